Background: an optimization exercise with open tools, aiming at small area. Do not read the settings as production practice. Where RTL was checked, it was by simulation tests only, not by an equivalence proof against the original. The runs stand in the order in which they began. Some may have run side by side, so a run need not build on the results above it, and the first need not be the original design. Not every run is shown, and edits may drop behaviour that the tests do not exercise. For run 1, only the layout was checked, not whether the RTL still works. Power is estimated from default activity; no workload was simulated.

==> flow/config.mk <==
export PLATFORM = sky130hd
export DESIGN_NAME = eeprog_pe
export DESIGN_NICKNAME = eeprog_pe
export VERILOG_FILES = /design/flow/design.v
export SDC_FILE = /design/flow/constraint.sdc
export NUM_CORES = 4
export LEC_CHECK = 0
export CAP_MARGIN = 20
export CORE_MARGIN = 2
export CORE_UTILIZATION = 30
export SLEW_MARGIN = 20
==> flow/constraint.sdc <==
create_clock -name core_clock -period 10.0 [get_ports {CLK}]
set_input_delay 2.0000 -clock core_clock [delete_from_list [all_inputs] [get_ports {CLK}]]
set_output_delay 2.0000 -clock core_clock [all_outputs]
set_load 0.01 [all_outputs]
==> flow/design.v <==
module eeprog_pe (
    input  wire        CLK,
    input  wire        RST,
    input  wire        H_SEL,
    input  wire        H_WE,
    input  wire [3:0]  H_ADDR,
    input  wire [15:0] H_WDATA,
    output reg  [15:0] H_RDATA,
    input  wire [7:0]  DQ_IN,
    output wire [7:0]  DQ_OUT,
    output wire        DQ_OE,
    output wire        CE_N,
    output wire        OE_N,
    output wire        VPP_EN,
    output wire        HV_EN,
    output wire        LAT_SER,
    output wire        LAT_SCK,
    output wire        LAT_STB
);
    localparam BUF_LOG2    = 8;
    localparam BUF_SIZE    = 1 << BUF_LOG2;
    localparam RETRY_LIMIT = 20;
    localparam [15:0] MAX_ADDR = 16'h07FF;
    localparam T_SCK  = 2;
    localparam T_LAT  = 2;
    localparam T_LATS = 3;
    localparam S_CE   = 2;
    localparam S_OE   = 3;
    localparam S_VPP  = 5;
    localparam S_HV   = 5;
    localparam T_DS   = 2;
    localparam T_AS   = 2;
    localparam T_PW   = 25;
    localparam T_PPS  = 4;
    localparam T_VFY  = 3;
    localparam T_VS   = 10;
    localparam T_EPW  = 3000;
    localparam T_ERS  = 10;
    localparam DCNT_W = 12;
    localparam R_CMD = 4'h0, R_STATUS = 4'h1, R_ADDR = 4'h2, R_LEN = 4'h3,
               R_WDATA = 4'h4, R_RDATA = 4'h5, R_FAILADDR = 4'h6,
               R_COUNT = 4'h7, R_ATTEMPTS = 4'h8, R_LATADDR = 4'h9,
               R_BUFPTR = 4'hA, R_BUFDATA = 4'hB, R_INFO = 4'hC,
               R_MAXADDR = 4'hD;
    localparam OP_LATCH = 4'h1, OP_READ = 4'h2, OP_READ_PAGE = 4'h3,
               OP_BLANK = 4'h4, OP_ERASE = 4'h5, OP_PROG_BYTE = 4'h6,
               OP_PROG_BUF = 4'h7;
    localparam RES_OK = 3'd0, RES_VFAIL = 3'd1, RES_NOT_BLANK = 3'd2,
               RES_BAD_LEN = 3'd3, RES_BAD_OP = 3'd4;
    localparam [5:0]
        P_IDLE    = 6'd0,
        P_DIRR    = 6'd1,    
        P_L_STB0  = 6'd2,    
        P_L_BIT   = 6'd3,    
        P_L_CLK   = 6'd4,    
        P_L_END   = 6'd5,    
        P_L_STB1  = 6'd6,    
        P_L_STB0B = 6'd7,    
        P_R_CE1   = 6'd8,
        P_R_OE1   = 6'd9,
        P_R_SMP   = 6'd10,
        P_R_OE0   = 6'd11,
        P_R_CE0   = 6'd12,
        P_E_HV1   = 6'd13,
        P_E_VPP1  = 6'd14,
        P_E_WVS   = 6'd15,
        P_E_CE1   = 6'd16,
        P_E_WEPW  = 6'd17,
        P_E_CE0   = 6'd18,
        P_E_WERS  = 6'd19,
        P_E_VPP0  = 6'd20,
        P_E_HV0   = 6'd21,
        P_P_DIRD  = 6'd22,   
        P_P_VPP1  = 6'd23,   
        P_Q_VPP1  = 6'd24,   
        P_Q_DIRD  = 6'd25,   
        P_P_WDS   = 6'd26,
        P_P_DRV   = 6'd27,
        P_P_WAS   = 6'd28,
        P_P_CE1   = 6'd29,
        P_P_WPW   = 6'd30,
        P_P_CE0   = 6'd31,
        P_P_WPPS  = 6'd32,
        P_V_OE1   = 6'd33,
        P_V_DIRR  = 6'd34,
        P_V_VPP0  = 6'd35,
        P_V_CE1   = 6'd36,
        P_V_WVFY  = 6'd37,
        P_V_SMP   = 6'd38,
        P_V_CE0   = 6'd39,
        P_V_OE0   = 6'd40;
    reg        ce, oe, vpp, hv, dir;
    reg [7:0]  dout;
    reg        ser, sck, stb;
    reg        busy, done, rej, lav;
    reg [2:0]  res;
    reg [15:0] addr_r, len_r;
    reg [7:0]  wdata_r, rdata_r;
    reg [15:0] failaddr_r, count_r, lataddr_r;
    reg [4:0]  attempts_r;
    reg [BUF_LOG2-1:0] bufptr;
    reg [7:0]  buf_mem [0:BUF_SIZE-1];
    reg [5:0]  pos;
    reg [DCNT_W-1:0] dcnt;
    reg [3:0]  op_r;
    reg [15:0] off;
    reg [4:0]  att;
    reg [15:0] ca;
    reg [7:0]  cv;
    reg [3:0]  bi;
    assign DQ_OUT  = dout;
    assign DQ_OE   = dir;
    assign CE_N    = ~ce;
    assign OE_N    = ~oe;
    assign VPP_EN  = vpp;
    assign HV_EN   = hv;
    assign LAT_SER = ser;
    assign LAT_SCK = sck;
    assign LAT_STB = stb;
    wire [1:0]  bstate = !busy ? 2'd0 : (dir ? 2'd2 : 2'd1);
    wire [15:0] status_w = {2'b00, dir, hv, vpp, oe, ce, bstate, lav, rej, res, done, busy};
    wire [7:0]  buf_host_rd = buf_mem[bufptr];
    always @(*) begin
        H_RDATA = 16'h0000;
        if (H_SEL && !H_WE) begin
            case (H_ADDR)
                R_STATUS:   H_RDATA = status_w;
                R_ADDR:     H_RDATA = addr_r;
                R_LEN:      H_RDATA = len_r;
                R_WDATA:    H_RDATA = {8'h00, wdata_r};
                R_RDATA:    H_RDATA = {8'h00, rdata_r};
                R_FAILADDR: H_RDATA = failaddr_r;
                R_COUNT:    H_RDATA = count_r;
                R_ATTEMPTS: H_RDATA = {11'd0, attempts_r};
                R_LATADDR:  H_RDATA = lataddr_r;
                R_BUFPTR:   H_RDATA = {{(16-BUF_LOG2){1'b0}}, bufptr};
                R_BUFDATA:  H_RDATA = {8'h00, buf_host_rd};
                R_INFO:     H_RDATA = {8'd20, 4'h0, 4'd8};
                R_MAXADDR:  H_RDATA = MAX_ADDR;
                default:    H_RDATA = 16'h0000;
            endcase
        end
    end
    wire host_wr = H_SEL && H_WE;
    wire host_rd = H_SEL && !H_WE;
    wire wr_operand = host_wr && (H_ADDR == R_CMD || H_ADDR == R_ADDR ||
                                  H_ADDR == R_LEN || H_ADDR == R_WDATA ||
                                  H_ADDR == R_BUFPTR || H_ADDR == R_BUFDATA);
    wire [3:0] cmd_op   = H_WDATA[3:0];
    wire       cmd_wr   = host_wr && (H_ADDR == R_CMD) && !busy;
    wire       op_bad   = (cmd_op == 4'h0) || (cmd_op > OP_PROG_BUF);
    wire       op_len   = (cmd_op == OP_READ_PAGE) || (cmd_op == OP_PROG_BUF);
    wire       len_bad  = op_len && (len_r > BUF_SIZE);
    wire       len_zero = op_len && (len_r == 16'd0);
    wire       accept   = cmd_wr && !op_bad && !len_bad && !len_zero;
    wire        step   = busy && (dcnt == 1);
    wire [15:0] off_p1 = off + 16'd1;
    wire        last_byte = (off_p1 == len_r);
    wire [7:0]  buf_seq_rd = buf_mem[off_p1[BUF_LOG2-1:0]];
    wire [7:0]  smp = DQ_IN;
    wire [3:0]  bi_next = (pos == P_L_STB0) ? 4'd15 : bi - 4'd1;
    reg  [5:0]  np;           
    reg         fin;          
    reg  [2:0]  fin_code;
    always @(*) begin
        np = pos;
        fin = 1'b0;
        fin_code = RES_OK;
        if (accept) begin
            case (cmd_op)
                OP_LATCH:     np = P_L_STB0;
                OP_PROG_BYTE: np = P_P_DIRD;
                OP_PROG_BUF:  np = P_P_DIRD;
                default:      np = P_DIRR;
            endcase
        end else if (step) begin
            case (pos)
                P_DIRR:    np = (op_r == OP_ERASE) ? P_E_HV1 : P_L_STB0;
                P_L_STB0:  np = P_L_BIT;
                P_L_BIT:   np = P_L_CLK;
                P_L_CLK:   np = (bi == 4'd0) ? P_L_END : P_L_BIT;
                P_L_END:   np = P_L_STB1;
                P_L_STB1:  np = P_L_STB0B;
                P_L_STB0B: begin
                    if (op_r == OP_LATCH) begin
                        fin = 1'b1;
                        np = P_IDLE;
                    end else if (op_r == OP_PROG_BYTE || op_r == OP_PROG_BUF)
                        np = P_P_WDS;
                    else
                        np = P_R_CE1;
                end
                P_R_CE1:   np = P_R_OE1;
                P_R_OE1:   np = P_R_SMP;
                P_R_SMP:   np = P_R_OE0;
                P_R_OE0:   np = P_R_CE0;
                P_R_CE0: begin
                    case (op_r)
                        OP_READ: begin
                            fin = 1'b1;
                            np = P_IDLE;
                        end
                        OP_READ_PAGE: begin
                            if (last_byte) begin
                                fin = 1'b1;
                                np = P_IDLE;
                            end else
                                np = P_L_STB0;
                        end
                        default: begin  
                            if (rdata_r != 8'hFF) begin
                                fin = 1'b1;
                                fin_code = RES_NOT_BLANK;
                                np = P_IDLE;
                            end else if (off == MAX_ADDR) begin
                                fin = 1'b1;
                                np = P_IDLE;
                            end else
                                np = P_L_STB0;
                        end
                    endcase
                end
                P_E_HV1:   np = P_E_VPP1;
                P_E_VPP1:  np = P_E_WVS;
                P_E_WVS:   np = P_E_CE1;
                P_E_CE1:   np = P_E_WEPW;
                P_E_WEPW:  np = P_E_CE0;
                P_E_CE0:   np = P_E_WERS;
                P_E_WERS:  np = P_E_VPP0;
                P_E_VPP0:  np = P_E_HV0;
                P_E_HV0: begin
                    fin = 1'b1;
                    np = P_IDLE;
                end
                P_P_DIRD:  np = P_P_VPP1;
                P_P_VPP1:  np = P_L_STB0;
                P_Q_VPP1:  np = P_Q_DIRD;
                P_Q_DIRD:  np = P_L_STB0;
                P_P_WDS:   np = P_P_DRV;
                P_P_DRV:   np = P_P_WAS;
                P_P_WAS:   np = P_P_CE1;
                P_P_CE1:   np = P_P_WPW;
                P_P_WPW:   np = P_P_CE0;
                P_P_CE0:   np = P_P_WPPS;
                P_P_WPPS:  np = P_V_OE1;
                P_V_OE1:   np = P_V_DIRR;
                P_V_DIRR:  np = P_V_VPP0;
                P_V_VPP0:  np = P_V_CE1;
                P_V_CE1:   np = P_V_WVFY;
                P_V_WVFY:  np = P_V_SMP;
                P_V_SMP:   np = P_V_CE0;
                P_V_CE0:   np = P_V_OE0;
                P_V_OE0: begin
                    if (rdata_r == cv) begin
                        if (op_r == OP_PROG_BUF && !last_byte)
                            np = P_P_DIRD;
                        else begin
                            fin = 1'b1;
                            np = P_IDLE;
                        end
                    end else if (att == RETRY_LIMIT) begin
                        fin = 1'b1;
                        fin_code = RES_VFAIL;
                        np = P_IDLE;
                    end else
                        np = P_Q_VPP1;
                end
                default: begin
                    fin = 1'b1;
                    np = P_IDLE;
                end
            endcase
        end
    end
    reg [DCNT_W-1:0] np_dur;
    always @(*) begin
        case (np)
            P_L_BIT, P_L_CLK, P_L_END:         np_dur = T_SCK;
            P_L_STB1:                          np_dur = T_LAT;
            P_L_STB0B:                         np_dur = T_LATS;
            P_R_CE1, P_R_CE0, P_E_CE1, P_E_CE0,
            P_P_CE1, P_P_CE0, P_V_CE1, P_V_CE0: np_dur = S_CE;
            P_R_OE1, P_R_OE0, P_V_OE1, P_V_OE0: np_dur = S_OE;
            P_E_VPP1, P_E_VPP0, P_P_VPP1, P_Q_VPP1,
            P_V_VPP0:                          np_dur = S_VPP;
            P_E_HV1, P_E_HV0:                  np_dur = S_HV;
            P_E_WVS:                           np_dur = T_VS;
            P_E_WEPW:                          np_dur = T_EPW;
            P_E_WERS:                          np_dur = T_ERS;
            P_P_WDS:                           np_dur = T_DS;
            P_P_WAS:                           np_dur = T_AS;
            P_P_WPW:                           np_dur = T_PW;
            P_P_WPPS:                          np_dur = T_PPS;
            P_V_WVFY:                          np_dur = T_VFY;
            default:                           np_dur = 1;
        endcase
    end
    wire buf_host_we = host_wr && (H_ADDR == R_BUFDATA) && !busy;
    wire buf_seq_we  = step && (pos == P_R_CE0) && (op_r == OP_READ_PAGE);
    always @(posedge CLK) begin
        if (!RST) begin
            if (buf_host_we)
                buf_mem[bufptr] <= H_WDATA[7:0];
            else if (buf_seq_we)
                buf_mem[off[BUF_LOG2-1:0]] <= rdata_r;
        end
    end
    always @(posedge CLK) begin
        if (RST) begin
            addr_r  <= 16'h0000;
            len_r   <= 16'h0000;
            wdata_r <= 8'h00;
            bufptr  <= {BUF_LOG2{1'b0}};
            rej     <= 1'b0;
        end else begin
            if (host_wr && !busy) begin
                case (H_ADDR)
                    R_ADDR:    addr_r  <= H_WDATA;
                    R_LEN:     len_r   <= H_WDATA;
                    R_WDATA:   wdata_r <= H_WDATA[7:0];
                    R_BUFPTR:  bufptr  <= H_WDATA[BUF_LOG2-1:0];
                    R_BUFDATA: bufptr  <= bufptr + 1'b1;
                    default: ;
                endcase
            end
            if (host_rd && H_ADDR == R_BUFDATA)
                bufptr <= bufptr + 1'b1;
            if (wr_operand && busy)
                rej <= 1'b1;
            else if (host_wr && H_ADDR == R_STATUS && H_WDATA[5])
                rej <= 1'b0;
        end
    end
    always @(posedge CLK) begin
        if (RST) begin
            ce <= 1'b0; oe <= 1'b0; vpp <= 1'b0; hv <= 1'b0; dir <= 1'b0;
            dout <= 8'h00;
            ser <= 1'b0; sck <= 1'b0; stb <= 1'b0;
            busy <= 1'b0; done <= 1'b0; res <= RES_OK; lav <= 1'b0;
            rdata_r <= 8'h00;
            failaddr_r <= 16'h0000; count_r <= 16'h0000;
            lataddr_r <= 16'h0000; attempts_r <= 5'd0;
            pos <= P_IDLE; dcnt <= {DCNT_W{1'b0}};
            op_r <= 4'h0; off <= 16'h0000; att <= 5'd0;
            ca <= 16'h0000; cv <= 8'h00; bi <= 4'd0;
        end else begin
            if (host_wr && H_ADDR == R_STATUS && H_WDATA[1])
                done <= 1'b0;
            if (cmd_wr) begin
                if (op_bad) begin
                    done <= 1'b1;
                    res  <= RES_BAD_OP;
                end else if (len_bad) begin
                    done <= 1'b1;
                    res  <= RES_BAD_LEN;
                end else if (len_zero) begin
                    done    <= 1'b1;
                    res     <= RES_OK;
                    count_r <= 16'h0000;
                end else begin
                    busy <= 1'b1;
                    done <= 1'b0;
                    res  <= RES_OK;
                    op_r <= cmd_op;
                    case (cmd_op)
                        OP_LATCH: ca <= addr_r;
                        OP_PROG_BYTE: begin
                            ca  <= addr_r;
                            cv  <= wdata_r;
                            att <= 5'd1;
                        end
                        OP_PROG_BUF: begin
                            off <= 16'h0000;
                            ca  <= addr_r;
                            cv  <= buf_mem[0];
                            att <= 5'd1;
                        end
                        default: ;
                    endcase
                end
            end
            if (busy) begin
                if (dcnt > 1)
                    dcnt <= dcnt - 1'b1;
            end
            if (step && (pos == P_R_SMP || pos == P_V_SMP))
                rdata_r <= smp;
            if (step) begin
                case (pos)
                    P_DIRR: begin
                        if (op_r == OP_BLANK) begin
                            off <= 16'h0000;
                            ca  <= 16'h0000;
                        end else if (op_r == OP_READ_PAGE) begin
                            off <= 16'h0000;
                            ca  <= addr_r;
                        end else
                            ca <= addr_r;
                    end
                    P_L_CLK: bi <= bi - 1'b1;
                    P_R_CE0: begin
                        if (op_r == OP_READ)
                            count_r <= 16'd1;
                        else if (op_r == OP_READ_PAGE) begin
                            if (last_byte)
                                count_r <= len_r;
                            else begin
                                off <= off_p1;
                                ca  <= addr_r + off_p1;
                            end
                        end else begin
                            if (rdata_r != 8'hFF)
                                failaddr_r <= off;
                            else if (off != MAX_ADDR) begin
                                off <= off_p1;
                                ca  <= off_p1;
                            end
                        end
                    end
                    P_V_OE0: begin
                        if (rdata_r == cv) begin
                            if (op_r == OP_PROG_BUF && !last_byte) begin
                                off <= off_p1;
                                ca  <= addr_r + off_p1;
                                cv  <= buf_seq_rd;
                                att <= 5'd1;
                            end else begin
                                attempts_r <= att;
                                count_r    <= (op_r == OP_PROG_BUF) ? len_r : 16'd1;
                            end
                        end else if (att == RETRY_LIMIT) begin
                            attempts_r <= att;
                            count_r    <= (op_r == OP_PROG_BUF) ? off : 16'd0;
                            failaddr_r <= ca;
                        end else
                            att <= att + 1'b1;
                    end
                    default: ;
                endcase
            end
            if (accept || step) begin
                pos <= np;
                if (fin) begin
                    busy <= 1'b0;
                    done <= 1'b1;
                    res  <= fin_code;
                end else begin
                    dcnt <= np_dur;
                    case (np)
                        P_DIRR, P_V_DIRR:   dir <= 1'b0;
                        P_P_DIRD, P_Q_DIRD: dir <= 1'b1;
                        P_L_STB0: begin
                            stb <= 1'b0;
                            sck <= 1'b0;
                            bi  <= 4'd15;
                        end
                        P_L_BIT: begin
                            ser <= ca[bi_next];
                            sck <= 1'b0;
                        end
                        P_L_CLK:  sck <= 1'b1;
                        P_L_END: begin
                            sck <= 1'b0;
                            ser <= 1'b0;
                        end
                        P_L_STB1: begin
                            stb       <= 1'b1;
                            lataddr_r <= ca;
                            lav       <= 1'b1;
                        end
                        P_L_STB0B: stb <= 1'b0;
                        P_R_CE1, P_E_CE1, P_P_CE1, P_V_CE1: ce <= 1'b1;
                        P_R_CE0, P_E_CE0, P_P_CE0, P_V_CE0: ce <= 1'b0;
                        P_R_OE1, P_V_OE1:   oe <= 1'b1;
                        P_R_OE0, P_V_OE0:   oe <= 1'b0;
                        P_E_VPP1, P_P_VPP1, P_Q_VPP1: vpp <= 1'b1;
                        P_E_VPP0, P_V_VPP0: vpp <= 1'b0;
                        P_E_HV1:            hv <= 1'b1;
                        P_E_HV0:            hv <= 1'b0;
                        P_P_DRV:            dout <= cv;
                        default: ;
                    endcase
                end
            end
        end
    end
endmodule
==> flow/run.sh <==
#!/bin/bash
# synth_recipe.tcl (not shown) runs the flow's synth.tcl, then flattens the netlist and writes it again
# the make line also repeats each setting of config.mk as NAME=value (left out here)
make -C /OpenROAD-flow-scripts/flow DESIGN_CONFIG=/design/flow/config.mk WORK_HOME=/design/flow/orfs CLKGATE_MAP_FILE= SYNTH_SCRIPT=/design/flow/synth_recipe.tcl finish
==> out/metrics.cfg, run 1 <==
[status]
status=finished clean

[clock_network]
cts.sinks=2259
clockBufferDepth=4
cts_resized=0
cts.reportedPaths.clkPinSlew_ps=70
cts_root_buf=clkbuf_16
cts_max_level=4
cts_hold_buf=0
postCtsSetupRepairBufs=0
cts_tree=built
numCtsBuffers=238
clk_latency_ps=930

[floorplan]
start_util=0.302
core-area_um2=363000
ios=64
die_y_um=608
fp-row-count=221
dieArea_um2=369000
die_x_um=608

[routing]
via_count=66574
dr.first_iter.drc_count=10575
routed_wl_um=356000
dr.pass1.iters=19
drcViolationCount=0
ant_nets=0
wl_per_cell_um=31.9
via_per_inst=5.97

[critical_path]
cp_slowest_stage_delay_ps=830
reg2reg_depth=17
cpMaxStageDelayCell=dfxtp_4
end_kind=primary output
cp.arrival_ps=5940
path_cells=buf_12 -> mux4_2 -> mux4_2 -> mux4_2 -> mux4_2 -> a221oi_1 -> nor2_1 -> clkdlybuf4s50_1
critical-path-top-cell-by-count=mux4_2
crit_fanout=73
cp_data_required_time_ps=8000
startpoint_type=flip-flop
critical_path_class=reg -> out

[yosys]
synth_top_area_share=0.562
yosysSeqAreaShare=0.601
ys_seq_elements=2259
synth_area_leaders=edfxtp_1, mux4_2, dfxtp_1, nor2_1, nand2_1
synth_flop_cell=edfxtp_1
synth_cell_types=91
async_flop_share=0
synth_nets=6291
yosysMostFrequentCell=edfxtp_1
ys_top_cells_by_count=edfxtp_1, mux4_2, nor2_1
avgSynthCellArea_um2=17.6
synth_edf_count=2048
synth.cell_area_um2=109000
yosys.area.top_type=edfxtp_1
netlist_instances=6229
ys.warnings.count=1

[placed_design]
dp_hpwl_um=233000
pre_cts_ws_ps=2280
io_buffer_count=63
gp_congestion=0.928

[sta]
finClkSkew_ps=81.8
timing.final.crit_share=0.794
setup_ws_ps=2060
whs_ps=456
rsz0062_at_grt=false
fin_crit_ps=7940
slew_violations=0
fin_tns_setup_ps=0
finalHoldViolations=0
max_slew_margin=0.200
setup_viol=0
worstMarginPinSlew_ps=1190
max_clock_freq_mhz=126

[pwr]
pwr_density_cell_nw_per_um2=161
seq_power_share=0.519
cell_internal_pwr_w=0.0156
p_leak_nw=35.7
p_comb_frac=0.030
p_total_w=0.0198
swShare=0.212
clkPwrFrac=0.451
switchingPower_w=0.00420
irDropWorstVdd_v=0.000137

[cells_and_area]
seq_area_um2=65700
syn2layout_area_growth_pct=12.9
multi_input_area_um2=41800
nFillCells=33748
nets=6227
final_util=0.341
drive_gt1_frac=0.294

[min_path]
hold_class=reg -> reg
hold_depth=2

[global_route]
grt.overflow.total=0
gr-usage-all-layers=0.188
grt_max_degree=129
antenna_found_initial=14
grt_pass1_vias=64616
grt_pass1_wl_um=506000

[flow_run]
drv_cap=0

-- path summary, 6_finish.rpt --
path	to	slack, ps	start
worst max-delay path	H_RDATA[4]	2060	flip-flop
worst min-delay path	rej$_SDFFE_PP0P_	460	rej$_SDFFE_PP0P_
worst max register to register	lataddr_r[1]$_SDFFE_PP0P_	2810	off[0]$_SDFF_PP0_
worst min register to register	rej$_SDFFE_PP0P_	460	rej$_SDFFE_PP0P_
-- layer usage --
layer,wire [um],share of wire,GRT usage
met5,335,0.00094,0
met3,44100,0.12,0.0525
met2,159000,0.45,0.282
met1,139000,0.39,0.262
met4,13800,0.039,0.0631
-- worst max-delay path, delay by kind of cell (launching register included) --
family                 cells  cell delay (ps)
DFF                        1              830
buffers and inverters      2             1080
and+or+nand+nor            1               90
AOI/OAI and AO/OA          1              410
muxes                      4             2450
-- power by group through the flow --
stage                     clock network (W)  registers, W  logic [W]
after floorplan                           0        0.0105   0.000306
after global placement                    0        0.0105   0.000572
after detailed placement                  0        0.0105   0.000577
after CTS                           0.00900        0.0103   0.000579
after global routing                0.00936        0.0103   0.000605
final                               0.00894        0.0103   0.000587
-- sequential cells by signal, summed over array words and instances (netlist names), 16 cells and up, named ones only --
register / count
off: 16
failaddr_r: 16
addr_r: 16
lataddr_r: 16
ca: 16
buf_mem: 2048
count_r: 16
len_r: 16
-- logic make-up (layout without fill, tap and decap cells) --
logic type / after synthesis / count (layout) / share of synthesized area
AOI/OAI and AO/OA: 650 / 650 / 0.0391
xor gates and xnor gates: 64 / 64 / 0.00532
adders and majority gates: 30 / 30 / 0.00350
buffers and inverters: 567 / 688 / 0.0200
DFF: 2259 / 2259 / 0.601
muxes: 1420 / 1420 / 0.281
other: 0 / 7 / 0
and+or+nand+nor: 1239 / 1239 / 0.0499
-- layout by cell type (no fill, tap or decap), types with 20 or more instances in the layout --
cell type / n
and3_1: 29
clkbuf_16: 241
buf_12: 26
edfxtp_1: 2048
mux2i_1: 88
dfxtp_1: 204
a211oi_1: 28
nor2_1: 472
o22ai_1: 36
xnor2_1: 35
a221oi_1: 27
clkinv_1: 51
a31oi_1: 48
clkdlybuf4s50_1: 62
nor3_1: 41
xor2_1: 21
o21ai_0: 106
nand2_1: 402
a21oi_1: 188
a22oi_1: 34
clkinv_2: 37
nand4_1: 20
clkbuf_1: 48
buf_4: 109
ha_1: 28
mux4_2: 1320
bufinv_16: 30
inv_1: 63
a311oi_1: 20
nand3_1: 119
-- per-stage QoR --
| stage | instances | area [um^2] |
|---|---|---|
| 2_1_floorplan | 6229 | 109000 |
| 3_3_place_gp | 10719 | 116000 |
| 3_5_place_dp | 10719 | 116000 |
| 4_1_cts | 11144 | 123000 |
| 5_1_grt | 11146 | 123000 |
| 6_report | 11151 | 123000 |
-- cell type report --
class	count	share of cell area
repair buffers	198	0.0160
well taps	4794	0.0486
clock buffers	290	0.0504
multi-input cells	3403	0.339
flip-flops and latches	2259	0.533
diodes	7	0.000142
clock inverters	135	0.0116
inverters	65	0.00198
==> run 2: changes to the inputs <==
==> flow/design.v (replaced) <==
module eeprog_pe (
    input  wire        CLK,
    input  wire        RST,
    input  wire        H_SEL,
    input  wire        H_WE,
    input  wire [3:0]  H_ADDR,
    input  wire [15:0] H_WDATA,
    output reg  [15:0] H_RDATA,
    input  wire [7:0]  DQ_IN,
    output wire [7:0]  DQ_OUT,
    output wire        DQ_OE,
    output wire        CE_N,
    output wire        OE_N,
    output wire        VPP_EN,
    output wire        HV_EN,
    output wire        LAT_SER,
    output wire        LAT_SCK,
    output wire        LAT_STB
);
    localparam R_CMD = 4'h0, R_STATUS = 4'h1, R_ADDR = 4'h2, R_LEN = 4'h3,
               R_WDATA = 4'h4, R_RDATA = 4'h5, R_FAILADDR = 4'h6,
               R_COUNT = 4'h7, R_ATTEMPTS = 4'h8, R_LATADDR = 4'h9,
               R_BUFPTR = 4'hA, R_BUFDATA = 4'hB, R_INFO = 4'hC,
               R_MAXADDR = 4'hD;
    localparam OP_LATCH = 3'd1, OP_READ = 3'd2, OP_READ_PAGE = 3'd3,
               OP_BLANK = 3'd4, OP_ERASE = 3'd5, OP_PROG_BYTE = 3'd6,
               OP_PROG_BUF = 3'd7;
    localparam [2:0] S_DIR = 3'd0,     
                     S_LATCH = 3'd1,   
                     S_BREAD = 3'd2,   
                     S_ERASE = 3'd3,   
                     S_PPRE = 3'd4,    
                     S_PTAIL = 3'd5;   
    reg        ce, oe, vpp, hv, dir;
    reg [7:0]  dout;
    reg        ser, sck, stb;
    reg        busy, done, rej, lav;
    reg [2:0]  res;
    reg [15:0] addr_r, len_r;
    reg [7:0]  wdata_r, rdata_r;
    reg [15:0] failaddr_r, lataddr_r;
    reg [8:0]  count_r;
    reg [4:0]  attempts_r;
    reg [7:0]  bufptr;
    reg [7:0]  bdata;
    reg [7:0]  buf_mem [0:255];
    reg [2:0]  seg;
    reg [6:0]  t;
    reg [2:0]  op;
    reg [10:0] off;
    reg [4:0]  att;
    reg [7:0]  q0, q1;
    reg        v0, v1, drv;
    assign DQ_OUT  = dout;
    assign DQ_OE   = dir;
    assign CE_N    = ~ce;
    assign OE_N    = ~oe;
    assign VPP_EN  = vpp;
    assign HV_EN   = hv;
    assign LAT_SER = ser;
    assign LAT_SCK = sck;
    assign LAT_STB = stb;
    wire host_wr  = H_SEL && H_WE;
    wire host_rd  = H_SEL && !H_WE;
    wire bufrd    = host_rd && (H_ADDR == R_BUFDATA);
    wire [7:0] off_p1 = off[7:0] + 8'd1;
    reg  [7:0] ft;
    wire [7:0] rd;
    wire       hw_idle = host_wr && !busy;
    wire       bp_ld   = hw_idle && (H_ADDR == R_BUFPTR);
    wire       bp_inc  = bufrd || (hw_idle && (H_ADDR == R_BUFDATA));
    wire       bp_chg  = RST || bp_ld || bp_inc;
    wire [7:0] bp_inc1 = bufptr + 8'd1;
    wire [7:0] bp_next = RST ? 8'd0 : (bp_ld ? H_WDATA[7:0] : bp_inc1);
    wire [7:0]    ra  = bp_chg ? bp_next : ft;
    wire [15:0]   rlo = 16'd1 << ra[3:0];
    wire [15:0]   rhi = 16'd1 << ra[7:4];
    wire [255:0]  rsel;
    wire [2047:0] mem_flat;
    genvar gw;
    generate
        for (gw = 0; gw < 256; gw = gw + 1) begin : g_flat
            assign rsel[gw] = rhi[gw/16] & rlo[gw%16];
            assign mem_flat[gw*8 +: 8] = buf_mem[gw];
        end
    endgenerate
    eeprog_pe_rdmux u_rdmux (.m(mem_flat), .sel(rsel), .rd(rd));
    wire [1:0]  bstate = !busy ? 2'd0 : (dir ? 2'd2 : 2'd1);
    wire [15:0] status_w = {2'b00, dir, hv, vpp, oe, ce, bstate, lav, rej, res, done, busy};
    always @(*) begin
        H_RDATA = 16'h0000;
        if (host_rd) begin
            case (H_ADDR)
                R_STATUS:   H_RDATA = status_w;
                R_ADDR:     H_RDATA = addr_r;
                R_LEN:      H_RDATA = len_r;
                R_WDATA:    H_RDATA = {8'h00, wdata_r};
                R_RDATA:    H_RDATA = {8'h00, rdata_r};
                R_FAILADDR: H_RDATA = failaddr_r;
                R_COUNT:    H_RDATA = {7'd0, count_r};
                R_ATTEMPTS: H_RDATA = {11'd0, attempts_r};
                R_LATADDR:  H_RDATA = lataddr_r;
                R_BUFPTR:   H_RDATA = {8'h00, bufptr};
                R_BUFDATA:  H_RDATA = {8'h00, bdata};
                R_INFO:     H_RDATA = 16'h1408;
                R_MAXADDR:  H_RDATA = 16'h07FF;
                default:    H_RDATA = 16'h0000;
            endcase
        end
    end
    wire [3:0] cmd_op   = H_WDATA[3:0];
    wire       cmd_wr   = host_wr && (H_ADDR == R_CMD) && !busy;
    wire       op_bad   = (cmd_op == 4'h0) || cmd_op[3];
    wire       op_len   = (cmd_op == 4'd3) || (cmd_op == 4'd7);
    wire       len_bad  = op_len && (len_r > 16'd256);
    wire       len_zero = op_len && (len_r == 16'd0);
    wire       accept   = cmd_wr && !op_bad && !len_bad && !len_zero;
    wire is_prog = op[2] & op[1];                      
    wire [15:0] ca = ((op == OP_BLANK) ? 16'd0 : addr_r) + {5'd0, off};
    wire last_byte = ({off[8:0]} + 9'd1) == len_r[8:0];
    wire end_dir   = (seg == S_DIR);
    wire [11:0] et = {off[4:0], t};
    wire end_latch = (seg == S_LATCH) && (t == 7'd71);
    wire end_bread = (seg == S_BREAD) && (t == 7'd10);
    wire end_erase = (seg == S_ERASE) && (et == 12'd3043);
    wire end_ppre  = (seg == S_PPRE)  && (t == 7'd5);
    wire end_ptail = (seg == S_PTAIL) && (t == 7'd57);
    wire match     = (rdata_r == dout);
    wire next_byte = end_ptail && match && (op == OP_PROG_BUF) && !last_byte;
    wire seq_we    = busy && end_bread && (op == OP_READ_PAGE);
    wire       host_bwe = host_wr && (H_ADDR == R_BUFDATA) && !busy;
    wire [7:0] wa = busy ? off[7:0] : bufptr;
    wire [7:0] wd = busy ? rdata_r : H_WDATA[7:0];
    wire       we = !RST && (host_bwe || seq_we);
    genvar gh, gl;
    wire [15:0] wlo = {16{we}} & (16'd1 << wa[3:0]);
    wire [15:0] whi = 16'd1 << wa[7:4];
    generate
        for (gh = 0; gh < 16; gh = gh + 1) begin : g_wgrp
            for (gl = 0; gl < 16; gl = gl + 1) begin : g_wcol
                always @(posedge CLK)
                    if (whi[gh] && wlo[gl])
                        buf_mem[gh*16+gl] <= wd;
            end
        end
    endgenerate
    wire       fetch = busy && (op == OP_PROG_BUF) && !v1 && (!bufrd || bp_inc1 == ft);
    wire       f0  = fetch && !v0;
    wire       f1  = fetch && v0;
    wire [7:0] q0f = f0 ? rd : q0;
    wire [7:0] q1f = f1 ? rd : q1;
    wire       adv = busy && (seg == S_PTAIL) && (t == 7'd1) && !drv;
    always @(posedge CLK) begin
        if (accept) begin
            q0 <= buf_mem[0];
            q1 <= buf_mem[1];
            v0 <= 1'b1;
            v1 <= 1'b1;
            ft <= 8'd2;
        end else if (adv) begin
            if (fetch)
                ft <= ft + 8'd1;
            q0 <= q1f;
            v0 <= v1 | f1;
            v1 <= 1'b0;
        end else begin
            if (fetch)
                ft <= ft + 8'd1;
            q0 <= q0f;
            q1 <= q1f;
            v0 <= v0 | f0;
            v1 <= v1 | f1;
        end
    end
    wire st_hit = seq_we && !RST && (off[7:0] == (bufrd ? bp_inc1 : bufptr));
    always @(posedge CLK) begin
        if (st_hit)
            bdata <= rdata_r;
        else if (bp_chg)
            bdata <= rd;
    end
    wire [15:0] hwd = RST ? 16'h0000 : H_WDATA;
    always @(posedge CLK) begin
        if (RST || (hw_idle && H_ADDR == R_ADDR))
            addr_r <= hwd;
        if (RST || (hw_idle && H_ADDR == R_LEN))
            len_r <= hwd;
        if (RST || (hw_idle && H_ADDR == R_WDATA))
            wdata_r <= hwd[7:0];
    end
    wire [15:0] cag      = RST ? 16'h0000 : ca;
    wire        lat_load = busy && (seg == S_LATCH) && (t == 7'd66);
    wire        fail_ld  = busy && ((end_bread && op == OP_BLANK && rdata_r != 8'hFF) ||
                                    (end_ptail && !match && att == 5'd20));
    always @(posedge CLK) begin
        if (RST || lat_load)
            lataddr_r <= cag;
        if (RST || fail_ld)
            failaddr_r <= cag;
    end
    always @(posedge CLK) begin
        if (RST) begin
            bufptr  <= 8'h00;
            rej     <= 1'b0;
        end else begin
            if (host_wr && !busy) begin
                case (H_ADDR)
                    R_BUFPTR:  bufptr  <= H_WDATA[7:0];
                    R_BUFDATA: bufptr  <= bufptr + 8'd1;
                    default: ;
                endcase
            end
            if (bufrd)
                bufptr <= bufptr + 8'd1;
            if (host_wr && busy && (H_ADDR == R_CMD || H_ADDR == R_ADDR ||
                                    H_ADDR == R_LEN || H_ADDR == R_WDATA ||
                                    H_ADDR == R_BUFPTR || H_ADDR == R_BUFDATA))
                rej <= 1'b1;
            else if (host_wr && H_ADDR == R_STATUS && H_WDATA[5])
                rej <= 1'b0;
        end
    end
    always @(posedge CLK) begin
        if (RST) begin
            ce <= 1'b0; oe <= 1'b0; vpp <= 1'b0; hv <= 1'b0; dir <= 1'b0;
            dout <= 8'h00;
            ser <= 1'b0; sck <= 1'b0; stb <= 1'b0;
            busy <= 1'b0; done <= 1'b0; res <= 3'd0; lav <= 1'b0;
            rdata_r <= 8'h00;
            count_r <= 9'd0;
            attempts_r <= 5'd0;
        end else begin
            if (host_wr && H_ADDR == R_STATUS && H_WDATA[1])
                done <= 1'b0;
            t <= t + 7'd1;
            if (cmd_wr) begin
                if (op_bad) begin
                    done <= 1'b1;
                    res  <= 3'd4;
                end else if (len_bad) begin
                    done <= 1'b1;
                    res  <= 3'd3;
                end else if (len_zero) begin
                    done    <= 1'b1;
                    res     <= 3'd0;
                    count_r <= 9'd0;
                end else begin
                    busy <= 1'b1;
                    done <= 1'b0;
                    res  <= 3'd0;
                    op   <= cmd_op[2:0];
                    off  <= 11'd0;
                    att  <= 5'd1;
                    drv  <= 1'b0;
                    t    <= 7'd0;
                    case (cmd_op[2:0])
                        OP_LATCH: seg <= S_LATCH;
                        OP_PROG_BYTE, OP_PROG_BUF: begin
                            seg <= S_PPRE;
                            dir <= 1'b1;
                        end
                        default: begin
                            seg <= S_DIR;
                            dir <= 1'b0;
                        end
                    endcase
                end
            end
            if (busy) begin
                case (seg)
                    S_DIR: begin
                        t <= 7'd0;
                        if (op == OP_ERASE) begin
                            seg <= S_ERASE;
                            hv  <= 1'b1;
                        end else
                            seg <= S_LATCH;
                    end
                    S_LATCH: begin
                        sck <= !t[6] & t[1];
                        ser <= !t[6] & ca[~t[5:2]];
                        if (t == 7'd66) begin
                            stb       <= 1'b1;
                            lav       <= 1'b1;
                        end
                        if (t == 7'd68)
                            stb <= 1'b0;
                        if (end_latch) begin
                            t <= 7'd0;
                            if (op == OP_LATCH) begin
                                busy <= 1'b0;
                                done <= 1'b1;
                                res  <= 3'd0;
                            end else if (is_prog)
                                seg <= S_PTAIL;
                            else begin
                                seg <= S_BREAD;
                                ce  <= 1'b1;
                            end
                        end
                    end
                    S_BREAD: begin
                        if (t == 7'd1)  oe <= 1'b1;
                        if (t == 7'd5) begin
                            oe      <= 1'b0;
                            rdata_r <= DQ_IN;
                        end
                        if (t == 7'd8)  ce <= 1'b0;
                        if (end_bread) begin
                            t <= 7'd0;
                            if (op == OP_READ) begin
                                count_r <= 9'd1;
                                busy <= 1'b0;
                                done <= 1'b1;
                                res  <= 3'd0;
                            end else if (op == OP_READ_PAGE) begin
                                if (last_byte) begin
                                    count_r <= len_r[8:0];
                                    busy <= 1'b0;
                                    done <= 1'b1;
                                    res  <= 3'd0;
                                end else begin
                                    off <= off + 11'd1;
                                    seg <= S_LATCH;
                                end
                            end else begin
                                if (rdata_r != 8'hFF) begin
                                    busy <= 1'b0;
                                    done <= 1'b1;
                                    res  <= 3'd2;
                                end else if (off == 11'h7FF) begin
                                    busy <= 1'b0;
                                    done <= 1'b1;
                                    res  <= 3'd0;
                                end else begin
                                    off <= off + 11'd1;
                                    seg <= S_LATCH;
                                end
                            end
                        end
                    end
                    S_ERASE: begin
                        if (t == 7'd127)    off <= off + 11'd1;
                        if (et == 12'd4)    vpp <= 1'b1;
                        if (et == 12'd19)   ce  <= 1'b1;
                        if (et == 12'd3021) ce  <= 1'b0;
                        if (et == 12'd3033) vpp <= 1'b0;
                        if (et == 12'd3038) hv  <= 1'b0;
                        if (end_erase) begin
                            busy <= 1'b0;
                            done <= 1'b1;
                            res  <= 3'd0;
                        end
                    end
                    S_PPRE: begin
                        if (t == 7'd0 && att == 5'd1) vpp <= 1'b1;
                        if (t == 7'd4 && att != 5'd1) dir <= 1'b1;
                        if (end_ppre) begin
                            t   <= 7'd0;
                            seg <= S_LATCH;
                        end
                    end
                    default: begin  
                        if (t == 7'd1) begin
                            if (op == OP_PROG_BUF) begin
                                if (!drv) dout <= q0;
                            end else
                                dout <= wdata_r;
                            drv <= 1'b1;
                        end
                        if (t == 7'd4)  ce   <= 1'b1;
                        if (t == 7'd31) ce   <= 1'b0;
                        if (t == 7'd37) oe   <= 1'b1;
                        if (t == 7'd40) dir  <= 1'b0;
                        if (t == 7'd41) vpp  <= 1'b0;
                        if (t == 7'd46) ce   <= 1'b1;
                        if (t == 7'd52) begin
                            ce      <= 1'b0;
                            rdata_r <= DQ_IN;
                        end
                        if (t == 7'd54) oe   <= 1'b0;
                        if (end_ptail) begin
                            t <= 7'd0;
                            if (match) begin
                                if (next_byte) begin
                                    off <= off + 11'd1;
                                    att <= 5'd1;
                                    drv <= 1'b0;
                                    seg <= S_PPRE;
                                    dir <= 1'b1;
                                end else begin
                                    attempts_r <= att;
                                    count_r    <= (op == OP_PROG_BUF) ? len_r[8:0] : 9'd1;
                                    busy <= 1'b0;
                                    done <= 1'b1;
                                    res  <= 3'd0;
                                end
                            end else if (att == 5'd20) begin
                                attempts_r <= att;
                                count_r    <= (op == OP_PROG_BUF) ? off[8:0] : 9'd0;
                                busy <= 1'b0;
                                done <= 1'b1;
                                res  <= 3'd1;
                            end else begin
                                att <= att + 5'd1;
                                seg <= S_PPRE;
                                vpp <= 1'b1;
                            end
                        end
                    end
                endcase
            end
        end
    end
endmodule
module eeprog_pe_rdmux (
    input  wire [2047:0] m,
    input  wire [255:0]  sel,
    output wire [7:0]    rd
);
    genvar gb, gk;
    generate
        for (gb = 0; gb < 8; gb = gb + 1) begin : g_rbit
            wire [87:0] t1;
            for (gk = 0; gk < 85; gk = gk + 1) begin : g_t1
                eeprog_pe_ao222n u (
                    .a1(sel[3*gk]),   .a2(m[(3*gk)*8+gb]),
                    .b1(sel[3*gk+1]), .b2(m[(3*gk+1)*8+gb]),
                    .c1(sel[3*gk+2]), .c2(m[(3*gk+2)*8+gb]),
                    .y(t1[gk]));
            end
            assign t1[85] = ~(sel[255] & m[255*8+gb]);
            assign t1[87:86] = 2'b11;
            wire [23:0] t2;
            for (gk = 0; gk < 22; gk = gk + 1) begin : g_t2
                assign t2[gk] = ~&t1[4*gk +: 4];
            end
            assign t2[23:22] = 2'b00;
            wire [5:0] t3;
            for (gk = 0; gk < 6; gk = gk + 1) begin : g_t3
                assign t3[gk] = ~|t2[4*gk +: 4];
            end
            assign rd[gb] = ~&t3;
        end
    endgenerate
endmodule
module eeprog_pe_ao222n (
    input  wire a1, a2, b1, b2, c1, c2,
    output wire y
);
    assign y = ~((a1 & a2) | (b1 & b2) | (c1 & c2));
endmodule
--- a/flow/config.mk
+++ b/flow/config.mk
@@ -7,5 +7,10 @@
 export LEC_CHECK = 0
 export CAP_MARGIN = 20
 export CORE_MARGIN = 2
-export CORE_UTILIZATION = 30
+export CORE_UTILIZATION = 45
+export CTS_CLUSTER_DIAMETER = 80
+export CTS_CLUSTER_SIZE = 24
+export GPL_TIMING_DRIVEN = 0
 export SLEW_MARGIN = 20
+export SYNTH_HIERARCHICAL = 1
+export SYNTH_MINIMUM_KEEP_SIZE = 0
==> out/metrics.cfg, run 2 <==
[yosys]
synth_flop_cell=edfxtp_1
synth-compound-area-share=0.115  ; +0.0758
ys.warnings.count=8  ; +7
synth_mux_area_frac=0.00636  ; -0.275
ys_seq_elements=2237  ; -0.97%
synth_comb_area_leader=compound AO/OA/AOI/OAI gates
yosys.area.top_type=edfxtp_1
synth-xor-area-share=0.00715  ; +0.00183
yosysSeqAreaShare=0.779  ; +0.178
synth-simple-area-share=0.0787  ; +0.0287
synth_cell_types=92  ; +1.1%
yosysMostFrequentCell=edfxtp_1
ys_top_cells_by_count=edfxtp_1, a222oi_1, nor2_1
synthAdderAreaFrac=0.00331  ; -0.000191
async_flop_share=0  ; unchanged
avgSynthCellArea_um2=16.7  ; -4.8%
synth.cell_area_um2=85400  ; -22%
synth_nets=5163  ; -18%
synth_top_area_share=0.764  ; +0.202
synth_area_leaders=edfxtp_1, a222oi_1, nor2_1, dfxtp_1, nand4_1
synth_edf_count=2174  ; +6.2%
netlist_instances=5109  ; -18%

[cells_and_area]
nFillCells=15731  ; -53%
syn2layout_area_growth_pct=9.59
seq_area_um2=66500  ; +1.2%
final_cell_mix=edfxtp_1, a222oi_1, nor2_1
largest_register_ffs=2048  ; unchanged
drive_gt1_frac=0.0677  ; -0.226
regMostFlops=buf_mem
finalInstanceArea_um2=93600  ; -24%
multi_input_area_um2=18200  ; -56%
nets=5379  ; -14%
layout_commonest_cell=edfxtp_1

[placed_design]
io_buffer_count=61  ; -3.2%
dpl-instance-area_um2=90200  ; -22%
dp_hpwl_um=173000  ; -26%
pre_cts_ws_ps=-65.4  ; -2350 ps
gp_congestion=0.957  ; +3.1%

[clock_network]
clockBufferDepth=3  ; -1
cts.reportedPaths.clkPinSlew_ps=90  ; +20 ps
clk_latency_ps=800  ; -130 ps
cts_tree=built
cts_resized=0  ; unchanged
cts.sinks=2237  ; -0.97%
postCtsSetupRepairBufs=0  ; unchanged
cts_root_buf=clkbuf_16
cts_max_level=3  ; -1
cts_hold_buf=0  ; unchanged
numCtsBuffers=113  ; -53%

[pwr]
cell_internal_pwr_w=0.0127  ; -19%
irDropWorstVdd_v=0.000190  ; +39%
pwr_density_cell_nw_per_um2=173  ; +7.5%
clkPwrFrac=0.318  ; -0.133
seq_power_share=0.642  ; +0.123
p_comb_frac=0.040  ; +0.010
p_leak_nw=27.8  ; -22%
swShare=0.217  ; +0.00526
switchingPower_w=0.00351  ; -16%
p_total_w=0.0162  ; -18%

[routing]
ant_nets=0  ; unchanged
via_count=52771  ; -21%
routed_wl_um=261000  ; -27%
drcViolationCount=0  ; unchanged
dr.first_iter.drc_count=10390  ; -1.7%
dr.pass1.iters=10  ; -9
via_per_inst=6.70  ; +12%
wl_per_cell_um=33.2  ; +3.8%

[flow_run]
drv_cap=0  ; unchanged

[critical_path]
startpoint_type=input pin
cp.arrival_ps=10170  ; +4230 ps
crit_fanout=10  ; -86%
critical_path_class=in -> reg
end_kind=flip-flop
cp_data_required_time_ps=10530  ; +2530 ps

[global_route]
grtUsageMet3=0.0556  ; +0.00314
use_met1=0.373  ; +0.111
gr-usage-all-layers=0.264  ; +0.0763
grt_pass1_vias=49851  ; -23%
grt.busiest_layer=met2
grt_pass1_wl_um=367000  ; -27%
grt.overflow.total=0  ; unchanged
grt.met2_usage=0.413  ; +0.131
grt_max_degree=122  ; -5.4%
antenna_found_initial=7  ; -7

[sta]
slew_violations=0  ; unchanged
worstMarginPinSlew_ps=1280  ; +88.2 ps
whs_ps=464  ; +8.11 ps
setup_ws_ps=363  ; -1700 ps
max_clock_freq_mhz=104  ; -18%
finalHoldViolations=0  ; unchanged
rsz0062_at_grt=false
max_slew_margin=0.145  ; -0.0552
timing.final.crit_share=0.964  ; +0.170
fin_crit_ps=9640  ; +1700 ps
setup_viol=0  ; unchanged
finClkSkew_ps=43.9  ; -37.8 ps

[floorplan]
dieArea_um2=193000  ; -48%
ios=64  ; unchanged
core-area_um2=188000  ; -48%
die_x_um=440  ; -28%
start_util=0.454  ; +0.152
fp-row-count=159  ; -28%
die_y_um=440  ; -28%

[min_path]
hold_class=reg -> reg

[status]
status=finished clean

run 2: cell types whose count changed after synthesis, sizes merged, moves of 90 or more:
cell    before   now
mux4      1320     0
a222oi       7   683
clkbuf     355   100
nor2       474   656
nand2      418   243
nand4       22   189
dfxtp      211    63
edfxtp    2048  2174
a21oi      189    99
run 2: layer usage:
metal  share of wire  up-vias
li1                -    22188
met4           0.035        0
met5               0        -
met2            0.46     3129
met1            0.39    27052
met3            0.11      402
run 2: worst max-delay path: stages:
cell and delay, ps:
clkdlybuf4s50_1 490, buf_2 220, nor2b_1 440, nand2_1 160
o21ai_0 250, buf_2 270, o211ai_1 120, a21oi_1 370
nor2_1 150, nand2_1 530, buf_2 790, nor2_1 360
a222oi_1 630, nand4_1 520, or4_1 810, nor4_2 890
nand4_1 600, mux2_2 470
run 2: worst paths after layout:
check	start	end	slack, ps	cells after the start
worst max-delay path	H_ADDR[3]	bdata[0]$_DFFE_PP_	360	18
worst min-delay path	lav$_SDFFE_PP0P_	lav$_SDFFE_PP0P_	460	2
worst max register to register	busy$_SDFF_PP0_	bdata[0]$_DFFE_PP_	1820	17
worst min register to register	lav$_SDFFE_PP0P_	lav$_SDFFE_PP0P_	460	2
run 2: cell families (layout without fill, tap and decap cells):
family,after synthesis,in the layout
AO/OA/AOI/OAI,1119,1119
multiplexers,52,52
adder cells (fa/ha/maj),22,22
other,0,2
XOR/XNOR,65,65
AND/OR/NAND/NOR,1405,1405
buffers and inverters,209,477
flip-flops,2237,2237
run 2: per-stage QoR:
stage | util | setup TNS (ps) | cells
after floorplan | - | 0 | 5109
after global placement | 0.474 | -14140 | 7665
after detailed placement | 0.479 | -65.4 | 7705
after CTS | 0.497 | 0 | 7872
after global routing | 0.497 | 0 | 7873
final | 0.497 | 0 | 7874
run 2: area by class of cell:
class,instances,share of cell area
multi-input cells,2663,0.195
clock inverters,35,0.00424
plain buffers,172,0.00833
diodes,2,0.0000535
repair buffers,101,0.0154
flip-flops and latches,2237,0.711
clock buffers,132,0.0316
inverters,37,0.00148
well taps,2495,0.0333
run 2: power by group through the flow:
stage | clock (W) | combinational, W | sequential [W]
CTS | 0.00519 | 0.000631 | 0.0104
global route | 0.00548 | 0.000681 | 0.0104
floorplan | 0 | 0.000324 | 0.0106
finish | 0.00514 | 0.000643 | 0.0104
detailed placement | 0 | 0.000629 | 0.0106
global placement | 0 | 0.000582 | 0.0106
run 2: modules after synthesis, one instance, submodules excluded:
module            flops+latches  area [um^2]  cells  copies in the design
eeprog_pe_ao222n              0         10.0      1                   680
eeprog_pe_rdmux               0         1540    232                     1
eeprog_pe                  2237        77100   4197                     1
==> run 3: changes to the inputs <==
--- a/flow/design.v
+++ b/flow/design.v
@@ -64,7 +64,7 @@
     wire host_rd  = H_SEL && !H_WE;
     wire bufrd    = host_rd && (H_ADDR == R_BUFDATA);
     wire [7:0] off_p1 = off[7:0] + 8'd1;
-    reg  [7:0] ft;
+    wire [7:0] ft     = off[7:0] + {7'd0, drv} + {7'd0, v0} + {7'd0, v1};
     wire [7:0] rd;
     wire       hw_idle = host_wr && !busy;
     wire       bp_ld   = hw_idle && (H_ADDR == R_BUFPTR);
@@ -156,16 +156,11 @@
             q1 <= buf_mem[1];
             v0 <= 1'b1;
             v1 <= 1'b1;
-            ft <= 8'd2;
         end else if (adv) begin
-            if (fetch)
-                ft <= ft + 8'd1;
             q0 <= q1f;
             v0 <= v1 | f1;
             v1 <= 1'b0;
         end else begin
-            if (fetch)
-                ft <= ft + 8'd1;
             q0 <= q0f;
             q1 <= q1f;
             v0 <= v0 | f0;
--- a/flow/config.mk
+++ b/flow/config.mk
@@ -9,7 +9,7 @@
 export CORE_MARGIN = 2
 export CORE_UTILIZATION = 45
 export CTS_CLUSTER_DIAMETER = 80
-export CTS_CLUSTER_SIZE = 24
+export CTS_CLUSTER_SIZE = 28
 export GPL_TIMING_DRIVEN = 0
 export SLEW_MARGIN = 20
 export SYNTH_HIERARCHICAL = 1
==> out/metrics.cfg, run 3 <==
[yosys]
yosysMostFrequentCell=edfxtp_1
synth.cell_area_um2=84800  ; -0.75%
yosys.area.top_type=edfxtp_1
ys.warnings.count=8  ; unchanged
async_flop_share=0  ; unchanged
synth_edf_count=2174  ; unchanged
synth_cell_types=89  ; -3.3%
avgSynthCellArea_um2=16.8  ; +0.53%
synth_nets=5101  ; -1.2%
ys_seq_elements=2229  ; -0.36%
synth_top_area_share=0.770  ; +0.00580
synth_area_leaders=edfxtp_1, a222oi_1, nor2_1, dfxtp_1, nand4_1
yosysSeqAreaShare=0.783  ; +0.00402
synth_flop_cell=edfxtp_1
ys_top_cells_by_count=edfxtp_1, a222oi_1, nor2_1
netlist_instances=5044  ; -1.3%

[cells_and_area]
nets=5302  ; -1.4%
final_cell_mix=edfxtp_1, a222oi_1, nor2_1
nFillCells=15589  ; -0.90%
drive_gt1_frac=0.0601  ; -0.00762
largest_register_ffs=2048  ; unchanged
layout_commonest_cell=edfxtp_1
syn2layout_area_growth_pct=9.62  ; about the same
regMostFlops=buf_mem
instances_no_fill=7807  ; -0.85%

[sta]
setup_viol=3  ; +3
whs_ps=472  ; +7.12 ps
finalHoldViolations=0  ; unchanged
setup_ws_ps=-242  ; -605 ps
slew_violations=0  ; unchanged
max_slew_margin=0.152  ; +0.00707
timing.final.crit_share=1.02  ; +0.0605
max_clock_freq_mhz=97.6  ; -5.9%
fin_crit_ps=10240  ; +605 ps
rsz0062_at_grt=false
finClkSkew_ps=41.4  ; -2.50 ps
worstMarginPinSlew_ps=1270  ; -7.97 ps
fin_tns_setup_ps=-409  ; -409 ps

[critical_path]
cp.arrival_ps=10770  ; +600 ps
crit_fanout=10  ; unchanged
cp_slowest_stage_delay_ps=1140  ; +250 ps
startpoint_type=input pin
end_kind=flip-flop
path_cells=clkdlybuf4s50_1 -> clkbuf_1 -> nor4bb_1 -> clkbuf_1 -> nand2_1 -> a211oi_1 -> o21a_1 -> nor2_1 -> nand2_1 -> clkbuf_4 -> nor2_1 -> a222oi_1 -> nand4_1 -> or4_1 -> nor4_1 -> nand4_1 -> mux2_2
r2r_end=bdata[0]$_DFFE_PP_
cpMaxStageDelayCell=a222oi_1
critPathTopFamily=simple AND/OR/NAND/NOR gates
reg2reg_depth=16  ; -1
cp.depth=17  ; -1
critPathBufInv=4  ; unchanged
rrSetupSlack_ps=1250  ; -570 ps
cp_data_required_time_ps=10530  ; about the same
timing.rr.start=off[0]$_DFFE_PN_
crit_end=bdata[0]$_DFFE_PP_
critical_path_class=in -> reg
crit_start=H_ADDR[0]

[clock_network]
cts_root_buf=clkbuf_16
cts.sinks=2229  ; -0.36%
cts_max_level=3  ; unchanged
cts_tree=built
cts.reportedPaths.clkPinSlew_ps=100  ; about the same
clockBufferDepth=3  ; unchanged
clk_latency_ps=790  ; about the same
numCtsBuffers=103  ; -8.8%
postCtsSetupRepairBufs=0  ; unchanged

[routing]
via_count=52828  ; +0.11%
drcViolationCount=0  ; unchanged
highest_layer=met5
met1Wirelength_um=105000  ; +2.4%
ant_nets=0  ; unchanged
route.met2.wl_um=118000  ; -3.0%
dr_wl_met3_um=30300  ; +7.9%
dr.first_iter.drc_count=10655  ; +2.6%
dr.pass1.iters=10  ; unchanged
routed_wl_um=262000  ; +0.28%
wl_per_cell_um=33.5  ; +1.1%
via_per_inst=6.77  ; +0.97%

[global_route]
grt_pass1_wl_um=366000  ; -0.20%
grt_max_degree=113  ; -7.4%
gr-usage-all-layers=0.266  ; +0.00110
grt.overflow.total=0  ; unchanged
grt_pass1_vias=49430  ; -0.84%
antenna_found_initial=13  ; +6

[pwr]
irDropWorstVdd_v=0.000147  ; -22%
pwr_density_cell_nw_per_um2=176  ; +2.1%
p_leak_nw=27.5  ; -0.97%

[placed_design]
dp_cells=7635  ; -0.91%
io_buffer_count=63  ; +3.3%
gp_congestion=0.962  ; +0.48%
pre_cts_ws_ps=-786  ; -720 ps
dp_hpwl_um=172000  ; -0.26%

[status]
status=finished with violations
so.violations=setup timing

[min_path]
hold_class=reg -> reg

[floorplan]
core-area_um2=187000  ; -0.42%
dieArea_um2=192000  ; -0.74%
die_y_um=438  ; -0.37%
start_util=0.452  ; -0.00150
ios=64  ; unchanged
fp-row-count=159  ; unchanged
die_x_um=438  ; -0.37%

[flow_run]
drv_cap=0  ; unchanged

-- run 3: repair_timing --
action | 4_1_cts | 5_1_grt
endpoints found under the hold margin | 0 | 0
hold buffers | 0 | 0
gates resized for setup | 0 | 5
endpoints found under the setup margin | 0 | 3
-- run 3: worst register-to-register path, delay by kind of cell (launching register included) --
| kind | cells | cell delay (ps) |
|---|---|---|
| adders and majority gates | 3 | 1270 |
| buffers and inverters | 2 | 500 |
| muxes | 1 | 460 |
| AOI/OAI and AO/OA | 2 | 1600 |
| DFF | 1 | 600 |
| and+or+nand+nor | 8 | 4070 |
-- run 3: area by class of cell --
cell class	instances	area [um^2]	share of cell area
clock inverters	58	729	0.00785
plain buffers	166	713	0.00767
flip-flops and latches	2229	66400	0.714
well taps	2495	3120	0.0336
multi-input cells	2609	17900	0.192
repair buffers	96	1310	0.0141
inverters	40	150	0.00162
clock buffers	112	2650	0.0286
diodes	2	5.00	0.0000539
-- run 3: worst min path at each step --
stage	from	endpoint	slack, ps	cells after the start
floorplan	lav$_SDFFE_PP0P_	lav$_SDFFE_PP0P_	420	2
global placement	rej$_SDFFE_PP0P_	rej$_SDFFE_PP0P_	450	2
detailed placement	rej$_SDFFE_PP0P_	rej$_SDFFE_PP0P_	450	2
CTS	rej$_SDFFE_PP0P_	rej$_SDFFE_PP0P_	470	2
global route	rej$_SDFFE_PP0P_	rej$_SDFFE_PP0P_	500	2
finish	rej$_SDFFE_PP0P_	rej$_SDFFE_PP0P_	470	2
-- run 3: report_power, final --
| part | switching, W | internal (W) |
|---|---|---|
| logic | 0.000657 | 0.000218 |
| registers | 0.0000496 | 0.0103 |
| clock network | 0.00302 | 0.00215 |
| total | 0.00372 | 0.0127 |
-- run 3: Yosys stat by module, one instance, submodules excluded --
module,area [um^2],copies in the design
eeprog_pe,76400,1
eeprog_pe_ao222n,10.0,680
eeprog_pe_rdmux,1540,1
-- run 3: metal layers --
metal | up-vias | track usage
li1 | 21915 | -
met3 | 432 | 0.0474
met4 | 2 | 0.0837
met5 | - | 0
met1 | 27061 | 0.391
met2 | 3418 | 0.403
-- run 3: through the flow --
stage / power [W] / util / instance area [um^2]
global route: 0.0168 / 0.496 / 92900
CTS: 0.0164 / 0.496 / 92900
global placement: 0.0114 / 0.472 / 88500
floorplan: 0.0110 / - / 84800
detailed placement: 0.0114 / 0.478 / 89500
finish: 0.0164 / 0.496 / 92900
-- run 3: cells by family (layout without fill, tap and decap cells) --
group | after synthesis | after routing | synth area share
flops | 2229 | 2229 | 0.783
compound gates | 1098 | 1098 | 0.114
buf+inv | 206 | 472 | 0.00976
other cells | 0 | 2 | 0
xor+xnor | 71 | 71 | 0.00766
mux | 43 | 43 | 0.00542
simple gates | 1372 | 1372 | 0.0757
fa+ha+maj | 25 | 25 | 0.00396
==> run 4: changes to the inputs <==
--- a/flow/config.mk
+++ b/flow/config.mk
@@ -9,7 +9,7 @@
 export CORE_MARGIN = 2
 export CORE_UTILIZATION = 45
 export CTS_CLUSTER_DIAMETER = 80
-export CTS_CLUSTER_SIZE = 28
+export CTS_CLUSTER_SIZE = 31
 export GPL_TIMING_DRIVEN = 0
 export SLEW_MARGIN = 20
 export SYNTH_HIERARCHICAL = 1
==> out/metrics.cfg, run 4 <==
[yosys]
synth_area_leaders=edfxtp_1, a222oi_1, nor2_1, dfxtp_1, nand4_1
synth_flop_cell=edfxtp_1
yosysMostFrequentCell=edfxtp_1
ys_seq_elements=2229  ; unchanged
synth_cell_types=89  ; unchanged
synth_top_area_share=0.770  ; unchanged
yosys.area.top_type=edfxtp_1
synth.cell_area_um2=84800  ; unchanged
synth_nets=5101  ; unchanged
async_flop_share=0  ; unchanged
netlist_instances=5044  ; unchanged
avgSynthCellArea_um2=16.8  ; unchanged
yosysSeqAreaShare=0.783  ; unchanged
ys_top_cells_by_count=edfxtp_1, a222oi_1, nor2_1
ys.warnings.count=8  ; unchanged
synth_edf_count=2174  ; unchanged

[floorplan]
die_x_um=438  ; unchanged
fp-row-count=159  ; unchanged
die_y_um=438  ; unchanged
ios=64  ; unchanged
start_util=0.452  ; unchanged
core-area_um2=187000  ; unchanged
dieArea_um2=192000  ; unchanged

[min_path]
min-delay-start=rej$_SDFFE_PP0P_
min_to=rej$_SDFFE_PP0P_
hold_class=reg -> reg
hold_depth=2  ; unchanged

[critical_path]
cpMaxStageDelayCell=a222oi_1
crit_fanout=10  ; unchanged
r2r_end=bdata[0]$_DFFE_PP_
timing.rr.start=off[0]$_DFFE_PN_
startpoint_type=input pin
cp_data_required_time_ps=10530  ; about the same
cp.depth=17  ; unchanged
cp_slowest_stage_delay_ps=1150  ; about the same
critPathBufInv=4  ; unchanged
reg2reg_depth=16  ; unchanged
critical_path_class=in -> reg
end_kind=flip-flop
rrSetupSlack_ps=1190  ; -60 ps
path_cells=clkdlybuf4s50_1 -> clkbuf_1 -> nor4bb_1 -> clkbuf_1 -> nand2_1 -> a211oi_1 -> o21a_1 -> nor2_1 -> nand2_1 -> buf_2 -> nor2_1 -> a222oi_1 -> nand4_1 -> or4_1 -> nor4_2 -> nand4_1 -> mux2_2
cp.arrival_ps=10600  ; -170 ps
critPathTopFamily=simple AND/OR/NAND/NOR gates

[placed_design]
pre_cts_ws_ps=-786  ; unchanged
io_buffer_count=63  ; unchanged
gp_congestion=0.962  ; unchanged
dp_hpwl_um=172000  ; unchanged

[clock_network]
clockBufferDepth=3  ; unchanged
cts_max_level=3  ; unchanged
clk_latency_ps=770  ; -20 ps
postCtsSetupRepairBufs=0  ; unchanged
cts_tree=built
cts_root_buf=clkbuf_16
cts.reportedPaths.clkPinSlew_ps=120  ; +20 ps
numCtsBuffers=99  ; -3.9%
cts.sinks=2229  ; unchanged

[cells_and_area]
largest_register_ffs=2048  ; unchanged
regMostFlops=buf_mem
final_cell_mix=edfxtp_1, a222oi_1, nor2_1
drive_gt1_frac=0.0607  ; +0.000611
nets=5298  ; -0.075%
syn2layout_area_growth_pct=9.56  ; about the same
layout_commonest_cell=edfxtp_1

[pwr]
pwr_density_cell_nw_per_um2=176  ; -0.19%
irDropWorstVdd_v=0.000141  ; -4.7%
p_leak_nw=27.5  ; -0.14%

[sta]
setup_viol=2  ; -1
max_clock_freq_mhz=99.3  ; +1.7%
timing.final.crit_share=1.01  ; -0.0168
max_slew_margin=0.174  ; +0.0220
rsz0062_at_grt=false
worstMarginPinSlew_ps=1240  ; -33.0 ps
whs_ps=461  ; -10.1 ps
finalHoldViolations=0  ; unchanged
slew_violations=0  ; unchanged
finClkSkew_ps=37.7  ; -3.70 ps
setup_ws_ps=-74.3  ; +168 ps
fin_crit_ps=10070  ; -168 ps

[global_route]
grt_pass1_wl_um=367000  ; about the same
grt_max_degree=113  ; unchanged
grt_pass1_vias=49454  ; +0.049%
grtUsageMet3=0.0454  ; -0.00208
grt.overflow.total=0  ; unchanged
gr-usage-all-layers=0.266  ; about the same
use_met1=0.392  ; +0.00109
grt.busiest_layer=met2
antenna_found_initial=10  ; -3
grt.met2_usage=0.404  ; +0.00115

[flow_run]
drv_cap=0  ; unchanged

[routing]
wl_per_cell_um=33.5  ; about the same
ant_nets=0  ; unchanged
routed_wl_um=262000  ; about the same
dr.pass1.iters=9  ; -1
via_count=52674  ; -0.29%
drcViolationCount=0  ; unchanged
dr.first_iter.drc_count=10923  ; +2.5%
via_per_inst=6.75  ; -0.24%

[status]
status=finished with violations
so.violations=setup timing

run 4: how the worst max path moves through the flow:
stage | startpoint | endpoint | slack (ps)
final | H_ADDR[0] | bdata[0]$_DFFE_PP_ | -70
after global routing | H_ADDR[0] | bdata[0]$_DFFE_PP_ | 110
after CTS | H_ADDR[0] | bdata[0]$_DFFE_PP_ | 20
after detailed placement | H_ADDR[0] | bdata[0]$_DFFE_PP_ | -790
after global placement | H_ADDR[0] | bdata[0]$_DFFE_PP_ | -1670
after floorplan | H_ADDR[0] | bdata[0]$_DFFE_PP_ | 3780
run 4: area by class of cell:
cell class              instances  area [um^2]
fillers                     15582        94500
flip-flops and latches       2229        66400
multi-input cells            2609        17900
well taps                    2495         3120
clock buffers                 106         2550
repair buffers                 96         1310
clock inverters                60          785
plain buffers                 166          709
inverters                      40          150
diodes                          2         5.00
run 4: where the power goes:
group          total, W  switching [W]  internal [W]
clock network   0.00512        0.00308       0.00204
registers        0.0104      0.0000503        0.0103
logic          0.000873       0.000655      0.000218
total            0.0164        0.00379        0.0126
run 4: kinds of logic after synthesis:
group / synth area share
simple gates: 0.0757
flops: 0.783
fa+ha+maj: 0.00396
xor+xnor: 0.00766
compound gates: 0.114
mux: 0.00542
buf+inv: 0.00976
run 4: per-module statistics from Yosys, one instance, submodules excluded:
module | flip-flops and latches | copies in the design | area (um^2)
eeprog_pe | 2229 | 1 | 76400
eeprog_pe_ao222n | 0 | 680 | 10.0
eeprog_pe_rdmux | 0 | 1 | 1540
run 4: routing by layer:
layer / wire length, um / up-vias / part of all wire
met4: 8790 / 2 / 0.034
met3: 28900 / 400 / 0.11
li1: - / 21920 / -
met5: 13 / - / 0.000050
met1: 106000 / 27127 / 0.41
met2: 118000 / 3225 / 0.45
run 4: stage by stage:
step	util	setup TNS (ps)	power (W)	std cells	area, um^2
after floorplan	-	0	0.0110	5044	84800
after global placement	0.472	-32060	0.0114	7602	88500
after detailed placement	0.478	-5270	0.0114	7635	89500
after CTS	0.495	0	0.0164	7801	92900
after global routing	0.496	0	0.0167	7801	92900
final	0.496	-76.1	0.0164	7803	92900
run 4: repair_timing:
item | CTS | global route
resized for setup | 0 | 3
hold endpoints to repair | 0 | 0
endpoints found under the setup margin | 0 | 3
hold buffers | 0 | 0
run 4: tightest hold or removal path, cell delays in order (launching register included):
cell     delay [ps]
dfxtp_1         320
nand3_1          60
nand2_1          50
==> run 5: changes to the inputs <==
--- a/flow/design.v
+++ b/flow/design.v
@@ -64,7 +64,7 @@
     wire host_rd  = H_SEL && !H_WE;
     wire bufrd    = host_rd && (H_ADDR == R_BUFDATA);
     wire [7:0] off_p1 = off[7:0] + 8'd1;
-    wire [7:0] ft     = off[7:0] + {7'd0, drv} + {7'd0, v0} + {7'd0, v1};
+    reg  [7:0] ft;
     wire [7:0] rd;
     wire       hw_idle = host_wr && !busy;
     wire       bp_ld   = hw_idle && (H_ADDR == R_BUFPTR);
@@ -156,11 +156,16 @@
             q1 <= buf_mem[1];
             v0 <= 1'b1;
             v1 <= 1'b1;
+            ft <= 8'd2;
         end else if (adv) begin
+            if (fetch)
+                ft <= ft + 8'd1;
             q0 <= q1f;
             v0 <= v1 | f1;
             v1 <= 1'b0;
         end else begin
+            if (fetch)
+                ft <= ft + 8'd1;
             q0 <= q0f;
             q1 <= q1f;
             v0 <= v0 | f0;
==> flow/config.mk (replaced) <==
export PLATFORM = sky130hd
export DESIGN_NAME = eeprog_pe
export DESIGN_NICKNAME = eeprog_pe
export VERILOG_FILES = /design/flow/design.v
export SDC_FILE = /design/flow/constraint.sdc
export NUM_CORES = 4
export LEC_CHECK = 0
export CAP_MARGIN = 10
export CORE_MARGIN = 2
export CORE_UTILIZATION = 45
export CTS_CLUSTER_DIAMETER = 100
export CTS_CLUSTER_SIZE = 28
export GPL_TIMING_DRIVEN = 0
export SLEW_MARGIN = 10
export SYNTH_HIERARCHICAL = 1
export SYNTH_MINIMUM_KEEP_SIZE = 0
==> out/metrics.cfg, run 5 <==
[sta]
setup_ws_ps=602  ; +676 ps
finClkSkew_ps=45.2  ; +7.49 ps
fin_crit_ps=9400  ; -676 ps
worstMarginPinSlew_ps=1410  ; +168 ps
timing.final.crit_share=0.940  ; -0.0676
slew_violations=0  ; unchanged
finalHoldViolations=0  ; unchanged
max_clock_freq_mhz=106  ; +7.2%
rsz0062_at_grt=false
setup_viol=0  ; -2
whs_ps=457  ; -4.33 ps
max_slew_margin=0.0625  ; -0.112

[global_route]
grt_pass1_vias=49466  ; +0.024%
antenna_found_initial=15  ; +5
grt.overflow.total=0  ; unchanged
gr-usage-all-layers=0.263  ; -0.00217
grt_pass1_wl_um=365000  ; -0.43%
grt_max_degree=133  ; +18%

[critical_path]
startpoint_type=input pin
critical-path-top-cell-by-count=buf_2
cp.arrival_ps=9940  ; -660 ps
cpMaxStageDelayCell=a2111oi_0
cp_data_required_time_ps=10540  ; about the same
critPathBufInv=4  ; unchanged
critPathTopFamily=simple AND/OR/NAND/NOR gates
critical_path_class=in -> reg
end_kind=flip-flop
crit_fanout=10  ; unchanged
path_cells=clkdlybuf4s50_1 -> buf_2 -> nor2b_1 -> nand2_1 -> o21ai_0 -> buf_2 -> o211ai_1 -> a21oi_1 -> nor2b_1 -> nand2_1 -> buf_2 -> nor2_1 -> a222oi_1 -> nand4_1 -> or4_1 -> a2111oi_0 -> nand4_1 -> mux2_2
cp_slowest_stage_delay_ps=890  ; -260 ps

[routing]
routed_wl_um=260000  ; -0.45%
via_count=52953  ; +0.53%
via_per_inst=6.77  ; +0.29%
drcViolationCount=0  ; unchanged
ant_nets=0  ; unchanged
wl_per_cell_um=33.3  ; -0.69%
dr.first_iter.drc_count=10215  ; -6.5%
dr.pass1.iters=10  ; +1

[flow_run]
drv_cap=0  ; unchanged

[cells_and_area]
syn2layout_area_growth_pct=8.43
final_cell_mix=edfxtp_1, a222oi_1, nor2_1
nFillCells=15794  ; +1.4%
drive_gt1_frac=0.0582  ; -0.00245
nets=5350  ; +0.98%
largest_register_ffs=2048  ; unchanged
layout_commonest_cell=edfxtp_1
regMostFlops=buf_mem

[floorplan]
die_y_um=440  ; +0.37%
dieArea_um2=193000  ; +0.75%
fp-row-count=159  ; unchanged
die_x_um=440  ; +0.37%
core-area_um2=188000  ; +0.42%
ios=64  ; unchanged
start_util=0.454  ; +0.00150

[yosys]
synth_edf_count=2174  ; unchanged
yosysMostFrequentCell=edfxtp_1
synth_comb_area_leader=compound AO/OA/AOI/OAI gates
ys_top_cells_by_count=edfxtp_1, a222oi_1, nor2_1
yosys.area.top_type=edfxtp_1
yosysSeqAreaShare=0.779  ; -0.00402
async_flop_share=0  ; unchanged
synth_flop_cell=edfxtp_1
synth_top_area_share=0.764  ; -0.00580
netlist_instances=5109  ; +1.3%
synthAdderAreaFrac=0.00331  ; -0.000645
synth-compound-area-share=0.115  ; +0.000545
ys.warnings.count=8  ; unchanged
synth-simple-area-share=0.0787  ; +0.00293
synth_mux_area_frac=0.00636  ; +0.000941
synth_cell_types=92  ; +3.4%
synth-xor-area-share=0.00715  ; -0.000512
ys_seq_elements=2237  ; +0.36%
avgSynthCellArea_um2=16.7  ; -0.52%
synth_nets=5163  ; +1.2%
synth.cell_area_um2=85400  ; +0.76%
synth_area_leaders=edfxtp_1, a222oi_1, nor2_1, dfxtp_1, nand4_1

[status]
status=finished clean

[placed_design]
dp_hpwl_um=170000  ; -1.1%
io_buffer_count=61  ; -3.2%
gp_congestion=0.957  ; -0.48%
pre_cts_ws_ps=-89.3  ; +696 ps

[clock_network]
cts_tree=built
clk_latency_ps=780  ; about the same
postCtsSetupRepairBufs=0  ; unchanged
cts_resized=0  ; unchanged
cts_root_buf=clkbuf_16
clockBufferDepth=3  ; unchanged
cts_hold_buf=0  ; unchanged
cts.reportedPaths.clkPinSlew_ps=120  ; about the same
cts_max_level=3  ; unchanged
cts.sinks=2237  ; +0.36%
numCtsBuffers=92  ; -7.1%

[pwr]
pwr_density_cell_nw_per_um2=169  ; -4.2%
p_leak_nw=27.3  ; -0.63%
irDropWorstVdd_v=0.000155  ; +10%
p_total_w=0.0156  ; -4.4%

[min_path]
hold_class=reg -> reg

-- run 5: cell count changes in the layout (fill, tap and decap cells not counted), sizes merged, moves of 12 or more --
cell,before,now
clkinv,22,4
buf,72,102
clkbuf,231,208
nor2b,47,35
inv,70,44
a21o,8,26
-- run 5: worst min-delay path, delay by kind of cell (launching register included) --
family / cells / cell delay (ps)
DFF: 1 / 330
buffers and inverters: 1 / 50
AOI/OAI and AO/OA: 1 / 50
-- run 5: path summary, 6_finish.rpt --
check	from	end	slack (ps)	cells after the start
worst max-delay path	H_ADDR[3]	bdata[2]$_DFFE_PP_	600	18
worst min-delay path	lav$_SDFFE_PP0P_	lav$_SDFFE_PP0P_	460	2
worst max register to register	busy$_SDFF_PP0_	bdata[2]$_DFFE_PP_	1950	16
worst min register to register	lav$_SDFFE_PP0P_	lav$_SDFFE_PP0P_	460	2
-- run 5: per-stage QoR --
| stage | util | setup TNS, ps | cells | instance area [um^2] |
|---|---|---|---|---|
| 2_1_floorplan | - | 0 | 5109 | 85400 |
| 3_3_place_gp | 0.474 | -14140 | 7665 | 89100 |
| 3_5_place_dp | 0.478 | -103 | 7696 | 90000 |
| 4_1_cts | 0.492 | 0 | 7817 | 92600 |
| 5_1_grt | 0.492 | 0 | 7819 | 92600 |
| 6_report | 0.492 | 0 | 7822 | 92600 |
-- run 5: layout make-up --
cell class | instances | area [um^2] | share of cell area
Inverter | 37 | 139 | 0.00150
Timing Repair Buffer | 93 | 1220 | 0.0132
Sequential cell | 2237 | 66500 | 0.719
Antenna cell | 4 | 10.0 | 0.000108
Tap cell | 2495 | 3120 | 0.0337
Buffer | 172 | 777 | 0.00839
Clock buffer | 108 | 2440 | 0.0263
Clock inverter | 13 | 173 | 0.00186
Multi-Input combinational cell | 2663 | 18200 | 0.196
-- run 5: modules after synthesis (local to each module, per instance) --
module	area [um^2]	times used	flip-flops and latches
eeprog_pe_rdmux	1540	1	0
eeprog_pe_ao222n	10.0	680	0
eeprog_pe	77100	1	2237
-- run 5: per-layer routing --
layer  track usage  wire length, um  vias up
met5             0              100        -
met2         0.410           120000     3143
met1         0.374           103000    27259
met4        0.0834             9330       12
met3        0.0520            27600      431
li1              -                -    22108
-- run 5: logic make-up after synthesis --
group,count (synthesis)
flops,2237
buf+inv,209
mux,52
simple gates,1405
xor+xnor,65
fa+ha+maj,22
compound gates,1119
-- run 5: report_power, final --
part / internal (W) / total (W) / switching [W]
Combinational: 0.000167 / 0.000644 / 0.000477
Clock: 0.00179 / 0.00459 / 0.00280
Sequential: 0.0103 / 0.0104 / 0.0000577
Total: 0.0123 / 0.0156 / 0.00334

separate check: timing with driven ports:
How much do the figures lean on ideal ports? The routed layouts below were timed once more, with nothing changed but the port constraints. Step 1 sets driving cells, clkbuf_16 on the clock port and buf_2 on the other inputs (assumed; they add their load-dependent delay and slew). Step 2 moves the port delays by t, midway between the first and last clock arrival at a register: inputs arrive t later, outputs are due t later. That takes back most of the time a late clock gives input paths. a / b / c = no drivers / after step 1 / after step 2; a / b = the first two.
run | shift t [ns] | slack for setup (ns) | latest minus earliest clock arrival (ns)
run 1 | 0.982 | 2.062 / 1.963 / 2.124 | 0.100 / 0.099
run 2 | 0.864 | 0.363 / 0.418 / -0.446 | 0.051 / 0.050
run 3 | 0.861 | -0.242 / -0.175 / -1.035 | 0.046 / 0.047
run 4 | 0.853 | -0.074 / -0.005 / -0.858 | 0.049 / 0.049
run 5 | 0.844 | 0.602 / 0.658 / -0.186 | 0.045 / 0.046
With both steps, setup timing fails in run 2 and run 5, where it was met with ideal ports. The setup slack of run 2, which loses most, moves by +0.055 ns with the drivers and by -0.809 ns with both steps.
